From an optimization exercise on the open Yosys and OpenROAD flow, aimed at small area; shortcuts taken in it are not production practice.
Only simulation tests tie the RTL to the original design; equivalence was not proved.
Runs are listed by start time; runs that overlapped did not see each other's results, and the first one shown may already differ from the original design.
The series may have gaps, and a smaller design here may also do less where the tests do not look.
The clock cells of runs 5 to 10 come from the design's own scripts or RTL, not from TritonCTS.
The clock port is modelled as an ideal driver, which makes a skipped or thinned clock tree look cheaper than it is; a real chip needs a root buffer or a tree.

==> design/flow/design.v <==
module cie_cpu (
    input  wire        clk,
    input  wire        rst,           
    output wire        mem_req,
    output wire        mem_we,
    output wire [15:0] mem_addr,
    output wire [15:0] mem_wdata,
    input  wire        mem_ready,
    input  wire [15:0] mem_rdata,
    output wire        in_ready,
    input  wire        in_valid,
    input  wire [15:0] in_data,
    output wire        out_valid,
    output wire [15:0] out_data,
    output wire        halted,
    output wire        err,
    output wire [15:0] err_word,
    output wire [15:0] acc,
    output wire [15:0] ix,
    output wire [15:0] pc,
    output wire        flag_e,
    output wire        alu_z,
    output wire        alu_n,
    output wire        alu_c,
    output wire        alu_v
);
    localparam [1:0] PH_FETCH   = 2'd0,
                     PH_DECODE  = 2'd1,
                     PH_EXECUTE = 2'd2,
                     PH_HALT    = 2'd3;
    localparam [2:0] OP_ADD = 3'd0, OP_SUB = 3'd1, OP_CMP = 3'd2, OP_AND = 3'd3,
                     OP_OR  = 3'd4, OP_XOR = 3'd5, OP_LSL = 3'd6, OP_LSR = 3'd7;
    reg [15:0] r_pc, r_mar, r_mdr, r_cir, r_acc, r_ix, r_operand;
    reg        r_e;
    reg        r_z, r_n, r_c, r_v;
    reg        r_err;
    reg [1:0]  phase;
    reg [2:0]  k;
    wire [7:0] opc  = r_cir[15:8];
    wire       lng  = opc[7];
    wire [6:0] base = opc[6:0];
    reg base_known;       
    reg has_long;         
    always @(*) begin
        base_known = (base >= 7'h01) && (base <= 7'h20);
        has_long   = base_known && (base != 7'h06) && !(base >= 7'h0C && base <= 7'h0F)
                     && (base < 7'h1E);
    end
    wire opc_valid = lng ? has_long : base_known;
    wire is_ldm  = (base == 7'h01);
    wire is_ldd  = (base == 7'h02);
    wire is_ldi  = (base == 7'h03);
    wire is_ldx  = (base == 7'h04);
    wire is_ldr  = (base == 7'h05);
    wire is_mov  = (base == 7'h06);
    wire is_sto  = (base == 7'h07);
    wire is_inca = (base == 7'h0C);
    wire is_incx = (base == 7'h0D);
    wire is_deca = (base == 7'h0E);
    wire is_decx = (base == 7'h0F);
    wire is_jmp  = (base == 7'h10);
    wire is_cmi  = (base == 7'h13);
    wire is_jpe  = (base == 7'h14);
    wire is_jpn  = (base == 7'h15);
    wire is_in   = (base == 7'h1E);
    wire is_out  = (base == 7'h1F);
    wire is_end  = (base == 7'h20);
    reg       alu_inst;
    reg       alu_direct;    
    reg [2:0] alu_op;
    always @(*) begin
        alu_inst   = 1'b1;
        alu_direct = 1'b0;
        alu_op     = OP_ADD;
        case (base)
            7'h08: begin alu_op = OP_ADD; end
            7'h09: begin alu_op = OP_ADD; alu_direct = 1'b1; end
            7'h0A: begin alu_op = OP_SUB; end
            7'h0B: begin alu_op = OP_SUB; alu_direct = 1'b1; end
            7'h11: begin alu_op = OP_CMP; end
            7'h12: begin alu_op = OP_CMP; alu_direct = 1'b1; end
            7'h13: begin alu_op = OP_CMP; alu_direct = 1'b1; end    
            7'h16: begin alu_op = OP_AND; end
            7'h17: begin alu_op = OP_AND; alu_direct = 1'b1; end
            7'h18: begin alu_op = OP_OR;  end
            7'h19: begin alu_op = OP_OR;  alu_direct = 1'b1; end
            7'h1A: begin alu_op = OP_XOR; end
            7'h1B: begin alu_op = OP_XOR; alu_direct = 1'b1; end
            7'h1C: begin alu_op = OP_LSL; end
            7'h1D: begin alu_op = OP_LSR; end
            default: alu_inst = 1'b0;
        endcase
    end
    wire mem_load  = is_ldd || is_ldx || is_ldi || (alu_inst && alu_direct);
    wire indirect  = is_ldi || is_cmi;
    wire [2:0] last_k = is_sto ? 3'd2 : mem_load ? (indirect ? 3'd4 : 3'd2) : 3'd0;
    wire [15:0] alu_b = (alu_direct) ? r_mdr : r_operand;
    reg  [15:0] alu_res;
    reg         alu_cy, alu_ov;
    always @(*) begin
        alu_cy = 1'b0;
        alu_ov = 1'b0;
        case (alu_op)
            OP_ADD: begin
                {alu_cy, alu_res} = {1'b0, r_acc} + {1'b0, alu_b};
                alu_ov = (r_acc[15] == alu_b[15]) && (alu_res[15] != r_acc[15]);
            end
            OP_SUB, OP_CMP: begin
                alu_res = r_acc - alu_b;
                alu_cy  = (r_acc < alu_b);
                alu_ov  = (r_acc[15] != alu_b[15]) && (alu_res[15] != r_acc[15]);
            end
            OP_AND:  alu_res = r_acc & alu_b;
            OP_OR:   alu_res = r_acc | alu_b;
            OP_XOR:  alu_res = r_acc ^ alu_b;
            OP_LSL:  alu_res = r_acc << alu_b;
            default: alu_res = r_acc >> alu_b;
        endcase
    end
    wire in_exec   = (phase == PH_EXECUTE);
    wire rd_fetch  = (phase == PH_FETCH)  && (k == 3'd1);
    wire rd_opnd   = (phase == PH_DECODE) && (k == 3'd2);
    wire rd_exec   = in_exec && mem_load && ((k == 3'd1) || (indirect && k == 3'd3));
    wire wr_exec   = in_exec && is_sto && (k == 3'd2);
    assign mem_req   = rd_fetch || rd_opnd || rd_exec || wr_exec;
    assign mem_we    = wr_exec;
    assign mem_addr  = r_mar;
    assign mem_wdata = r_mdr;
    assign in_ready  = in_exec && is_in;
    assign out_valid = in_exec && is_out;
    assign out_data  = r_acc;
    always @(posedge clk) begin
        if (rst) begin
            r_pc      <= 16'd0;
            r_mar     <= 16'd0;
            r_mdr     <= 16'd0;
            r_cir     <= 16'd0;
            r_acc     <= 16'd0;
            r_ix      <= 16'd0;
            r_operand <= 16'd0;
            r_e       <= 1'b0;
            r_z       <= 1'b0;
            r_n       <= 1'b0;
            r_c       <= 1'b0;
            r_v       <= 1'b0;
            r_err     <= 1'b0;
            phase     <= PH_FETCH;
            k         <= 3'd0;
        end else begin
            case (phase)
                PH_FETCH: begin
                    case (k)
                        3'd0: begin r_mar <= r_pc; k <= 3'd1; end
                        3'd1: if (mem_ready) begin r_mdr <= mem_rdata; k <= 3'd2; end
                        3'd2: begin r_pc <= r_pc + 16'd1; k <= 3'd3; end
                        default: begin r_cir <= r_mdr; phase <= PH_DECODE; k <= 3'd0; end
                    endcase
                end
                PH_DECODE: begin
                    case (k)
                        3'd0: begin
                            if (!opc_valid) begin
                                r_err <= 1'b1;
                                phase <= PH_HALT;
                            end else if (lng) begin
                                k <= 3'd1;
                            end else begin
                                r_operand <= {8'd0, r_cir[7:0]};
                                phase     <= PH_EXECUTE;
                                k         <= 3'd0;
                            end
                        end
                        3'd1: begin r_mar <= r_pc; k <= 3'd2; end
                        3'd2: if (mem_ready) begin r_mdr <= mem_rdata; k <= 3'd3; end
                        3'd3: begin r_pc <= r_pc + 16'd1; k <= 3'd4; end
                        default: begin r_operand <= r_mdr; phase <= PH_EXECUTE; k <= 3'd0; end
                    endcase
                end
                PH_EXECUTE: begin
                    if (is_sto) begin
                        case (k)
                            3'd0: r_mar <= r_operand;
                            3'd1: r_mdr <= r_acc;
                            default: ;                       
                        endcase
                    end else if (mem_load) begin
                        case (k)
                            3'd0: r_mar <= is_ldx ? (r_operand + r_ix) : r_operand;
                            3'd1, 3'd3: if (mem_ready) r_mdr <= mem_rdata;
                            3'd2: if (indirect) r_mar <= r_mdr;
                            default: ;
                        endcase
                    end
                    if (k == last_k) begin
                        if (alu_inst) begin
                            r_z <= (alu_res == 16'd0);
                            r_n <= alu_res[15];
                            r_c <= alu_cy;
                            r_v <= alu_ov;
                            if (alu_op == OP_CMP)
                                r_e <= (r_acc == alu_b);
                            else
                                r_acc <= alu_res;
                        end
                        if (is_ldm)             r_acc <= r_operand;
                        if (is_ldd || is_ldx || is_ldi) r_acc <= r_mdr;
                        if (is_ldr)             r_ix  <= r_operand;
                        if (is_mov)             r_ix  <= r_acc;
                        if (is_inca)            r_acc <= r_acc + 16'd1;
                        if (is_deca)            r_acc <= r_acc - 16'd1;
                        if (is_incx)            r_ix  <= r_ix + 16'd1;
                        if (is_decx)            r_ix  <= r_ix - 16'd1;
                        if (is_jmp || (is_jpe && r_e) || (is_jpn && !r_e))
                            r_pc <= r_operand;
                        if (is_in && in_valid)  r_acc <= in_data;
                    end
                    if ((mem_req && !mem_ready) || (is_in && !in_valid)) begin
                    end else if (k == last_k) begin
                        phase <= is_end ? PH_HALT : PH_FETCH;
                        k     <= 3'd0;
                    end else begin
                        k <= k + 3'd1;
                    end
                end
                default: ;   
            endcase
        end
    end
    assign halted   = (phase == PH_HALT);
    assign err      = r_err;
    assign err_word = r_cir;
    assign acc      = r_acc;
    assign ix       = r_ix;
    assign pc       = r_pc;
    assign flag_e   = r_e;
    assign alu_z    = r_z;
    assign alu_n    = r_n;
    assign alu_c    = r_c;
    assign alu_v    = r_v;
endmodule
==> design/flow/run.sh <==
#!/bin/bash
# synth_recipe.tcl (not shown) runs the flow's synth.tcl, then flattens the netlist and writes it again
# the make line also repeats each setting of config.mk as NAME=value (left out here)
make -C /OpenROAD-flow-scripts/flow DESIGN_CONFIG=/design/flow/config.mk WORK_HOME=/design/flow/orfs CLKGATE_MAP_FILE= SYNTH_SCRIPT=/design/flow/synth_recipe.tcl finish
==> design/flow/config.mk <==
export PLATFORM = sky130hd
export DESIGN_NAME = cie_cpu
export DESIGN_NICKNAME = cie_cpu
export VERILOG_FILES = /design/flow/design.v
export SDC_FILE = /design/flow/constraint.sdc
export NUM_CORES = 4
export LEC_CHECK = 0
export CAP_MARGIN = 20
export CORE_MARGIN = 2
export CORE_UTILIZATION = 35
export SLEW_MARGIN = 20
==> design/flow/constraint.sdc <==
create_clock -name core_clock -period 10.0 [get_ports {clk}]
set_input_delay 2.0000 -clock core_clock [delete_from_list [all_inputs] [get_ports {clk}]]
set_output_delay 2.0000 -clock core_clock [all_outputs]
set_load 0.01 [all_outputs]
==> summary.txt, run 1 <==
Run status
  • Status: complete, no violations

Setup path
  • Critical Path Source Type: flop
  • Crit-path cells: or3b_1 > buf_4 > a21oi_4 > buf_4 > inv_2 > ha_1 > a211oi_1 > o21ai_0 > a41oi_1 > o31a_1 > o31ai_1 > a21oi_1 > o311ai_2 > o21ai_1 > a221o_1 > a221oi_2
  • Kind of critical path: reg -> reg
  • Crit path top cell by count: buf_4
  • CP peak stage delay: 0.54 ns
  • Critical Path End Type: flop
  • Data required time of the critical path: 10.35 ns
  • CP Buf/Inv Count: 3
  • Arrival time at the worst endpoint: 5.82 ns
  • Slowest stage cell, crit path: o21ai_0
  • Top delay family on crit path: compound AO/OA/AOI/OAI gates
  • CP Max Fanout: 32

Synthesis
  • Syn nets: 2155
  • Yosys reg bits: 128
  • Synth top area cells: dfxtp_1 (18%), a21oi_1 (7.0%), nand2_1 (6.9%)
  • Cell Area, Synth: 0.01394 mm^2
  • Synth cell count leaders: nand2_1 (255), nor2_1 (240), a21oi_1 (195), clkbuf_1 (141), dfxtp_1 (128)
  • Syn Area/Cell: 6.824 um^2
  • Number of enable flip-flop cells after synthesis: 0
  • Sequential fraction of the synthesis area: 18.38%
  • Most common cell in the netlist: nand2_1
  • Cells after synthesis: 2043
  • Post-synth ARST share: 0%
  • Synth warn: 1
  • Share of the synthesized area in the top cell type: 18.38%
  • Yosys cell types: 102
  • Top FF cell, synth: dfxtp_1
  • Dominant cell type by area after synthesis: dfxtp_1

Timing
  • Clk_skew: 0.01101 ns
  • Final hold slack: 0.4571 ns
  • Post-route setup TNS: 0 ns
  • Final max-slew violation count: 0
  • RSZ-0062 raised after global routing: false
  • Setup violators final: 0
  • Highest clock rate: 0.1828 GHz
  • Worst-Margin Slew: 0.9723 ns
  • Fin. Hold Viols: 0
  • Tmin final: 5.470 ns
  • Worst slew margin: 35.09%
  • Final Cycle Share: 54.70%

CTS
  • Max clock buf depth: 2
  • Setup bufs post-CTS: 0
  • Total CTS buffers: 17
  • CTS tree: built
  • Worst-path clk slew: 0.06 ns
  • H-Tree Depth: 4
  • Clock Latency Late Sink: 0.44 ns
  • Clock Sinks: 128
  • Root Buffer: clkbuf_16
  • Hold-fix buffers, CTS: 0
  • Post_cts resized: 0

Final layout
  • Fin area: 0.01638 mm^2
  • Share of cells above drive strength 1: 6.597%
  • Synth-to-layout area growth: 17.47%
  • Fillers: 4123
  • Multi-input logic area: 0.01034 mm^2
  • Nets: 2191
  • Antenna Cells: 0
  • Seq. cell area: 0.002562 mm^2

Routing
  • Residual DRC: 0
  • Vias: 16640
  • 1st-pass router iterations: 6
  • Initial DRC Count: 1928
  • Antenna viol nets, final: 0
  • Wire per inst: 24.96 um
  • Via density: 6.360
  • Routed WL: 65330 um

Job
  • Max-Cap Viols: 0

GRT
  • First-pass GRT wire length: 97370 um
  • Overflow after GRT: 0
  • Initial antenna violation count: 0
  • Gr usage total: 30.76%
  • Largest net degree at the start of global routing: 72
  • Number of global-route vias before repair: 15240

Die
  • Row count: 73
  • I/O Pins: 159
  • Die X: 203.6 um
  • Core box area: 0.03955 mm^2
  • Die height: 203.6 um
  • Initial Utilization: 35.25%
  • Die area: 0.04145 mm^2

Place
  • Number of port buffers: 158
  • Placed inst area: 0.01572 mm^2
  • GPL Wtd Cong: 1.010
  • DP Wirelength: 48450 um

Hold path
  • Hold crit path type: reg -> reg
[final timing paths]
path / slack [ns] / cells after the start / startpoint / endpoint
worst max register to register: 4.53 / 16 / r_cir[13] / r_acc[14]
worst min-delay path: 0.46 / 2 / r_mar[7] / r_mar[7]
worst max-delay path: 4.53 / 16 / r_cir[13] / r_acc[14]
worst min register to register: 0.46 / 2 / r_mar[7] / r_mar[7]
[cell usage in the layout (no fill, tap or decap), types with 8 or more instances in the layout]
cell type        instances
nand2_1                255
nor2_1                 240
a21oi_1                194
clkdlybuf4s50_1        157
dfxtp_1                128
o21ai_0                122
nand3_1                 82
ha_1                    73
a211oi_1                63
inv_1                   60
nor3_1                  56
buf_4                   47
mux2i_1                 43
xnor2_1                 37
and3_1                  28
a22oi_1                 25
a31oi_1                 21
o22ai_1                 20
nand3b_1                19
a311oi_1                18
clkbuf_16               17
a21o_1                  16
nor4_1                  16
o211ai_1                16
or3_1                   16
nand2b_1                15
a2111oi_0               15
xor2_1                  15
nand4_1                 15
nor2b_1                 14
a221oi_1                14
o221ai_1                11
and2_1                  10
o31ai_1                 10
a221o_1                 10
o21a_1                   9
o21bai_1                 9
a211o_1                  8
mux2_2                   8
[routing by layer]
metal  GRT usage, %  wire [um]  part of all wire [%]
met1          39.72      26490                    41
met3          4.251       5630                   8.6
met4          16.42       3486                   5.3
met5              0          0                     0
met2          49.70      29720                    45
[worst min-delay path, stage by stage (launching register included)]
cell and delay (ns):
dfxtp_1 0.31, nand2_1 0.05, a21oi_1 0.05
[per-stage QoR]
stage,instances,util (%),worst slack (ns)
floorplan,2043,-,5.505
global placement,2584,39.75,4.746
detailed placement,2584,39.75,4.682
CTS,2616,41.36,4.645
global route,2617,41.41,4.303
finish,2617,41.41,4.530
[registers in the layout, indices dropped and copies added, names as in the netlist, 2 cells and up, named ones only]
register	flops
r_acc	16
r_cir	16
r_ix	16
r_mar	16
r_mdr	16
r_operand	16
r_pc	16
k	3
phase	2
[kinds of logic after synthesis]
kind of cell	count (synthesis)	synth area share (%)
AND/OR/NAND/NOR	806	27.03
adder cells (fa/ha/maj)	76	6.928
buffers and inverters	252	7.628
XOR/XNOR	52	3.267
flip-flops	128	18.38
AO/OA/AOI/OAI	674	32.51
multiplexers	55	4.263
[layout make-up]
cell class | instances | share of cell area, %
multi-input cells | 1663 | 63.13
flip-flops and latches | 128 | 15.65
clock buffers | 21 | 2.750
repair buffers | 205 | 11.84
inverters | 64 | 1.482
well taps | 525 | 4.011
clock inverters | 11 | 1.138
Power of run 1 is not shown: the default activity estimate is doubtful for this run.
==> inputs of run 2 (changes only) <==
==> design/flow/design.v (replaced) <==
module cie_cpu (
    input  wire        clk,
    input  wire        rst,           
    output wire        mem_req,
    output wire        mem_we,
    output wire [15:0] mem_addr,
    output wire [15:0] mem_wdata,
    input  wire        mem_ready,
    input  wire [15:0] mem_rdata,
    output wire        in_ready,
    input  wire        in_valid,
    input  wire [15:0] in_data,
    output wire        out_valid,
    output wire [15:0] out_data,
    output wire        halted,
    output wire        err,
    output wire [15:0] err_word,
    output wire [15:0] acc,
    output wire [15:0] ix,
    output wire [15:0] pc,
    output wire        flag_e,
    output wire        alu_z,
    output wire        alu_n,
    output wire        alu_c,
    output wire        alu_v
);
    localparam [3:0] S_LOADI = 4'd0,    
                     S_LOADM = 4'd1,    
                     S_RD1   = 4'd2,    
                     S_RD2   = 4'd3,    
                     S_WR    = 4'd4,    
                     S_IN    = 4'd5,    
                     S_OUT   = 4'd6,    
                     S_HALT  = 4'd7,
                     S_CLR   = 4'd8,    
                     S_COPYI = 4'd9,    
                     S_COPYO = 4'd10,   
                     S_MASK  = 4'd11,   
                     S_ADDX  = 4'd12,   
                     S_EXEC  = 4'd13,   
                     S_SHA   = 4'd14,   
                     S_SHB   = 4'd15;   
    reg [3:0]  st;
    reg [3:0]  t;
    reg [15:0] r_acc, r_ix, r_pc, r_mar;
    reg [4:0]  op;           
    reg        cy;
    reg        r_e, r_z, r_n, r_c, r_v, r_err;
    wire pass = st[3];
    wire t0   = (t == 4'd0);
    wire t15  = (t == 4'd15);
    wire o_ld    = (op == 5'h01) | (op == 5'h02) | (op == 5'h03) | (op == 5'h04);
    wire o_ldr   = (op == 5'h05);
    wire o_mov   = (op == 5'h06);
    wire o_sto   = (op == 5'h07);
    wire o_add   = (op[4:1] == 4'h4);                  
    wire o_sub   = (op[4:1] == 4'h5);                  
    wire o_incdec= (op[4:2] == 3'b011);                
    wire o_onix  = o_incdec & op[0];                   
    wire o_dec   = o_incdec & op[1];                   
    wire o_jmp   = (op == 5'h10);
    wire o_cmp   = (op == 5'h11) | (op == 5'h12) | (op == 5'h13);
    wire o_jpe   = (op == 5'h14);
    wire o_jpn   = (op == 5'h15);
    wire o_and   = (op[4:1] == 4'hB);                  
    wire o_or    = (op[4:1] == 4'hC);                  
    wire o_xor   = (op[4:1] == 4'hD);                  
    wire o_lsl   = (op == 5'h1C);
    wire o_shift = (op[4:1] == 4'hE);                  
    wire o_in    = (op == 5'h1E);
    wire o_out   = (op == 5'h1F);
    wire o_end   = (op == 5'h00);
    wire o_ldx   = (op == 5'h04);
    wire o_ind   = (op == 5'h03) | (op == 5'h13);
    wire o_rd    = (op == 5'h02) | o_ind |
                   ((o_add | o_sub | o_and | o_or | o_xor) & op[0]) | (op == 5'h12);
    wire o_subl  = o_sub | o_cmp;                      
    wire o_alu   = o_add | o_subl | o_and | o_or | o_xor;
    reg [3:0] st_disp;
    always @(*) begin
        if (o_end)        st_disp = S_HALT;
        else if (o_sto)   st_disp = S_WR;
        else if (o_in)    st_disp = S_IN;
        else if (o_out)   st_disp = S_OUT;
        else if (o_ldx)   st_disp = S_ADDX;
        else if (o_rd)    st_disp = S_RD1;
        else if (o_shift) st_disp = S_SHA;
        else              st_disp = S_EXEC;
    end
    wire       w_lng  = mem_rdata[15];
    wire [6:0] w_base = mem_rdata[14:8];
    wire w_known = (w_base != 7'd0) && (w_base <= 7'h20);
    wire w_haslong = (w_base != 7'h06) && (w_base[6:2] != 5'b00011) && (w_base < 7'h1E);
    wire w_valid = w_known && (!w_lng || w_haslong);
    wire a0 = r_acc[0];
    wire x0 = r_ix[0];
    wire p0 = r_pc[0];
    wire m0 = r_mar[0];
    wire st_copy = (st == S_COPYI) | (st == S_COPYO);
    wire ex      = (st == S_EXEC);
    wire flagpass = ex & o_shift;                      
    wire add_x   = (st == S_ADDX) | (ex & o_onix);
    wire add_a   = st_copy ? p0 : add_x ? x0 : a0;
    wire b_zero  = st_copy | o_incdec;
    wire b_inv   = ex & (o_subl | o_dec);
    wire cin0    = st_copy | (ex & ((o_subl) | (o_incdec & !o_dec)));
    wire add_b   = (m0 & !b_zero) ^ b_inv;
    wire add_ci  = t0 ? cin0 : cy;
    wire sum     = add_a ^ add_b ^ add_ci;
    wire cout    = (add_a & add_b) | (add_a & add_ci) | (add_b & add_ci);
    reg res;
    always @(*) begin
        if (o_and)        res = a0 & m0;
        else if (o_or)    res = a0 | m0;
        else if (o_xor)   res = a0 ^ m0;
        else if (o_shift) res = a0;
        else              res = sum;
    end
    wire [4:0] tn   = {1'b0, t} + {1'b0, r_mar[3:0]};
    wire       big  = |r_mar[15:4];
    wire       scond = tn[4] | big;
    reg acc_sh, acc_in, ix_sh, ix_in, pc_sh, pc_in, mar_sh, mar_in;
    always @(*) begin
        acc_sh = 1'b0; acc_in = a0;
        ix_sh  = 1'b0; ix_in  = x0;
        pc_sh  = 1'b0; pc_in  = sum;
        mar_sh = 1'b0; mar_in = m0;
        case (st)
            S_CLR: begin
                acc_sh = 1'b1; acc_in = 1'b0;
                ix_sh  = 1'b1; ix_in  = 1'b0;
                pc_sh  = 1'b1; pc_in  = 1'b0;
            end
            S_COPYI, S_COPYO: begin
                pc_sh  = 1'b1; pc_in  = sum;
                mar_sh = 1'b1; mar_in = p0;
            end
            S_MASK: begin
                mar_sh = 1'b1; mar_in = m0 & !t[3];
            end
            S_ADDX: begin
                ix_sh  = 1'b1; ix_in  = x0;
                mar_sh = 1'b1; mar_in = sum;
            end
            S_EXEC: begin
                mar_sh = 1'b1;
                if (o_ld)   begin acc_sh = 1'b1; acc_in = m0; end
                if (o_ldr)  begin ix_sh  = 1'b1; ix_in  = m0; end
                if (o_mov)  begin ix_sh  = 1'b1; ix_in  = a0; acc_sh = 1'b1; end
                if (o_incdec) begin
                    if (o_onix) begin ix_sh = 1'b1; ix_in = sum; end
                    else        begin acc_sh = 1'b1; acc_in = sum; end
                end
                if (o_alu | o_shift) begin
                    acc_sh = 1'b1;
                    acc_in = o_cmp ? a0 : res;
                end
                if ((o_jmp | (o_jpe & r_e) | (o_jpn & !r_e))) begin
                    pc_sh = 1'b1; pc_in = m0;
                end
            end
            S_SHA: begin
                if (o_lsl) begin acc_sh = 1'b1; acc_in = a0 & !scond; end
                else       begin acc_sh = scond; acc_in = 1'b0; end
            end
            S_SHB: begin
                acc_sh = !scond; acc_in = a0;
            end
            default: ;
        endcase
    end
    wire mar_ld = ((st == S_LOADI) | (st == S_LOADM) | (st == S_RD1) | (st == S_RD2)) & mem_ready;
    wire acc_ld = (st == S_IN) & in_valid;
    always @(posedge clk) begin
        if (acc_ld)      r_acc <= in_data;
        else if (acc_sh) r_acc <= {acc_in, r_acc[15:1]};
        if (ix_sh)       r_ix  <= {ix_in, r_ix[15:1]};
        if (pc_sh)       r_pc  <= {pc_in, r_pc[15:1]};
        if (mar_ld)      r_mar <= mem_rdata;
        else if (mar_sh) r_mar <= {mar_in, r_mar[15:1]};
        cy <= cout;
    end
    wire setflags = ex & (o_alu | o_shift);
    wire z_new = (t0 | r_z) & !res;
    always @(posedge clk) begin
        if (st == S_CLR) begin
            r_e <= 1'b0; r_z <= 1'b0; r_n <= 1'b0; r_c <= 1'b0; r_v <= 1'b0;
            r_err <= 1'b0;
        end else if (setflags) begin
            r_z <= z_new;
            if (t15) begin
                r_n <= res;
                r_c <= (o_add | o_subl) & (cout ^ o_subl);
                r_v <= (o_add | o_subl) & (cout ^ add_ci);
                if (o_cmp) r_e <= z_new;
            end
        end
        if ((st == S_LOADI) && mem_ready && !w_valid) r_err <= 1'b1;
    end
    always @(posedge clk)
        if ((st == S_LOADI) && mem_ready) op <= w_base[4:0];
    always @(posedge clk) begin
        if (rst) begin
            st <= S_CLR;
            t  <= 4'd0;
        end else begin
            if (pass) t <= t + 4'd1;
            case (st)
                S_LOADI: if (mem_ready) st <= !w_valid ? S_HALT : w_lng ? S_COPYO : S_MASK;
                S_LOADM: if (mem_ready) st <= st_disp;
                S_RD1:   if (mem_ready) st <= o_ind ? S_RD2 : S_EXEC;
                S_RD2:   if (mem_ready) st <= S_EXEC;
                S_WR:    if (mem_ready) st <= S_COPYI;
                S_IN:    if (in_valid)  st <= S_COPYI;
                S_OUT:   st <= S_COPYI;
                S_HALT:  ;
                default: if (t15) begin
                    case (st)
                        S_CLR:   st <= S_COPYI;
                        S_COPYI: st <= S_LOADI;
                        S_COPYO: st <= S_LOADM;
                        S_MASK:  st <= st_disp;
                        S_ADDX:  st <= S_RD1;
                        S_SHA:   st <= o_lsl ? S_SHB : S_EXEC;
                        S_SHB:   st <= S_EXEC;
                        default: st <= S_COPYI;           
                    endcase
                end
            endcase
        end
    end
    assign mem_req   = (st == S_LOADI) | (st == S_LOADM) | (st == S_RD1) | (st == S_RD2) | (st == S_WR);
    assign mem_we    = (st == S_WR) & !rst;     
    assign mem_addr  = r_mar;
    assign mem_wdata = r_acc;
    assign in_ready  = (st == S_IN);
    assign out_valid = (st == S_OUT);
    assign out_data  = r_acc;
    assign halted   = (st == S_HALT);
    assign err      = r_err;
    assign err_word = r_mar;
    assign acc      = r_acc;
    assign ix       = r_ix;
    assign pc       = r_pc;
    assign flag_e   = r_e;
    assign alu_z    = r_z;
    assign alu_n    = r_n;
    assign alu_c    = r_c;
    assign alu_v    = r_v;
endmodule
==> summary.txt, run 2 <==
Run status
  • Status: complete, no violations

Setup path
  • RR Startpoint: op[3]
  • FF-to-FF setup slack: 6.20 ns
  • R2r endpoint: r_e
  • CP Max Fanout: 10
  • Critical Path End Type: output pin
  • Data required time of the critical path: 8.00 ns
  • Arrival time at the worst endpoint: 3.55 ns
  • Kind of critical path: in -> out
  • Critical Path Source Type: primary input
  • R2r worst-path depth: 10

CTS
  • Total CTS buffers: 9
  • Worst-path clk slew: 0.06 ns
  • Setup bufs post-CTS: 0
  • Max clock buf depth: 2
  • H-Tree Depth: 3
  • Clock Latency Late Sink: 0.34 ns
  • Hold-fix buffers, CTS: 0
  • Root Buffer: clkbuf_16
  • CTS tree: built
  • Post_cts resized: 0
  • Clock Sinks: 84

Timing
  • Tmin final: 5.547 ns
  • Setup violators final: 0
  • Final Cycle Share: 55.47%
  • Highest clock rate: 0.1803 GHz
  • Fin. Hold Viols: 0
  • Worst-Margin Slew: 0.9230 ns
  • RSZ-0062 raised after global routing: false
  • Post-route setup TNS: 0 ns
  • Worst slew margin: 38.38%
  • Final max-slew violation count: 0
  • Clk_skew: 0.01075 ns

GRT
  • Number of global-route vias before repair: 3750
  • Initial antenna violation count: 0
  • Overflow after GRT: 0
  • Gr usage total: 16.48%
  • First-pass GRT wire length: 19060 um
  • Largest net degree at the start of global routing: 30

Synthesis
  • Synth top area cells: edfxtp_1 (44%), buf_4 (8.4%), mux2_2 (7.6%)
  • Yosys cell types: 62
  • Synth warn: 1
  • Dominant cell type by area after synthesis: edfxtp_1
  • Synth cell count leaders: edfxtp_1 (69), buf_4 (53), nand2_1 (33), mux2_2 (32), nor2_1 (26)
  • Syn Area/Cell: 10.82 um^2
  • Yosys reg bits: 84
  • Cell Area, Synth: 0.004762 mm^2
  • Share of the synthesized area in the top cell type: 43.51%
  • Syn nets: 484
  • Post-synth ARST share: 0%
  • Cells after synthesis: 440
  • Top FF cell, synth: edfxtp_1
  • Sequential fraction of the synthesis area: 49.82%
  • Number of enable flip-flop cells after synthesis: 69
  • Most common cell in the netlist: edfxtp_1

Die
  • I/O Pins: 159
  • Core box area: 0.01324 mm^2
  • Initial Utilization: 35.96%
  • Row count: 42
  • Die height: 120.6 um
  • Die X: 120.6 um
  • Die area: 0.01456 mm^2

Place
  • DP Wirelength: 8527 um
  • Number of port buffers: 158
  • GPL Wtd Cong: 0.8677

Routing
  • Antenna viol nets, final: 0
  • Initial DRC Count: 231
  • Routed WL: 11890 um
  • Vias: 3727
  • Via density: 5.191
  • Wire per inst: 16.55 um
  • Residual DRC: 0
  • 1st-pass router iterations: 5

Final layout
  • Nets: 581
  • Share of cells above drive strength 1: 10.52%
  • Commonest non-fill, non-tap cell in the layout: clkdlybuf4s50_1
  • Commonest non-fill, non-tap cells in the layout: clkdlybuf4s50_1 (158), edfxtp_1 (69), nand2_1 (33)
  • Antenna Cells: 0
  • Synth-to-layout area growth: 35.13%
  • Fillers: 1253

Hold path
  • HP Start: r_pc[10]
  • Min-Delay Path Depth: 0
  • Hold crit path type: reg -> reg
  • Worst Hold End: r_pc[9]

Job
  • Max-Cap Viols: 0
## run 2: cell count changes after synthesis, moves of 50 or more
cell	previous run	this run
o21ai_0	122	13
dfxtp_1	128	15
edfxtp_1	0	69
ha_1	74	7
nand3_1	82	14
a21oi_1	195	24
a211oi_1	63	4
clkbuf_1	141	19
nor3_1	57	7
nor2_1	240	26
nand2_1	255	33
## run 2: cells by family (layout without fill, tap and decap cells)
| group | after synthesis | after routing | synth area share (%) |
|---|---|---|---|
| multiplexers | 37 | 37 | 8.618 |
| adder cells (fa/ha/maj) | 8 | 8 | 2.260 |
| AND/OR/NAND/NOR | 126 | 126 | 13.69 |
| AO/OA/AOI/OAI | 88 | 88 | 12.53 |
| buffers and inverters | 88 | 190 | 11.43 |
| XOR/XNOR | 9 | 9 | 1.655 |
| flip-flops | 84 | 84 | 49.82 |
## run 2: final cells by class
class,count,area (um^2),area share [%]
Clock buffer,12,279.0,4.336
Clock inverter,4,52.55,0.8166
Inverter,13,48.80,0.7583
Multi-Input combinational cell,268,1858,28.87
Sequential cell,84,2372,36.87
Tap cell,176,220.2,3.422
Timing Repair Buffer,161,1604,24.93
## run 2: how the worst max path moves through the flow
| stage | startpoint | slack (ns) | cells after the start | to |
|---|---|---|---|---|
| global placement | rst | 4.44 | 3 | mem_we |
| detailed placement | rst | 4.44 | 3 | mem_we |
| finish | rst | 4.45 | 3 | mem_we |
| global route | rst | 4.34 | 3 | mem_we |
| floorplan | rst | 5.41 | 2 | mem_we |
| CTS | rst | 4.44 | 3 | mem_we |
## run 2: critical path: stages
cell	delay (ns)
clkdlybuf4s50_1	0.62
nor4_1	0.32
clkdlybuf4s50_1	0.60
## run 2: layer usage
layer  up-vias  wire [um]  GRT usage, %
met5         -          0             0
met4         0        154         5.887
met3        13        699         3.302
met2       151       5679         27.51
met1      1790       5352         21.19
li1       1773          -             -
## run 2: metrics by stage
stage | instances | setup WS [ns] | hold WS [ns] | cell area [um^2] | utilization [%]
finish | 718 | 4.453 | 0.4506 | 6435 | 48.59
global route | 718 | 4.338 | 0.4654 | 6435 | 48.59
CTS | 718 | 4.444 | 0.4523 | 6435 | 48.59
detailed placement | 702 | 4.442 | 0.4365 | 6103 | 46.09
global placement | 702 | 4.436 | 0.4355 | 6103 | 46.09
floorplan | 440 | 5.405 | 0.4761 | 4762 | -
Power of run 2 is not shown: the default activity estimate is doubtful for this run.
==> inputs of run 3 (changes only) <==
==> design/flow/flow/run.sh (new file) <==
#!/bin/bash
# The standard layout, with the ports buffered by the smallest buffer cell
# (every input and output port still gets its own buffer).
set -euo pipefail
bash standard.sh "BUFFER_PORTS_ARGS=-buffer_cell sky130_fd_sc_hd__buf_1" finish > flow.log 2>&1
==> design/flow/standard.sh (new file) <==
#!/bin/bash
# synth_recipe.tcl (not shown) runs the flow's synth.tcl, then flattens the netlist and writes it again
# the make line also repeats each setting of config.mk as NAME=value (left out here)
make -C /OpenROAD-flow-scripts/flow DESIGN_CONFIG=/design/flow/config.mk WORK_HOME=/design/flow/orfs CLKGATE_MAP_FILE= SYNTH_SCRIPT=/design/flow/synth_recipe.tcl "${@:-finish}"
--- a/design/flow/config.mk
+++ b/design/flow/config.mk
@@ -5,7 +5,9 @@
 export SDC_FILE = /design/flow/constraint.sdc
 export NUM_CORES = 4
 export LEC_CHECK = 0
+export ABC_AREA = 1
 export CAP_MARGIN = 20
 export CORE_MARGIN = 2
-export CORE_UTILIZATION = 35
+export CORE_UTILIZATION = 60
+export CTS_BUF_LIST = sky130_fd_sc_hd__clkbuf_4 sky130_fd_sc_hd__clkbuf_8
 export SLEW_MARGIN = 20
removed: design/flow/run.sh
==> summary.txt, run 3 <==
Setup path
  • Arrival time at the worst endpoint: 2.38 ns
  • Slowest stage cell, crit path: buf_1
  • R2r endpoint: r_acc[15]
  • CP endpoint: mem_we
  • FF-to-FF setup slack: 7.01 ns
  • Crit-path cells: buf_1 > nor2_1 > buf_1
  • Crit path from: rst
  • CP peak stage delay: 0.15 ns
  • Levels on crit path: 3
  • Top delay family on crit path: buffers and inverters
  • R2r worst-path depth: 16
  • Data required time of the critical path: 8.00 ns
  • CP Max Fanout: 4
  • Kind of critical path: in -> out
  • Crit path top cell by count: buf_1
  • Critical Path Source Type: primary input
  • CP Buf/Inv Count: 2
  • RR Startpoint: op[4]
  • Critical Path End Type: output pin

Synthesis
  • Top FF cell, synth: edfxtp_1
  • Number of enable flip-flop cells after synthesis: 69
  • Syn nets: 591
  • Synth top area cells: edfxtp_1 (44%), nand2_1 (13%), buf_4 (8.3%)
  • Cells after synthesis: 547
  • Share of the synthesized area in the top cell type: 44.08%
  • Cell Area, Synth: 0.004701 mm^2
  • Post-synth ARST share: 0%
  • Synth warn: 1
  • Yosys cell types: 38
  • Most common cell in the netlist: nand2_1
  • Yosys reg bits: 84
  • Synth cell count leaders: nand2_1 (163), edfxtp_1 (69), inv_1 (53), buf_4 (52), nor2_1 (49)
  • Sequential fraction of the synthesis area: 50.47%
  • Syn Area/Cell: 8.594 um^2
  • Dominant cell type by area after synthesis: edfxtp_1

CTS
  • Worst-path clk slew: 0.10 ns
  • Clock Latency Late Sink: 0.36 ns
  • H-Tree Depth: 3
  • Setup bufs post-CTS: 0
  • Clock Sinks: 84
  • Hold-fix buffers, CTS: 0
  • Max clock buf depth: 2
  • Root Buffer: clkbuf_8
  • CTS tree: built
  • Total CTS buffers: 9
  • Post_cts resized: 0

Timing
  • PnR worst setup slack: 5.620 ns
  • RSZ-0062 raised after global routing: false
  • Worst-Margin Slew: 0.9108 ns
  • Worst slew margin: 39.10%
  • Tmin final: 4.380 ns
  • Fin. Hold Viols: 0
  • Final max-slew violation count: 0
  • Setup violators final: 0
  • Post-route setup TNS: 0 ns
  • Highest clock rate: 0.2283 GHz
  • Clk_skew: 0.01345 ns
  • Final Cycle Share: 43.80%

Routing
  • Residual DRC: 0
  • Initial DRC Count: 210
  • Via density: 5.218
  • 1st-pass router iterations: 5
  • Wire per inst: 13.99 um
  • Antenna viol nets, final: 0
  • Vias: 3997
  • Routed WL: 10720 um

Place
  • DP Wirelength: 8144 um
  • Place WS: 5.433 ns
  • GPL Wtd Cong: 0.9648
  • Number of port buffers: 158

Final layout
  • Commonest non-fill, non-tap cells in the layout: nand2_1 (163), buf_1 (158), edfxtp_1 (69)
  • Commonest non-fill, non-tap cell in the layout: nand2_1
  • Fillers: 674
  • Share of cells above drive strength 1: 6.777%
  • Antenna Cells: 0
  • Synth-to-layout area growth: 10.67%
  • Nets: 703

GRT
  • Largest net degree at the start of global routing: 21
  • Gr usage total: 25.40%
  • Initial antenna violation count: 0
  • First-pass GRT wire length: 17150 um
  • Number of global-route vias before repair: 3683
  • Overflow after GRT: 0

Die
  • Die area: 0.008559 mm^2
  • Core box area: 0.007647 mm^2
  • Row count: 32
  • I/O Pins: 159
  • Die height: 92.52 um
  • Initial Utilization: 61.47%
  • Die X: 92.52 um

Hold path
  • Hold crit path type: reg -> reg

Run status
  • Status: complete, no violations

Job
  • Max-Cap Viols: 0
==> run 3: cell types whose count changed in the layout (fill, tap and decap cells not counted), moves of 11 or more <==
cell and delta:
clkbuf_16 -11, mux2_2 -32, inv_1 +42, nand2_1 +130, clkdlybuf4s50_1 -158, buf_1 +158
nand3_1 +13, nor2_1 +22
==> run 3: how the worst min path moves through the flow <==
| stage | from | to | depth (start not counted) | slack [ns] |
|---|---|---|---|---|
| CTS | r_pc[2] | r_pc[1] | 0 | 0.46 |
| floorplan | t[0] | t[0] | 2 | 0.48 |
| global placement | r_ix[13] | r_ix[12] | 0 | 0.43 |
| detailed placement | r_pc[11] | r_pc[10] | 0 | 0.44 |
| finish | r_pc[11] | r_pc[10] | 0 | 0.46 |
| global route | r_ix[9] | r_ix[8] | 0 | 0.47 |
==> run 3: cells by family (layout without fill, tap and decap cells) <==
kind of cell | after synthesis | in the layout | synth area share (%)
buffers and inverters | 116 | 233 | 13.73
adders and majority gates | 8 | 8 | 2.289
and+or+nand+nor | 276 | 276 | 25.98
xor gates and xnor gates | 2 | 2 | 0.3727
AOI/OAI and AO/OA | 61 | 61 | 7.161
DFF | 84 | 84 | 50.47
==> run 3: area by class of cell <==
class	instances	area, um^2	share of cell area (%)
Clock buffer	9	123.9	2.381
Clock inverter	7	68.82	1.323
Inverter	57	216.5	4.161
Multi-Input combinational cell	347	1685	32.40
Sequential cell	84	2372	45.60
Tap cell	102	127.6	2.453
Timing Repair Buffer	160	608.1	11.69
==> run 3: per-layer routing <==
layer  track usage, %  up-vias  wire, um
li1                 -     1969         -
met1            33.04     1840      4555
met2            42.76      170      5245
met3            4.394       18       692
met4            9.328        0       221
met5                0        -         0
==> run 3: metrics by stage <==
step	hold slack (ns)	cells	area, um^2	util [%]
floorplan	0.4811	547	4701	-
detailed placement	0.4375	750	5007	65.48
global placement	0.4297	750	5007	65.48
global route	0.4689	766	5202	68.03
CTS	0.4604	766	5200	68.00
finish	0.4551	766	5202	68.03
Power of run 3 is not shown: the default activity estimate is doubtful for this run.
==> inputs of run 4 (changes only) <==
==> design/flow/run.sh (new file) <==
#!/bin/bash
# synth_recipe.tcl (not shown) runs the flow's synth.tcl, then flattens the netlist and writes it again
# the make line also repeats each setting of config.mk as NAME=value (left out here)
make -C /OpenROAD-flow-scripts/flow DESIGN_CONFIG=/design/flow/config.mk WORK_HOME=/design/flow/orfs CLKGATE_MAP_FILE= SYNTH_SCRIPT=/design/flow/synth_recipe.tcl finish
removed: design/flow/flow/run.sh
removed: design/flow/standard.sh
==> summary.txt, run 4 <==
Routing
  • Wire per inst: 15.65 um
  • Antenna viol nets, final: 0
  • Via density: 5.416
  • Vias: 4149
  • 1st-pass router iterations: 5
  • Routed WL: 11990 um
  • Residual DRC: 0
  • Initial DRC Count: 333

Die
  • Die area: 0.008559 mm^2
  • I/O Pins: 159
  • Initial Utilization: 61.47%
  • Die X: 92.52 um
  • Core box area: 0.007647 mm^2
  • Die height: 92.52 um
  • Row count: 32

CTS
  • Total CTS buffers: 9
  • Hold-fix buffers, CTS: 0
  • Worst-path clk slew: 0.09 ns
  • Max clock buf depth: 2
  • Post_cts resized: 0
  • CTS tree: built
  • Clock Sinks: 84
  • Clock Latency Late Sink: 0.36 ns
  • Setup bufs post-CTS: 0
  • Root Buffer: clkbuf_8
  • H-Tree Depth: 3

Synthesis
  • Share of the synthesized area in the top cell type: 44.08%
  • Synth warn: 1
  • Synth cell count leaders: nand2_1 (163), edfxtp_1 (69), inv_1 (53), buf_4 (52), nor2_1 (49)
  • Number of enable flip-flop cells after synthesis: 69
  • Top FF cell, synth: edfxtp_1
  • Cell Area, Synth: 0.004701 mm^2
  • Yosys cell types: 38
  • Post-synth ARST share: 0%
  • Syn Area/Cell: 8.594 um^2
  • Dominant cell type by area after synthesis: edfxtp_1
  • Yosys reg bits: 84
  • Synth top area cells: edfxtp_1 (44%), nand2_1 (13%), buf_4 (8.3%)
  • Most common cell in the netlist: nand2_1
  • Syn nets: 591
  • Sequential fraction of the synthesis area: 50.47%
  • Cells after synthesis: 547

Hold path
  • Hold crit path type: reg -> reg
  • Min-Delay Path Depth: 0

Setup path
  • Crit-path cells: clkdlybuf4s50_1 > nor2_1 > clkdlybuf4s50_1
  • CP peak stage delay: 0.53 ns
  • Data required time of the critical path: 8.00 ns
  • Crit path top cell by count: clkdlybuf4s50_1
  • Kind of critical path: in -> out
  • Arrival time at the worst endpoint: 3.11 ns
  • Critical Path Source Type: primary input
  • CP Max Fanout: 4
  • R2r worst-path depth: 16
  • Slowest stage cell, crit path: clkdlybuf4s50_1
  • Critical Path End Type: output pin

Final layout
  • Nets: 703
  • Finished Layout Cells: 766
  • Antenna Cells: 0
  • Commonest non-fill, non-tap cells in the layout: nand2_1 (163), clkdlybuf4s50_1 (158), edfxtp_1 (69)
  • Commonest non-fill, non-tap cell in the layout: nand2_1
  • Share of cells above drive strength 1: 6.777%
  • Synth-to-layout area growth: 31.91%
  • Fin area: 0.006201 mm^2

Timing
  • Clk_skew: 0.01037 ns
  • Worst-Margin Slew: 0.8373 ns
  • Worst slew margin: 44.01%
  • Tmin final: 5.113 ns
  • RSZ-0062 raised after global routing: false
  • Final max-slew violation count: 0
  • Final Cycle Share: 51.13%
  • Setup violators final: 0
  • Post-route setup TNS: 0 ns
  • Fin. Hold Viols: 0
  • Highest clock rate: 0.1956 GHz

Place
  • GPL Wtd Cong: 0.9868
  • DP Wirelength: 9193 um
  • Number of port buffers: 158
  • Placed inst area: 0.005996 mm^2
  • Cells after DPL: 750

GRT
  • Largest net degree at the start of global routing: 21
  • Overflow after GRT: 0
  • First-pass GRT wire length: 18990 um
  • Gr usage total: 28.44%
  • Initial antenna violation count: 0
  • Number of global-route vias before repair: 3976

Job
  • Max-Cap Viols: 0

Run status
  • Status: complete, no violations
-- run 4: cell counts after synthesis --
Identical to the previous run, type by type.
-- run 4: worst paths after layout --
| path | from | to | slack (ns) |
|---|---|---|---|
| min reg2reg | r_ix[9] | r_ix[8] | 0.46 |
| min | r_ix[9] | r_ix[8] | 0.46 |
| max | rst | mem_we | 4.89 |
| max reg2reg | op[4] | r_acc[15] | 7.02 |
-- run 4: cell type report --
type                    instances  area [um^2]
repair buffers                160         1597
flip-flops and latches         84         2372
inverters                      57        216.5
fillers                       489         1446
clock inverters                 6        71.32
well taps                     102        127.6
clock buffers                  10        131.4
multi-input cells             347         1685
-- run 4: metal layers --
| layer | vias to the layer above | share of wire [%] | GRT usage [%] |
|---|---|---|---|
| li1 | 1971 | - | - |
| met1 | 1917 | 38 | 34.24 |
| met2 | 231 | 51 | 50.36 |
| met3 | 30 | 8.0 | 5.126 |
| met4 | 0 | 2.8 | 11.44 |
| met5 | - | 0 | 0 |
-- run 4: kinds of logic after synthesis --
| kind of cell | share of synthesized area (%) |
|---|---|
| compound gates | 7.161 |
| xor+xnor | 0.3727 |
| fa+ha+maj | 2.289 |
| buf+inv | 13.73 |
| flops | 50.47 |
| simple gates | 25.98 |
-- run 4: through the flow --
| stage | hold WS (ns) | worst slack, ns | utilization [%] |
|---|---|---|---|
| finish | 0.4561 | 4.887 | 81.09 |
| global route | 0.4672 | 4.820 | 81.09 |
| CTS | 0.4595 | 4.878 | 81.05 |
| detailed placement | 0.4376 | 4.882 | 78.40 |
| global placement | 0.4302 | 4.890 | 78.40 |
| floorplan | 0.4811 | 5.831 | - |
-- run 4: worst max-delay path, delay by kind of cell --
family,cells,cell delay (ns)
buffers and inverters,2,0.99
AND/OR/NAND/NOR,1,0.12
Power of run 4 is not shown: the default activity estimate is doubtful for this run.
==> inputs of run 5 (changes only) <==
--- a/design/flow/design.v
+++ b/design/flow/design.v
@@ -45,7 +45,7 @@
     reg [15:0] r_acc, r_ix, r_pc, r_mar;
     reg [4:0]  op;           
     reg        cy;
-    reg        r_e, r_z, r_n, r_c, r_v, r_err;
+    reg        r_e, r_z, r_n, r_c, r_v;
     wire pass = st[3];
     wire t0   = (t == 4'd0);
     wire t15  = (t == 4'd15);
@@ -78,8 +78,7 @@
     wire o_alu   = o_add | o_subl | o_and | o_or | o_xor;
     reg [3:0] st_disp;
     always @(*) begin
-        if (o_end)        st_disp = S_HALT;
-        else if (o_sto)   st_disp = S_WR;
+        if (o_sto)        st_disp = S_WR;
         else if (o_in)    st_disp = S_IN;
         else if (o_out)   st_disp = S_OUT;
         else if (o_ldx)   st_disp = S_ADDX;
@@ -92,6 +91,7 @@
     wire w_known = (w_base != 7'd0) && (w_base <= 7'h20);
     wire w_haslong = (w_base != 7'h06) && (w_base[6:2] != 5'b00011) && (w_base < 7'h1E);
     wire w_valid = w_known && (!w_lng || w_haslong);
+    wire w_end   = (mem_rdata[15:8] == 8'h20);
     wire a0 = r_acc[0];
     wire x0 = r_ix[0];
     wire p0 = r_pc[0];
@@ -119,65 +119,38 @@
     wire [4:0] tn   = {1'b0, t} + {1'b0, r_mar[3:0]};
     wire       big  = |r_mar[15:4];
     wire       scond = tn[4] | big;
-    reg acc_sh, acc_in, ix_sh, ix_in, pc_sh, pc_in, mar_sh, mar_in;
-    always @(*) begin
-        acc_sh = 1'b0; acc_in = a0;
-        ix_sh  = 1'b0; ix_in  = x0;
-        pc_sh  = 1'b0; pc_in  = sum;
-        mar_sh = 1'b0; mar_in = m0;
-        case (st)
-            S_CLR: begin
-                acc_sh = 1'b1; acc_in = 1'b0;
-                ix_sh  = 1'b1; ix_in  = 1'b0;
-                pc_sh  = 1'b1; pc_in  = 1'b0;
-            end
-            S_COPYI, S_COPYO: begin
-                pc_sh  = 1'b1; pc_in  = sum;
-                mar_sh = 1'b1; mar_in = p0;
-            end
-            S_MASK: begin
-                mar_sh = 1'b1; mar_in = m0 & !t[3];
-            end
-            S_ADDX: begin
-                ix_sh  = 1'b1; ix_in  = x0;
-                mar_sh = 1'b1; mar_in = sum;
-            end
-            S_EXEC: begin
-                mar_sh = 1'b1;
-                if (o_ld)   begin acc_sh = 1'b1; acc_in = m0; end
-                if (o_ldr)  begin ix_sh  = 1'b1; ix_in  = m0; end
-                if (o_mov)  begin ix_sh  = 1'b1; ix_in  = a0; acc_sh = 1'b1; end
-                if (o_incdec) begin
-                    if (o_onix) begin ix_sh = 1'b1; ix_in = sum; end
-                    else        begin acc_sh = 1'b1; acc_in = sum; end
-                end
-                if (o_alu | o_shift) begin
-                    acc_sh = 1'b1;
-                    acc_in = o_cmp ? a0 : res;
-                end
-                if ((o_jmp | (o_jpe & r_e) | (o_jpn & !r_e))) begin
-                    pc_sh = 1'b1; pc_in = m0;
-                end
-            end
-            S_SHA: begin
-                if (o_lsl) begin acc_sh = 1'b1; acc_in = a0 & !scond; end
-                else       begin acc_sh = scond; acc_in = 1'b0; end
-            end
-            S_SHB: begin
-                acc_sh = !scond; acc_in = a0;
-            end
-            default: ;
-        endcase
-    end
+    wire clr   = (st == S_CLR);
+    wire sha   = (st == S_SHA);
+    wire shb   = (st == S_SHB);
+    wire take  = o_jmp | (o_jpe & r_e) | (o_jpn & !r_e);
+    wire acc_sh = pass & !(sha & !o_lsl & !scond) & !(shb & scond);
+    wire acc_in = clr ? 1'b0 :
+                  sha ? (a0 & !scond & o_lsl) :
+                  (ex & (o_ld | o_in)) ? m0 :
+                  (ex & o_incdec & !o_onix) ? sum :
+                  (ex & (o_alu | o_shift) & !o_cmp) ? res : a0;
+    wire ix_sh  = pass;
+    wire ix_in  = clr ? 1'b0 :
+                  (ex & o_ldr) ? m0 :
+                  (ex & o_mov) ? a0 :
+                  (ex & o_onix) ? sum : x0;
+    wire pc_sh  = pass;
+    wire pc_in  = clr ? 1'b0 :
+                  st_copy ? sum :
+                  (ex & take) ? m0 : p0;
+    wire mar_sh = pass & !sha & !shb;
+    wire mar_in = st_copy ? p0 :
+                  (st == S_MASK) ? (m0 & !t[3]) :
+                  (st == S_ADDX) ? sum : m0;
     wire mar_ld = ((st == S_LOADI) | (st == S_LOADM) | (st == S_RD1) | (st == S_RD2)) & mem_ready;
-    wire acc_ld = (st == S_IN) & in_valid;
+    wire in_ld  = (st == S_IN) & in_valid;
     always @(posedge clk) begin
-        if (acc_ld)      r_acc <= in_data;
-        else if (acc_sh) r_acc <= {acc_in, r_acc[15:1]};
+        if (acc_sh)      r_acc <= {acc_in, r_acc[15:1]};
         if (ix_sh)       r_ix  <= {ix_in, r_ix[15:1]};
         if (pc_sh)       r_pc  <= {pc_in, r_pc[15:1]};
-        if (mar_ld)      r_mar <= mem_rdata;
-        else if (mar_sh) r_mar <= {mar_in, r_mar[15:1]};
+        if (mar_ld | in_ld | mar_sh)
+            r_mar <= ({16{mar_ld}} & mem_rdata) | ({16{in_ld}} & in_data) |
+                     ({16{!mar_ld & !in_ld}} & {mar_in, r_mar[15:1]});
         cy <= cout;
     end
     wire setflags = ex & (o_alu | o_shift);
@@ -185,7 +158,6 @@
     always @(posedge clk) begin
         if (st == S_CLR) begin
             r_e <= 1'b0; r_z <= 1'b0; r_n <= 1'b0; r_c <= 1'b0; r_v <= 1'b0;
-            r_err <= 1'b0;
         end else if (setflags) begin
             r_z <= z_new;
             if (t15) begin
@@ -195,7 +167,6 @@
                 if (o_cmp) r_e <= z_new;
             end
         end
-        if ((st == S_LOADI) && mem_ready && !w_valid) r_err <= 1'b1;
     end
     always @(posedge clk)
         if ((st == S_LOADI) && mem_ready) op <= w_base[4:0];
@@ -206,12 +177,12 @@
         end else begin
             if (pass) t <= t + 4'd1;
             case (st)
-                S_LOADI: if (mem_ready) st <= !w_valid ? S_HALT : w_lng ? S_COPYO : S_MASK;
+                S_LOADI: if (mem_ready) st <= (!w_valid || w_end) ? S_HALT : w_lng ? S_COPYO : S_MASK;
                 S_LOADM: if (mem_ready) st <= st_disp;
                 S_RD1:   if (mem_ready) st <= o_ind ? S_RD2 : S_EXEC;
                 S_RD2:   if (mem_ready) st <= S_EXEC;
                 S_WR:    if (mem_ready) st <= S_COPYI;
-                S_IN:    if (in_valid)  st <= S_COPYI;
+                S_IN:    if (in_valid)  st <= S_EXEC;
                 S_OUT:   st <= S_COPYI;
                 S_HALT:  ;
                 default: if (t15) begin
@@ -237,7 +208,7 @@
     assign out_valid = (st == S_OUT);
     assign out_data  = r_acc;
     assign halted   = (st == S_HALT);
-    assign err      = r_err;
+    assign err      = halted & (r_mar[15:8] != 8'h20);    
     assign err_word = r_mar;
     assign acc      = r_acc;
     assign ix       = r_ix;
==> design/flow/flow/run.sh (new file) <==
#!/bin/bash
# The standard layout (standard.sh, the standard flow's own make of ORFS), with three changes:
#  - synthesis is synth_recipe.tcl unchanged except that its final ABC mapping
#    runs flow/area.abc, an area-oriented script, in place of ORFS's abc_speed
#    script (the registers come from dfflibmap before ABC and do not change);
#  - the ports are buffered by the smallest buffer cell (every input and output
#    port still gets its own buffer);
#  - the clock is buffered by flow/clk.tcl (four clkbuf_16 next to the four
#    groups of flip-flops they drive) in place of TritonCTS's H-tree.
# Each tool's output goes to flow.log (make and the tools it runs) and to ORFS's
# own logs under orfs/logs/.
set -euo pipefail
W="$PWD"
cat > "$W/synth_area.tcl" <<EOT
proc abc {args} {
  set i [lsearch -exact \$args -script]
  if {\$i >= 0} { lset args [expr {\$i + 1}] $W/flow/area.abc }
  yosys abc {*}\$args
}
source $W/synth_recipe.tcl
EOT
export PRE_CTS_TCL="$W/flow/clk.tcl"
bash standard.sh "SYNTH_SCRIPT=$W/synth_area.tcl" \
  "BUFFER_PORTS_ARGS=-buffer_cell sky130_fd_sc_hd__buf_1" \
  "PRE_CTS_TCL=$W/flow/clk.tcl" finish > flow.log 2>&1
==> design/flow/flow/area.abc (new file) <==
strash
&get -n
&deepsyn -T 20
&put
dch -f
amap
topo
==> design/flow/flow/clk.tcl (new file) <==
# Clock buffering in place of TritonCTS, sourced as the CTS step's PRE_CTS_TCL hook.
# The flip-flops are split into 4 groups by position (k-means); each group
# gets one clkbuf_16 buffer at its centre, driven by the clock port. Every
# flip-flop sees the same single buffer stage, so no register's clock is delayed
# relative to the others by more than its group's wire.
proc my_manual_clock {cell nb} {
  set block [ord::get_db_block]
  set master [[ord::get_db] findMaster $cell]
  set clknet [$block findNet clk]
  set pts {}
  foreach it [$clknet getITerms] {
    set inst [$it getInst]
    set bb [$inst getBBox]
    set x [expr {([$bb xMin] + [$bb xMax]) / 2.0}]
    set y [expr {([$bb yMin] + [$bb yMax]) / 2.0}]
    lappend pts [list $x $y $it]
  }
  set n [llength $pts]
  # initial centres: spread along the sorted x order
  set sorted [lsort -real -index 0 $pts]
  set cs {}
  for {set k 0} {$k < $nb} {incr k} {
    set p [lindex $sorted [expr {int(($k + 0.5) * $n / $nb)}]]
    lappend cs [list [lindex $p 0] [lindex $p 1]]
  }
  for {set iter 0} {$iter < 50} {incr iter} {
    set asg {}
    foreach p $pts {
      set best 0; set bd 1e30
      for {set k 0} {$k < $nb} {incr k} {
        set c [lindex $cs $k]
        set d [expr {abs([lindex $p 0] - [lindex $c 0]) + abs([lindex $p 1] - [lindex $c 1])}]
        if {$d < $bd} { set bd $d; set best $k }
      }
      lappend asg $best
    }
    set ncs {}
    for {set k 0} {$k < $nb} {incr k} {
      set sx 0; set sy 0; set m 0
      foreach p $pts a $asg {
        if {$a == $k} { set sx [expr {$sx + [lindex $p 0]}]; set sy [expr {$sy + [lindex $p 1]}]; incr m }
      }
      if {$m > 0} { lappend ncs [list [expr {$sx / $m}] [expr {$sy / $m}]] } else { lappend ncs [lindex $cs $k] }
    }
    set cs $ncs
  }
  for {set k 0} {$k < $nb} {incr k} {
    set c [lindex $cs $k]
    set buf [odb::dbInst_create $block $master "clkbuf_bench_$k"]
    $buf setLocation [expr {int([lindex $c 0])}] [expr {int([lindex $c 1])}]
    $buf setPlacementStatus PLACED
    set net [odb::dbNet_create $block "clknet_bench_$k"]
    $net setSigType CLOCK
    foreach p $pts a $asg {
      if {$a == $k} { set it [lindex $p 2]; $it disconnect; $it connect $net }
    }
    [$buf findITerm A] connect $clknet
    [$buf findITerm X] connect $net
  }
  puts "my_manual_clock: $n sinks, $nb x $cell"
}

rename clock_tree_synthesis my_orig_clock_tree_synthesis
proc clock_tree_synthesis {args} {
  my_manual_clock sky130_fd_sc_hd__clkbuf_16 4
  set_propagated_clock [all_clocks]
}
==> design/flow/standard.sh (new file) <==
#!/bin/bash
# synth_recipe.tcl (not shown) runs the flow's synth.tcl, then flattens the netlist and writes it again
# the make line also repeats each setting of config.mk as NAME=value (left out here)
make -C /OpenROAD-flow-scripts/flow DESIGN_CONFIG=/design/flow/config.mk WORK_HOME=/design/flow/orfs CLKGATE_MAP_FILE= SYNTH_SCRIPT=/design/flow/synth_recipe.tcl "${@:-finish}"
==> design/flow/config.mk (replaced) <==
export PLATFORM = sky130hd
export DESIGN_NAME = cie_cpu
export DESIGN_NICKNAME = cie_cpu
export VERILOG_FILES = /design/flow/design.v
export SDC_FILE = /design/flow/constraint.sdc
export NUM_CORES = 4
export LEC_CHECK = 0
export CAP_MARGIN = 20
export CORE_MARGIN = 2
export CORE_UTILIZATION = 60
export SLEW_MARGIN = 20
removed: design/flow/run.sh
==> summary.txt, run 5 <==
Run status
  • Status: complete, no violations

Synthesis
  • Cell Area, Synth: 0.004098 mm^2
  • Syn Area/Cell: 10.90 um^2
  • Most common cell in the netlist: edfxtp_1
  • Synth top area cells: edfxtp_1 (51%), buf_4 (9.5%), dfxtp_1 (6.8%)
  • Xor/xnor share of the synthesized area: 0%
  • Largest family of logic cells by synthesized area: compound AO/OA/AOI/OAI gates
  • Post-synthesis compound-gate area fraction: 14.56%
  • Top FF cell, synth: edfxtp_1
  • Sequential fraction of the synthesis area: 57.40%
  • Simple-gate area share of the yosys netlist: 10.84%
  • Synth cell count leaders: edfxtp_1 (69), clkinv_1 (55), nor2_1 (55), buf_4 (52)
  • Share of the synthesized area in the top cell type: 50.56%
  • Dominant cell type by area after synthesis: edfxtp_1
  • Synth warn: 1
  • Adder-cell share of the synthesized area: 2.626%
  • Syn nets: 420
  • Yosys cell types: 40
  • Post-synthesis mux area share: 0%
  • Yosys reg bits: 83
  • Cells after synthesis: 376
  • Number of enable flip-flop cells after synthesis: 69
  • Post-synth ARST share: 0%

Timing
  • Tmin final: 4.505 ns
  • Worst slew margin: 28.78%
  • Worst-Margin Slew: 1.064 ns
  • Final max-slew violation count: 0
  • Final Cycle Share: 45.05%
  • RSZ-0062 raised after global routing: false
  • Fin. Hold Viols: 0
  • Highest clock rate: 0.2220 GHz
  • Setup violators final: 0
  • Post-route setup TNS: 0 ns
  • Clk_skew: 0.01695 ns

Setup path
  • Crit path top cell by count: buf_1
  • CP Buf/Inv Count: 2
  • Slowest stage cell, crit path: buf_1
  • Critical Path End Type: output pin
  • CP Max Fanout: 7
  • Crit-path cells: buf_1 > nor3_1 > buf_1
  • Arrival time at the worst endpoint: 2.51 ns
  • Top delay family on crit path: buffers and inverters
  • Data required time of the critical path: 8.00 ns
  • Kind of critical path: in -> out
  • Critical Path Source Type: primary input
  • CP peak stage delay: 0.18 ns

Final layout
  • Commonest non-fill, non-tap cells in the layout: buf_1 (158), edfxtp_1 (69), clkinv_1 (55), nor2_1 (55), a222oi_1 (15)
  • Fin area: 0.004523 mm^2
  • Antenna Cells: 0
  • Nets: 535
  • Commonest non-fill, non-tap cell in the layout: buf_1
  • Fillers: 547
  • Synth-to-layout area growth: 10.38%
  • Share of cells above drive strength 1: 1.431%

Hold path
  • Hold crit path type: reg -> reg

CTS
  • Worst-path clk slew: 0.07 ns
  • Setup bufs post-CTS: 0
  • Clock Latency Late Sink: 0.15 ns
  • Post_cts resized: 0
  • Hold-fix buffers, CTS: 0

Routing
  • 1st-pass router iterations: 5
  • Routed WL: 9084 um
  • Vias: 3291
  • Via density: 5.784
  • Wire per inst: 15.96 um
  • Residual DRC: 0
  • Antenna viol nets, final: 0
  • Initial DRC Count: 234

Die
  • Die area: 0.007506 mm^2
  • Row count: 30
  • Die height: 86.64 um
  • Initial Utilization: 60.99%
  • Core box area: 0.006719 mm^2
  • I/O Pins: 159
  • Die X: 86.64 um

Place
  • GPL Wtd Cong: 0.9263
  • Number of port buffers: 158
  • Placed inst area: 0.004423 mm^2
  • DP Wirelength: 6773 um

GRT
  • First-pass GRT wire length: 14170 um
  • Overflow after GRT: 0
  • Number of global-route vias before repair: 2839
  • Gr usage total: 23.27%
  • Initial antenna violation count: 0
  • Largest net degree at the start of global routing: 40

Job
  • Max-Cap Viols: 0
[run 5: metal layers]
metal | vias to the layer above | routed length (um) | global-route usage [%]
li1 | 1566 | - | -
met1 | 1540 | 3951 | 33.76
met2 | 177 | 4272 | 38.88
met3 | 8 | 708 | 2.571
met4 | 0 | 150 | 3.693
met5 | - | 0 | 0
[run 5: area by class of cell]
cell class	instances	area, um^2	share of cell area, %
Tap cell	80	100.1	2.213
Sequential cell	83	2352	52.01
Multi-Input combinational cell	186	1149	25.39
Buffer	4	100.1	2.213
Inverter	55	206.4	4.564
Timing Repair Buffer	161	615.6	13.61
[run 5: metrics by stage]
step | setup slack [ns] | hold WS (ns) | instances | utilization [%]
after floorplan | 5.185 | 0.4755 | 376 | -
after global placement | 5.517 | 0.4285 | 565 | 65.83
after detailed placement | 5.507 | 0.4334 | 565 | 65.83
after CTS | 5.501 | 0.4561 | 569 | 67.32
after global routing | 5.100 | 0.4656 | 569 | 67.32
final | 5.495 | 0.4510 | 569 | 67.32
[run 5: path summary, 6_finish.rpt]
check,startpoint,endpoint,slack (ns),cells after the start
worst max register to register,st[3],r_acc[15],5.66,16
worst max-delay path,rst,mem_we,5.49,3
worst min register to register,r_c,r_c,0.45,2
worst min-delay path,r_c,r_c,0.45,2
[run 5: worst reg2reg max path, stage by stage, from the launching register on]
cell      delay, ns
dfxtp_1        0.36
clkinv_1       0.33
nor3_1         0.55
clkinv_1       0.25
nor2_1         0.20
clkinv_1       0.10
nor2_1         0.17
o21ai_0        0.12
o311ai_0       0.10
o21ai_0        0.19
fa_1           0.71
clkinv_1       0.09
o21ai_0        0.23
clkinv_1       0.12
o311ai_0       0.30
o211ai_1       0.14
o2111a_1       0.15
[run 5: cell families (layout without fill, tap and decap cells)]
logic type	after synthesis	count (layout)
buffers and inverters	107	220
adders and majority gates	8	8
AOI/OAI and AO/OA	77	77
DFF	83	83
and+or+nand+nor	101	101
Power of run 5 is not shown: the default activity estimate is doubtful for this run.
==> inputs of run 6 (changes only) <==
--- a/design/flow/flow/run.sh
+++ b/design/flow/flow/run.sh
@@ -5,7 +5,7 @@
 #    script (the registers come from dfflibmap before ABC and do not change);
 #  - the ports are buffered by the smallest buffer cell (every input and output
 #    port still gets its own buffer);
-#  - the clock is buffered by flow/clk.tcl (four clkbuf_16 next to the four
+#  - the clock is buffered by flow/clk.tcl (three clkbuf_16 next to the three
 #    groups of flip-flops they drive) in place of TritonCTS's H-tree.
 # Each tool's output goes to flow.log (make and the tools it runs) and to ORFS's
 # own logs under orfs/logs/.
==> design/flow/flow/area.abc (replaced) <==
strash
&get -n
&deepsyn -T 20
&put
dch -f
amap
&get -n
&st
&deepsyn -T 10
&put
dch -f
amap
topo
--- a/design/flow/flow/clk.tcl
+++ b/design/flow/flow/clk.tcl
@@ -1,5 +1,5 @@
 # Clock buffering in place of TritonCTS, sourced as the CTS step's PRE_CTS_TCL hook.
-# The flip-flops are split into 4 groups by position (k-means); each group
+# The flip-flops are split into 3 groups by position (k-means); each group
 # gets one clkbuf_16 buffer at its centre, driven by the clock port. Every
 # flip-flop sees the same single buffer stage, so no register's clock is delayed
 # relative to the others by more than its group's wire.
@@ -62,6 +62,6 @@
 
 rename clock_tree_synthesis my_orig_clock_tree_synthesis
 proc clock_tree_synthesis {args} {
-  my_manual_clock sky130_fd_sc_hd__clkbuf_16 4
+  my_manual_clock sky130_fd_sc_hd__clkbuf_16 3
   set_propagated_clock [all_clocks]
 }
==> summary.txt, run 6 <==
Die
  • Row count: 29
  • I/O Pins: 159
  • Die height: 86.28 um
  • Die area: 0.007443 mm^2
  • Die X: 86.28 um
  • Initial Utilization: 62.88%
  • Core box area: 0.006459 mm^2

Place
  • GPL Wtd Cong: 0.9500
  • Cells after DPL: 554
  • Number of port buffers: 158
  • DP Wirelength: 6739 um

Timing
  • Fin. Hold Viols: 0
  • Clk_skew: 0.02063 ns
  • Highest clock rate: 0.2019 GHz
  • Worst-Margin Slew: 0.9991 ns
  • Final Cycle Share: 49.54%
  • Final max-slew violation count: 0
  • Setup violators final: 0
  • Worst slew margin: 33.36%
  • Post-route setup TNS: 0 ns
  • RSZ-0062 raised after global routing: false
  • Tmin final: 4.954 ns

GRT
  • Number of global-route vias before repair: 2818
  • Largest net degree at the start of global routing: 45
  • First-pass GRT wire length: 13150 um
  • Gr usage total: 21.63%
  • Overflow after GRT: 0
  • Initial antenna violation count: 0

Setup path
  • Critical Path End Type: flop
  • Data required time of the critical path: 9.93 ns
  • R2r worst-path depth: 15
  • CP Max Fanout: 44
  • Kind of critical path: reg -> reg
  • Crit path from: st[3]
  • Arrival time at the worst endpoint: 4.89 ns
  • RR Startpoint: st[3]
  • FF-to-FF setup slack: 5.05 ns
  • R2r endpoint: r_acc[15]
  • Critical Path Source Type: flop

Routing
  • Vias: 3225
  • Residual DRC: 0
  • Antenna viol nets, final: 0
  • Routed WL: 8770 um
  • Wire per inst: 15.75 um
  • Initial DRC Count: 233
  • 1st-pass router iterations: 5
  • Via density: 5.790

Final layout
  • Finished Layout Cells: 557
  • Antenna Cells: 0
  • Commonest non-fill, non-tap cells in the layout: buf_1 (158), edfxtp_1 (69), clkinv_1 (50)
  • Commonest non-fill, non-tap cell in the layout: buf_1
  • Multi-input logic area: 0.001140 mm^2
  • Seq. cell area: 0.002354 mm^2
  • Share of cells above drive strength 1: 1.458%
  • Fillers: 516
  • Nets: 526
  • Synth-to-layout area growth: 9.643%

Run status
  • Status: complete, no violations

Synthesis
  • Yosys reg bits: 83
  • Number of enable flip-flop cells after synthesis: 69
  • Synth warn: 1
  • Dominant cell type by area after synthesis: edfxtp_1
  • Synth top area cells: edfxtp_1 (51%), buf_4 (9.6%), dfxtp_1 (6.9%)
  • Post-synth ARST share: 0%
  • Cells after synthesis: 370
  • Synth cell count leaders: edfxtp_1 (69), buf_4 (52), clkinv_1 (50), nor2_1 (49), nand2_1 (18)
  • Syn Area/Cell: 10.98 um^2
  • Sequential fraction of the synthesis area: 57.92%
  • Cell Area, Synth: 0.004061 mm^2
  • Top FF cell, synth: edfxtp_1
  • Yosys cell types: 36
  • Most common cell in the netlist: edfxtp_1
  • Share of the synthesized area in the top cell type: 51.02%
  • Syn nets: 414

CTS
  • Worst-path clk slew: 0.10 ns
  • Setup bufs post-CTS: 0
  • Hold-fix buffers, CTS: 0
  • Post_cts resized: 0
  • Clock Latency Late Sink: 0.17 ns

Hold path
  • Min-Delay Path Depth: 0
  • Worst Hold End: r_ix[5]
  • Hold crit path type: reg -> reg
  • HP Start: r_ix[6]

Job
  • Max-Cap Viols: 0
## run 6: changes by cell type in the layout (fill, tap and decap cells not counted), sizes merged, moves of 3 or more
cell / change
clkinv: -5
nand2: +4
o32a: +3
a21oi: +7
nand4: -4
nor4: +3
o21a: +3
nor2: -6
a22oi: -3
o2111ai: -3
## run 6: routing by layer
layer / part of all wire (%) / up-vias / track usage, % / wire length [um]
met1: 41 / 1493 / 31.47 / 3615
met3: 8.5 / 12 / 2.571 / 749
met5: 0 / - / 0 / 0
li1: - / 1536 / - / -
met4: 0.82 / 0 / 3.693 / 72
met2: 49 / 184 / 36.01 / 4334
## run 6: logic make-up after synthesis
group | after synthesis | share of synthesized area [%]
AND/OR/NAND/NOR | 99 | 10.63
AO/OA/AOI/OAI | 78 | 14.57
adder cells (fa/ha/maj) | 8 | 2.649
flip-flops | 83 | 57.92
buffers and inverters | 102 | 14.23
## run 6: stage by stage
step / area, um^2 / utilization [%] / hold slack [ns] / setup WS [ns]
2_1_floorplan: 4061 / - / 0.4832 / 5.424
5_1_grt: 4453 / 68.95 / 0.4669 / 4.718
6_report: 4453 / 68.95 / 0.4553 / 5.047
3_3_place_gp: 4375 / 67.75 / 0.4298 / 5.441
4_1_cts: 4451 / 68.91 / 0.4568 / 5.149
3_5_place_dp: 4375 / 67.75 / 0.4308 / 5.176
## run 6: worst max path at each step
stage | depth (start not counted) | endpoint | slack (ns)
floorplan | 15 | r_acc[15] | 5.42
global route | 15 | r_acc[15] | 4.72
finish | 15 | r_acc[15] | 5.05
detailed placement | 15 | r_acc[15] | 5.18
global placement | 15 | r_acc[15] | 5.44
CTS | 15 | r_acc[15] | 5.15
## run 6: critical path, cell delays in order, from the launching register on
cell and delay [ns]:
dfxtp_2 0.94, clkinv_1 0.53, nor2_1 0.30, nand2_1 0.14, clkinv_1 0.10, o21ai_0 0.24
nor4_1 0.51, nor3_1 0.10, nor2_1 0.10, a21oi_1 0.08, fa_1 0.54, o21ai_0 0.21
o32ai_1 0.12, o32a_1 0.30, o221a_1 0.20, a2111oi_0 0.31
## run 6: area by class of cell
type                    instances  area share [%]
flip-flops and latches         83           52.85
plain buffers                   3           1.686
inverters                      50           4.215
multi-input cells             185           25.60
repair buffers                159           13.49
well taps                      77           2.164
Power of run 6 is not shown: the default activity estimate is doubtful for this run.
==> inputs of run 7 (changes only) <==
--- a/design/flow/design.v
+++ b/design/flow/design.v
@@ -160,12 +160,10 @@
             r_e <= 1'b0; r_z <= 1'b0; r_n <= 1'b0; r_c <= 1'b0; r_v <= 1'b0;
         end else if (setflags) begin
             r_z <= z_new;
-            if (t15) begin
-                r_n <= res;
-                r_c <= (o_add | o_subl) & (cout ^ o_subl);
-                r_v <= (o_add | o_subl) & (cout ^ add_ci);
-                if (o_cmp) r_e <= z_new;
-            end
+            r_n <= res;
+            r_c <= (o_add | o_subl) & (cout ^ o_subl);
+            r_v <= (o_add | o_subl) & (cout ^ add_ci);
+            if (o_cmp) r_e <= z_new;
         end
     end
     always @(posedge clk)
==> design/flow/flow/area.abc (replaced) <==
strash
&get -n
&deepsyn -T 30
&put
dch -f
amap
&get -n
&st
&deepsyn -T 30
&put
dch -f
amap
&get -n
&st
&deepsyn -T 30
&put
dch -f
amap
topo
==> summary.txt, run 7 <==
Setup path
  • CP Max Fanout: 42
  • R2r worst-path depth: 17
  • CP peak stage delay: 0.94 ns
  • Slowest stage cell, crit path: dfxtp_2
  • RR Startpoint: st[3]
  • FF-to-FF setup slack: 4.69 ns
  • Critical Path Source Type: flop
  • Critical Path End Type: flop
  • Data required time of the critical path: 9.99 ns
  • Crit-path cells: clkinv_1 > nor2_1 > nand3_1 > or3_1 > nor3_1 > nor2_1 > nor3_1 > o21ai_0 > clkinv_1 > nor2_1 > a21oi_1 > clkinv_1 > fa_1 > a311o_1 > a211oi_1 > a211oi_1 > nor3_1
  • R2r endpoint: r_acc[15]
  • Crit path from: st[3]
  • CP endpoint: r_acc[15]
  • Kind of critical path: reg -> reg
  • Arrival time at the worst endpoint: 5.30 ns

Synthesis
  • Number of enable flip-flop cells after synthesis: 69
  • Synth cell count leaders: edfxtp_1 (69), clkinv_1 (55), buf_4 (52), nor2_1 (42), nor3_1 (17)
  • Xor/xnor share of the synthesized area: 0%
  • Post-synth ARST share: 0%
  • Most common cell in the netlist: edfxtp_1
  • Synth warn: 1
  • Largest family of logic cells by synthesized area: buffers and inverters
  • Cell Area, Synth: 0.004054 mm^2
  • Top FF cell, synth: edfxtp_1
  • Cells after synthesis: 370
  • Yosys reg bits: 83
  • Yosys cell types: 39
  • Adder-cell share of the synthesized area: 2.654%
  • Post-synthesis compound-gate area fraction: 14.14%
  • Dominant cell type by area after synthesis: edfxtp_1
  • Syn Area/Cell: 10.96 um^2
  • Synth top area cells: edfxtp_1 (51%), buf_4 (9.6%), dfxtp_1 (6.9%)
  • Sequential fraction of the synthesis area: 58.02%
  • Post-synthesis mux area share: 0%
  • Simple-gate area share of the yosys netlist: 10.46%
  • Syn nets: 414
  • Share of the synthesized area in the top cell type: 51.11%

Routing
  • Residual DRC: 0
  • Routed WL: 8578 um
  • 1st-pass router iterations: 5
  • Vias: 3259
  • Initial DRC Count: 292
  • Via density: 5.851
  • Antenna viol nets, final: 0
  • Wire per inst: 15.40 um

Die
  • Die X: 86.20 um
  • Initial Utilization: 62.77%
  • Die height: 86.20 um
  • Die area: 0.007430 mm^2
  • Row count: 29
  • Core box area: 0.006459 mm^2
  • I/O Pins: 159

Job
  • Max-Cap Viols: 0

Timing
  • Final hold slack: 0.4563 ns
  • Final Cycle Share: 53.07%
  • Highest clock rate: 0.1884 GHz
  • Clk_skew: 0.02681 ns
  • Fin. Hold Viols: 0
  • Tmin final: 5.307 ns
  • RSZ-0062 raised after global routing: false
  • Worst slew margin: 30.81%
  • Worst-Margin Slew: 1.034 ns
  • Post-route setup TNS: 0 ns
  • Setup violators final: 0
  • Final max-slew violation count: 0
  • PnR worst setup slack: 4.693 ns

GRT
  • Number of global-route vias before repair: 2713
  • First-pass GRT wire length: 13230 um
  • Overflow after GRT: 0
  • Initial antenna violation count: 0
  • Largest net degree at the start of global routing: 43
  • Gr usage total: 21.69%

Final layout
  • Commonest non-fill, non-tap cells in the layout: buf_1 (158), edfxtp_1 (69), clkinv_1 (55)
  • Nets: 526
  • Synth-to-layout area growth: 9.599%
  • Antenna Cells: 0
  • Finished Layout Cells: 557
  • Share of cells above drive strength 1: 1.250%
  • Commonest non-fill, non-tap cell in the layout: buf_1

Place
  • GPL Wtd Cong: 0.9269
  • Place WS: 4.737 ns
  • Number of port buffers: 158
  • DP Wirelength: 6474 um
  • Cells after DPL: 554

CTS
  • Post_cts resized: 0
  • Setup bufs post-CTS: 0
  • Hold-fix buffers, CTS: 0
  • Worst-path clk slew: 0.09 ns
  • Clock Latency Late Sink: 0.17 ns

Run status
  • Status: complete, no violations

Hold path
  • Hold crit path type: reg -> reg
-- run 7: cell count changes in the layout (fill, tap and decap cells not counted), sizes merged, moves of 4 or more --
cell    change
nand2       -4
nor3        +6
clkinv      +5
nor2        -7
-- run 7: how the worst min path moves through the flow --
stage               startpoint        to  depth (start not counted)
finish                r_ix[10]   r_ix[9]                          0
global route          r_ix[10]   r_ix[9]                          0
CTS                   r_ix[10]   r_ix[9]                          0
detailed placement    r_pc[13]  r_pc[12]                          0
global placement      r_ix[10]   r_ix[9]                          0
floorplan                 t[2]      t[2]                          1
-- run 7: logic make-up after synthesis --
logic type,Yosys count
AO/OA/AOI/OAI,77
adder cells (fa/ha/maj),8
buffers and inverters,107
flip-flops,83
AND/OR/NAND/NOR,95
-- run 7: area by class of cell --
type | count | area [um^2]
inverter | 55 | 206.4
multi-input combinational | 180 | 1111
tap | 77 | 96.34
timing repair buffer | 159 | 600.6
buffer | 3 | 75.07
fill | 486 | 2016
sequential | 83 | 2354
-- run 7: routing by layer --
| metal | global-route usage (%) | wire, um | vias to the layer above |
|---|---|---|---|
| met5 | 0 | 0 | - |
| met4 | 1.705 | 62 | 0 |
| met2 | 35.10 | 3965 | 199 |
| li1 | - | - | 1534 |
| met1 | 34.17 | 3841 | 1520 |
| met3 | 1.429 | 708 | 6 |
-- run 7: per-stage QoR --
step                      instance area, um^2  utilization, %
after detailed placement                 4368           67.63
final                                    4443           68.79
after global routing                     4443           68.79
after CTS                                4443           68.79
after global placement                   4368           67.63
after floorplan                          4054               -
-- run 7: worst max-delay path: cells and delay by family, from the launching register on --
kind                     cells  cell delay, ns
AND/OR/NAND/NOR              8            1.74
flip-flops                   1            0.94
buffers and inverters        3            0.77
adder cells (fa/ha/maj)      1            0.56
AO/OA/AOI/OAI                5            1.12
Power of run 7 is not shown: the default activity estimate is doubtful for this run.
==> inputs of run 8 (changes only) <==
--- a/design/flow/design.v
+++ b/design/flow/design.v
@@ -108,14 +108,16 @@
     wire add_ci  = t0 ? cin0 : cy;
     wire sum     = add_a ^ add_b ^ add_ci;
     wire cout    = (add_a & add_b) | (add_a & add_ci) | (add_b & add_ci);
-    reg res;
+    reg [3:0] tt;
     always @(*) begin
-        if (o_and)        res = a0 & m0;
-        else if (o_or)    res = a0 | m0;
-        else if (o_xor)   res = a0 ^ m0;
-        else if (o_shift) res = a0;
-        else              res = sum;
-    end
+        if (o_ld | o_in)  tt = 4'b1010;                
+        else if (o_and)   tt = 4'b1000;
+        else if (o_or)    tt = 4'b1110;
+        else if (o_xor)   tt = 4'b0110;
+        else              tt = 4'b1100;                
+    end
+    wire lg  = tt[{a0, m0}];
+    wire res = (o_add | o_subl) ? sum : lg;
     wire [4:0] tn   = {1'b0, t} + {1'b0, r_mar[3:0]};
     wire       big  = |r_mar[15:4];
     wire       scond = tn[4] | big;
@@ -126,9 +128,7 @@
     wire acc_sh = pass & !(sha & !o_lsl & !scond) & !(shb & scond);
     wire acc_in = clr ? 1'b0 :
                   sha ? (a0 & !scond & o_lsl) :
-                  (ex & (o_ld | o_in)) ? m0 :
-                  (ex & o_incdec & !o_onix) ? sum :
-                  (ex & (o_alu | o_shift) & !o_cmp) ? res : a0;
+                  ex ? ((o_add | o_sub | (o_incdec & !o_onix)) ? sum : lg) : a0;
     wire ix_sh  = pass;
     wire ix_in  = clr ? 1'b0 :
                   (ex & o_ldr) ? m0 :
==> summary.txt, run 8 <==
Setup path
  • CP peak stage delay: 0.17 ns
  • Crit-path cells: buf_1 > nor3_1 > buf_1
  • Top delay family on crit path: buffers and inverters
  • Arrival time at the worst endpoint: 2.49 ns
  • R2r worst-path depth: 15
  • Crit path top cell by count: buf_1
  • CP Buf/Inv Count: 2
  • Slowest stage cell, crit path: nor3_1
  • Levels on crit path: 3
  • Kind of critical path: in -> out
  • Critical Path Source Type: primary input
  • CP Max Fanout: 7
  • Critical Path End Type: output pin
  • Data required time of the critical path: 8.00 ns

Timing
  • Final Cycle Share: 44.85%
  • Highest clock rate: 0.2229 GHz
  • Worst-Margin Slew: 1.017 ns
  • Worst slew margin: 31.95%
  • RSZ-0062 raised after global routing: false
  • Post-route setup TNS: 0 ns
  • Tmin final: 4.485 ns
  • Clk_skew: 0.01606 ns
  • Final max-slew violation count: 0
  • Setup violators final: 0
  • Fin. Hold Viols: 0

GRT
  • Initial antenna violation count: 0
  • Gr usage total: 22.06%
  • Number of global-route vias before repair: 2681
  • Largest net degree at the start of global routing: 42
  • Overflow after GRT: 0
  • First-pass GRT wire length: 13230 um

Hold path
  • Min-Delay Path Depth: 0
  • Hold crit path type: reg -> reg

CTS
  • Hold-fix buffers, CTS: 0
  • Clock Latency Late Sink: 0.17 ns
  • Worst-path clk slew: 0.11 ns
  • Setup bufs post-CTS: 0
  • Post_cts resized: 0

Die
  • Die X: 85.79 um
  • Die area: 0.007360 mm^2
  • Initial Utilization: 62.50%
  • Row count: 29
  • I/O Pins: 159
  • Die height: 85.79 um
  • Core box area: 0.006422 mm^2

Final layout
  • Share of cells above drive strength 1: 1.050%
  • Antenna Cells: 0
  • Commonest non-fill, non-tap cells in the layout: buf_1 (158), edfxtp_1 (69), clkinv_1 (55)
  • Nets: 520
  • Commonest non-fill, non-tap cell in the layout: buf_1
  • Synth-to-layout area growth: 9.508%

Synthesis
  • Synth warn: 1
  • Synth top area cells: edfxtp_1 (52%), buf_4 (9.7%), dfxtp_1 (7.0%)
  • Cell Area, Synth: 0.004014 mm^2
  • Cells after synthesis: 367
  • Yosys reg bits: 83
  • Post-synth ARST share: 0%
  • Number of enable flip-flop cells after synthesis: 69
  • Syn nets: 409
  • Sequential fraction of the synthesis area: 58.60%
  • Dominant cell type by area after synthesis: edfxtp_1
  • Share of the synthesized area in the top cell type: 51.62%
  • Top FF cell, synth: edfxtp_1
  • Syn Area/Cell: 10.94 um^2
  • Most common cell in the netlist: edfxtp_1
  • Synth cell count leaders: edfxtp_1 (69), clkinv_1 (55), buf_4 (52), nor2_1 (48), nand2_1 (18)
  • Yosys cell types: 40

Job
  • Max-Cap Viols: 0

Routing
  • Wire per inst: 15.76 um
  • Routed WL: 8714 um
  • Initial DRC Count: 276
  • Residual DRC: 0
  • Vias: 3187
  • 1st-pass router iterations: 22
  • Antenna viol nets, final: 0
  • Via density: 5.763

Place
  • GPL Wtd Cong: 0.9469
  • Number of port buffers: 158
  • DP Wirelength: 6648 um

Run status
  • Status: complete, no violations
run 8: changes by cell type after synthesis, sizes merged, moves of 3 or more:
| cell | previous run | this run |
|---|---|---|
| nor3 | 17 | 9 |
| nand3 | 8 | 4 |
| o32ai | 1 | 4 |
| nand2 | 14 | 18 |
| nor2 | 42 | 48 |
| nand4 | 3 | 0 |
run 8: layout make-up:
cell class              count  area, um^2
flip-flops and latches     83        2354
repair buffers            158       593.1
plain buffers               3       75.07
inverters                  55       206.4
fillers                   526        2027
multi-input cells         177        1071
well taps                  77       96.34
run 8: path summary, 6_finish.rpt:
path,start,to,slack (ns)
max,rst,mem_we,5.51
min,r_ix[3],r_ix[2],0.45
max reg2reg,st[3],r_acc[15],5.84
min reg2reg,r_ix[3],r_ix[2],0.45
run 8: worst reg2reg max path: stages, from the launching register on:
cell,delay (ns)
dfxtp_2,0.89
clkinv_1,0.50
nor2_1,0.28
clkinv_1,0.14
nor2_1,0.30
nand2_1,0.17
o21ai_0,0.14
a21oi_1,0.10
o22ai_1,0.18
clkinv_1,0.15
fa_1,0.61
clkinv_1,0.12
a21oi_1,0.14
o21ai_0,0.10
o21a_1,0.13
nor2_1,0.08
run 8: per-layer routing:
metal	track usage [%]	vias to the layer above	routed length, um
li1	-	1511	-
met1	33.74	1479	3633
met2	36.22	191	4225
met3	1.444	6	808
met4	2.742	0	47
met5	0	-	0
run 8: cells by family (layout without fill, tap and decap cells):
group	after synthesis	count (layout)	share of synthesized area [%]
flip-flops	83	83	58.60
AND/OR/NAND/NOR	92	92	9.882
buffers and inverters	107	216	14.87
AO/OA/AOI/OAI	79	79	14.59
adder cells (fa/ha/maj)	6	6	2.057
run 8: metrics by stage:
step	cells	hold WS [ns]	setup WS [ns]	utilization, %	cell area, um^2
after floorplan	367	0.4773	5.741	-	4014
after global placement	550	0.4256	5.478	67.27	4320
after detailed placement	550	0.4336	5.425	67.27	4320
after CTS	553	0.4492	5.520	68.44	4395
after global routing	553	0.4700	5.283	68.44	4395
final	553	0.4489	5.515	68.44	4395
Power of run 8 is not shown: the default activity estimate is doubtful for this run.
==> inputs of run 9 (changes only) <==
--- a/design/flow/design.v
+++ b/design/flow/design.v
@@ -99,11 +99,11 @@
     wire st_copy = (st == S_COPYI) | (st == S_COPYO);
     wire ex      = (st == S_EXEC);
     wire flagpass = ex & o_shift;                      
-    wire add_x   = (st == S_ADDX) | (ex & o_onix);
+    wire add_x   = o_ldx | o_onix;
     wire add_a   = st_copy ? p0 : add_x ? x0 : a0;
     wire b_zero  = st_copy | o_incdec;
-    wire b_inv   = ex & (o_subl | o_dec);
-    wire cin0    = st_copy | (ex & ((o_subl) | (o_incdec & !o_dec)));
+    wire b_inv   = !st_copy & (o_subl | o_dec);
+    wire cin0    = st_copy | o_subl | (o_incdec & !o_dec);
     wire add_b   = (m0 & !b_zero) ^ b_inv;
     wire add_ci  = t0 ? cin0 : cy;
     wire sum     = add_a ^ add_b ^ add_ci;
@@ -140,8 +140,7 @@
                   (ex & take) ? m0 : p0;
     wire mar_sh = pass & !sha & !shb;
     wire mar_in = st_copy ? p0 :
-                  (st == S_MASK) ? (m0 & !t[3]) :
-                  (st == S_ADDX) ? sum : m0;
+                  (st == S_ADDX) ? sum : (m0 & !t[3]);    
     wire mar_ld = ((st == S_LOADI) | (st == S_LOADM) | (st == S_RD1) | (st == S_RD2)) & mem_ready;
     wire in_ld  = (st == S_IN) & in_valid;
     always @(posedge clk) begin
==> summary.txt, run 9 <==
GRT
  • Number of global-route vias before repair: 2815
  • Overflow after GRT: 0
  • Initial antenna violation count: 0
  • First-pass GRT wire length: 13670 um
  • Largest net degree at the start of global routing: 41
  • Gr usage total: 22.74%

Setup path
  • R2r endpoint: r_mar[0]
  • FF-to-FF setup slack: 6.45 ns
  • Critical Path Source Type: primary input
  • Kind of critical path: in -> reg
  • Data required time of the critical path: 9.69 ns
  • Slowest stage cell, crit path: nor2_1
  • RR Startpoint: st[3]
  • CP Max Fanout: 19
  • CP peak stage delay: 0.88 ns
  • Arrival time at the worst endpoint: 4.23 ns
  • R2r worst-path depth: 6
  • Critical Path End Type: flop
  • Crit-path cells: buf_1 > and2_0 > nor2_1 > nand3_1

Place
  • GPL Wtd Cong: 0.9515
  • Number of port buffers: 158
  • Place WS: 5.272 ns
  • DP Wirelength: 6606 um
  • Cells after DPL: 551

Synthesis
  • Top FF cell, synth: edfxtp_1
  • Synth top area cells: edfxtp_1 (52%), buf_4 (9.7%), dfxtp_1 (7.0%)
  • Synth warn: 1
  • Yosys cell types: 37
  • Share of the synthesized area in the top cell type: 51.52%
  • Sequential fraction of the synthesis area: 58.49%
  • Syn Area/Cell: 10.99 um^2
  • Cell Area, Synth: 0.004021 mm^2
  • Synth cell count leaders: edfxtp_1 (69), clkinv_1 (55), buf_4 (52), nor2_1 (42), o21ai_0 (25)
  • Number of enable flip-flop cells after synthesis: 69
  • Dominant cell type by area after synthesis: edfxtp_1
  • Syn nets: 408
  • Cells after synthesis: 366
  • Post-synth ARST share: 0%
  • Most common cell in the netlist: edfxtp_1
  • Yosys reg bits: 83

Timing
  • Highest clock rate: 0.2205 GHz
  • Setup violators final: 0
  • Worst slew margin: 36.25%
  • Final max-slew violation count: 0
  • Post-route setup TNS: 0 ns
  • Fin. Hold Viols: 0
  • Final Cycle Share: 45.35%
  • PnR worst setup slack: 5.465 ns
  • Clk_skew: 0.03013 ns
  • RSZ-0062 raised after global routing: false
  • Tmin final: 4.535 ns
  • Worst-Margin Slew: 0.9533 ns

CTS
  • Clock Latency Late Sink: 0.17 ns
  • Worst-path clk slew: 0.10 ns
  • Setup bufs post-CTS: 0
  • Hold-fix buffers, CTS: 0
  • Post_cts resized: 0

Die
  • Die height: 85.87 um
  • Initial Utilization: 62.61%
  • Die X: 85.87 um
  • I/O Pins: 159
  • Row count: 29
  • Core box area: 0.006422 mm^2
  • Die area: 0.007373 mm^2

Routing
  • Antenna viol nets, final: 0
  • Routed WL: 8760 um
  • Residual DRC: 0
  • Wire per inst: 15.81 um
  • Vias: 3212
  • Via density: 5.798
  • Initial DRC Count: 241
  • 1st-pass router iterations: 22

Hold path
  • Hold crit path type: reg -> reg
  • Min-Delay Path Depth: 0
  • Worst Hold End: r_ix[4]
  • HP Start: r_ix[5]

Final layout
  • Share of cells above drive strength 1: 1.468%
  • Nets: 521
  • Antenna Cells: 0
  • Commonest non-fill, non-tap cells in the layout: buf_1 (158), edfxtp_1 (69), clkinv_1 (55)
  • Synth-to-layout area growth: 9.956%
  • Seq. cell area: 0.002352 mm^2
  • Multi-input logic area: 0.001084 mm^2
  • Finished Layout Cells: 554
  • Commonest non-fill, non-tap cell in the layout: buf_1
  • Post-Route Utilization: 68.85%
  • Fillers: 498

Job
  • Max-Cap Viols: 0

Run status
  • Status: complete, no violations
run 9: worst max-delay path by stage:
stage	slack, ns	end	start
2_1_floorplan	5.55	r_mar[0]	mem_ready
3_3_place_gp	5.31	r_mar[5]	in_valid
3_5_place_dp	5.27	r_mar[6]	in_valid
4_1_cts	5.45	r_mar[0]	in_valid
5_1_grt	5.19	r_mar[0]	in_valid
6_report	5.47	r_mar[0]	in_valid
run 9: stage by stage:
step                      hold WS [ns]  cell area (um^2)
after CTS                       0.4511              4422
after global routing            0.4626              4422
final                           0.4506              4422
after detailed placement        0.4302              4347
after global placement          0.4299              4347
after floorplan                 0.4777              4021
run 9: worst max-delay path, delay by kind of cell:
family / cells / cell delay [ns]
buffers and inverters: 1 / 0.06
and+or+nand+nor: 3 / 2.15
run 9: metal layers:
layer / vias to the layer above / wire [um] / global-route usage, %
met5: - / 0 / 0
met3: 11 / 706 / 2.214
met1: 1510 / 3711 / 33.40
met4: 0 / 122 / 3.896
li1: 1514 / - / -
met2: 177 / 4219 / 37.70
run 9: kinds of logic after synthesis:
kind of cell / after synthesis / synth area share [%]
xor+xnor: 1 / 0.2178
flops: 83 / 58.49
buf+inv: 107 / 14.84
compound gates: 86 / 15.34
simple gates: 83 / 9.054
fa+ha+maj: 6 / 2.054
run 9: cell type report:
type	count	share of cell area (%)
Multi-Input combinational cell	176	24.50
Tap cell	77	2.179
Sequential cell	83	53.20
Buffer	3	1.698
Timing Repair Buffer	160	13.75
Inverter	55	4.669
Power of run 9 is not shown: the default activity estimate is doubtful for this run.
==> inputs of run 10 (changes only) <==
--- a/design/flow/config.mk
+++ b/design/flow/config.mk
@@ -7,5 +7,5 @@
 export LEC_CHECK = 0
 export CAP_MARGIN = 20
 export CORE_MARGIN = 2
-export CORE_UTILIZATION = 60
+export CORE_UTILIZATION = 45
 export SLEW_MARGIN = 20
==> summary.txt, run 10 <==
Final layout
  • Commonest non-fill, non-tap cell in the layout: buf_1
  • Nets: 522
  • Antenna Cells: 0
  • Synth-to-layout area growth: 11.11%
  • Fillers: 828
  • Commonest non-fill, non-tap cells in the layout: buf_1 (158), edfxtp_1 (69), clkinv_1 (55)
  • Share of cells above drive strength 1: 1.674%

Synthesis
  • Post-synth ARST share: 0%
  • Number of enable flip-flop cells after synthesis: 69
  • Synth warn: 1
  • Most common cell in the netlist: edfxtp_1
  • Cell Area, Synth: 0.004021 mm^2
  • Yosys reg bits: 83
  • Share of the synthesized area in the top cell type: 51.52%
  • Sequential fraction of the synthesis area: 58.49%
  • Syn nets: 408
  • Dominant cell type by area after synthesis: edfxtp_1
  • Yosys cell types: 37
  • Synth top area cells: edfxtp_1 (52%), buf_4 (9.7%), dfxtp_1 (7.0%)
  • Synth cell count leaders: edfxtp_1 (69), clkinv_1 (55), buf_4 (52), nor2_1 (42), o21ai_0 (25)
  • Top FF cell, synth: edfxtp_1
  • Cells after synthesis: 366
  • Syn Area/Cell: 10.99 um^2

Setup path
  • Slowest stage cell, crit path: buf_1
  • Kind of critical path: in -> out
  • Arrival time at the worst endpoint: 2.52 ns
  • Crit-path cells: buf_1 > nor3_1 > buf_1
  • Data required time of the critical path: 8.00 ns
  • CP peak stage delay: 0.19 ns
  • CP Max Fanout: 7
  • Critical Path Source Type: primary input
  • Critical Path End Type: output pin
  • Crit path top cell by count: buf_1

Routing
  • Vias: 3194
  • Antenna viol nets, final: 0
  • Wire per inst: 15.45 um
  • Initial DRC Count: 249
  • 1st-pass router iterations: 5
  • Via density: 5.451
  • Routed WL: 9051 um
  • Residual DRC: 0

Die
  • Die area: 0.009708 mm^2
  • Initial Utilization: 46.34%
  • Die X: 98.53 um
  • Core box area: 0.008678 mm^2
  • Row count: 34
  • Die height: 98.53 um
  • I/O Pins: 159

Place
  • DP Wirelength: 6952 um
  • Number of port buffers: 158
  • Place WS: 5.473 ns
  • GPL Wtd Cong: 0.8751

CTS
  • Post_cts resized: 0
  • Clock Latency Late Sink: 0.18 ns
  • Setup bufs post-CTS: 0
  • Worst-path clk slew: 0.12 ns
  • Hold-fix buffers, CTS: 0

Timing
  • Highest clock rate: 0.2211 GHz
  • Clk_skew: 0.02815 ns
  • Final max-slew violation count: 0
  • Final Cycle Share: 45.22%
  • Tmin final: 4.522 ns
  • Post-route setup TNS: 0 ns
  • Worst-Margin Slew: 0.9819 ns
  • RSZ-0062 raised after global routing: false
  • PnR worst setup slack: 5.478 ns
  • Worst slew margin: 34.33%
  • Fin. Hold Viols: 0
  • Setup violators final: 0

GRT
  • Initial antenna violation count: 0
  • Gr usage total: 17.42%
  • Overflow after GRT: 0
  • First-pass GRT wire length: 14200 um
  • Number of global-route vias before repair: 2807
  • Largest net degree at the start of global routing: 37

Job
  • Max-Cap Viols: 0

Hold path
  • Hold crit path type: reg -> reg

Run status
  • Status: complete, no violations
==> run 10: cell type report <==
cell class / instances / area (um^2) / share of cell area (%)
sequential: 83 / 2352 / 52.65
multi-input combinational: 176 / 1084 / 24.25
timing repair buffer: 161 / 615.6 / 13.78
inverter: 55 / 206.4 / 4.621
tap: 108 / 135.1 / 3.024
buffer: 3 / 75.07 / 1.680
==> run 10: cells by family (layout without fill, tap and decap cells) <==
| kind of cell | count (synthesis) | after routing | share of synthesized area (%) |
|---|---|---|---|
| simple gates | 83 | 83 | 9.054 |
| compound gates | 86 | 86 | 15.34 |
| flops | 83 | 83 | 58.49 |
| buf+inv | 107 | 219 | 14.84 |
| xor+xnor | 1 | 1 | 0.2178 |
| fa+ha+maj | 6 | 6 | 2.054 |
==> run 10: stage by stage <==
step                cells  area [um^2]  utilization [%]  hold WS, ns
floorplan             366         4021                -       0.4777
global placement      583         4393            50.62       0.4290
detailed placement    583         4393            50.62       0.4325
CTS                   586         4468            51.49       0.4623
global route          586         4468            51.49       0.4794
finish                586         4468            51.49       0.4591
==> run 10: worst max-delay path: cells and delay by family <==
family	cells	cell delay, ns
buffers and inverters	2	0.35
AND/OR/NAND/NOR	1	0.18
==> run 10: per-layer routing <==
| layer | up-vias | wire [um] | share of wire [%] | track usage (%) |
|---|---|---|---|---|
| met1 | 1494 | 3902 | 43 | 25.06 |
| met2 | 175 | 4222 | 47 | 29.20 |
| met3 | 7 | 822 | 9.1 | 2.199 |
| met5 | - | 0 | 0 | 0 |
| met4 | 0 | 104 | 1.1 | 2.529 |
| li1 | 1518 | - | - | - |
==> run 10: final timing paths <==
path	startpoint	end	slack (ns)	cells after the start
max	rst	mem_we	5.48	3
min	r_ix[8]	r_ix[7]	0.46	0
max reg2reg	st[3]	r_mar[0]	6.26	7
min reg2reg	r_ix[8]	r_ix[7]	0.46	0
Power of run 10 is not shown: the default activity estimate is doubtful for this run.

==> static timing again, ports no longer ideal <==
In the flow no input, the clock included, has a driving cell. The finished layouts below were timed again as built, in two steps.
Step 1 assumes that a clkbuf_16 drives the clock port and a buf_2 every other input.
Step 2 times the ports against the registers' clock, not the clock port: input delays grow and output delays shrink by t, the midpoint of the rising clock arrivals with the driver on.
Three values: ideal, step 1, step 2; two values: the first two.
| run | t (ns) | slack for setup (ns) | worst data-port slew with drivers (ns) | cell pins on the clock port's net |
|---|---|---|---|---|
| run 1 | 0.482 | 4.530 / 4.502 / 4.530 | 0.05 | 1 |
| run 2 | 0.375 | 4.453 / 4.425 / 4.425 | 0.05 | 1 |
| run 3 | 0.389 | 5.620 / 5.600 / 5.600 | 0.04 | 1 |
| run 4 | 0.392 | 4.887 / 4.866 / 4.866 | 0.05 | 1 |
| run 5 | 0.223 | 5.495 / 5.474 / 5.474 | 0.05 | 4 |
| run 6 | 0.219 | 5.046 / 5.047 / 5.047 | 0.04 | 3 |
| run 7 | 0.223 | 4.693 / 4.693 / 4.693 | 0.03 | 3 |
| run 8 | 0.226 | 5.515 / 5.494 / 5.393 | 0.03 | 3 |
| run 9 | 0.219 | 5.465 / 5.470 / 5.288 | 0.04 | 3 |
| run 10 | 0.232 | 5.478 / 5.458 / 5.458 | 0.04 | 3 |
After both steps every run listed still meets setup and hold. For run 9, which loses most, drivers alone change the setup slack by +0.005 ns; drivers and shift together by -0.177 ns.
